This is an optimization exercise on Yosys and OpenROAD, whose aim is small area and few clock cycles per item, not a production implementation. The RTL was checked by simulation tests, not by an equivalence proof against the original design. Runs are listed by start time; runs that overlapped did not see each other's results, and the first one shown may already differ from the original design. Some runs may be left out. An edit can pass the tests and still lose a function that they never use. Power figures rest on the tool's default switching activity, not on a simulated workload.

## design/flow/design.v

```verilog
module dnp_codec (
    input  wire        clk,
    input  wire        rst,         
    input  wire        req_valid,
    input  wire        req_write,
    input  wire [25:0] req_addr,
    input  wire [63:0] req_wdata,
    output reg         rsp_valid,
    output reg  [63:0] rsp_rdata
);
    localparam FRAME_MAX   = 64;
    localparam PAYLOAD_MAX = FRAME_MAX - 28;
    localparam HDR_BYTES   = 28;
    localparam [7:0] A_CMD      = 8'h00, A_STATUS   = 8'h08, A_CTRL     = 8'h10,
                     A_CAP      = 8'h18, A_FLG_IN   = 8'h20, A_FLG_OUT  = 8'h28,
                     A_ADDR_IN  = 8'h30, A_ADDR_SVC = 8'h38, A_ADDR_CMP = 8'h40,
                     A_ADDR_RES = 8'h48, A_ADDR_TGT = 8'h50, A_PKT_ID   = 8'h58,
                     A_PKT_FLAGS= 8'h60, A_PKT_REQ  = 8'h68, A_PKT_RSP  = 8'h70,
                     A_PKT_DWS  = 8'h78, A_PKT_DWE  = 8'h80, A_PKT_PLEN = 8'h88,
                     A_PKT_PRES = 8'h90, A_IN_LEN   = 8'h98, A_OUT_LEN  = 8'hA0;
    localparam [3:0] OP_NOP = 4'h0, OP_PACK = 4'h1, OP_UNPACK = 4'h2, OP_PARSE = 4'h3,
                     OP_SERIAL = 4'h4, OP_DECODE = 4'h5, OP_CLEAR = 4'h6;
    localparam [3:0] E_NONE = 4'd0, E_FLAGS_RANGE = 4'd1, E_LEN_RANGE = 4'd2,
                     E_MISSING = 4'd3, E_SHORT = 4'd4, E_OVERFLOW = 4'd5, E_BAD_CMD = 4'd6;
    localparam [1:0] K_NONE = 2'd0, K_SERVICE = 2'd1, K_COMPONENT = 2'd2, K_RESOURCE = 2'd3;
    reg [63:0] flg_in;
    reg [15:0] flg_out;
    reg [63:0] addr_in;
    reg [15:0] addr_svc, addr_cmp, addr_res;
    reg [1:0]  tgt_kind;
    reg [15:0] tgt_id;
    reg [63:0] pkt_id;
    reg [7:0]  pkt_flags;
    reg [63:0] pkt_req, pkt_rsp, pkt_dws, pkt_dwe;
    reg [63:0] pkt_plen;
    reg        pres_id, pres_flags;
    reg [63:0] in_len, out_len;
    reg        st_done, st_err, st_sticky;
    reg [3:0]  st_code, st_last_op;
    reg        strict;
    reg [8*FRAME_MAX-1:0]   ibuf;
    reg [8*FRAME_MAX-1:0]   obuf;
    reg [8*PAYLOAD_MAX-1:0] pbuf;
    wire [1:0]  win     = req_addr[25:24];
    wire [23:0] boff    = req_addr[23:0];
    wire        is_reg  = (win == 2'd0);
    wire [7:0]  roff    = req_addr[7:0];
    wire        wr      = req_valid & req_write;
    wire        reg_wr  = wr & is_reg & (req_addr[23:8] == 16'd0);
    wire        cmd_wr  = reg_wr & (roff == A_CMD);
    wire        ibuf_wr = wr & (win == 2'd1) & (boff < FRAME_MAX);
    wire        pbuf_wr = wr & (win == 2'd3) & (boff < PAYLOAD_MAX);
    wire [3:0]  op      = req_wdata[3:0];
    wire        bad_cmd = (req_wdata[63:4] != 60'd0) | (op > OP_CLEAR);
    reg [8*HDR_BYTES-1:0] hdr_in;    
    integer i;
    always @(*) begin
        for (i = 0; i < HDR_BYTES; i = i + 1)
            hdr_in[8*(HDR_BYTES-1-i) +: 8] = (i < in_len) ? ibuf[8*i +: 8] : 8'h00;
    end
    wire [15:0] p_id    = hdr_in[223:208];
    wire [15:0] p_flags = hdr_in[207:192];
    wire [47:0] p_req   = hdr_in[191:144];
    wire [47:0] p_rsp   = hdr_in[143:96];
    wire [47:0] p_dws   = hdr_in[95:48];
    wire [47:0] p_dwe   = hdr_in[47:0];
    wire [63:0] p_plen  = (in_len > HDR_BYTES) ? in_len - HDR_BYTES : 64'd0;
    wire parse_len_err   = in_len > FRAME_MAX;
    wire parse_short_err = strict & (in_len < HDR_BYTES);
    wire [8*HDR_BYTES-1:0] hdr_out = {pkt_id[15:0], pkt_flags, 8'h00,
                                      pkt_req[47:0], pkt_rsp[47:0],
                                      pkt_dws[47:0], pkt_dwe[47:0]};
    wire ser_missing  = ~(pres_id & pres_flags);
    wire ser_len_err  = pkt_plen > PAYLOAD_MAX;
    wire ser_overflow = strict & ((pkt_id[63:16] != 48'd0) | (pkt_req[63:48] != 16'd0) |
                                  (pkt_rsp[63:48] != 16'd0) | (pkt_dws[63:48] != 16'd0) |
                                  (pkt_dwe[63:48] != 16'd0));
    reg [3:0] cmd_err;
    always @(*) begin
        cmd_err = E_NONE;
        if (bad_cmd)
            cmd_err = E_BAD_CMD;
        else case (op)
            OP_UNPACK: if (flg_in > 64'hFFFF) cmd_err = E_FLAGS_RANGE;
            OP_PARSE: begin
                if (parse_len_err)        cmd_err = E_LEN_RANGE;
                else if (parse_short_err) cmd_err = E_SHORT;
            end
            OP_SERIAL: begin
                if (ser_missing)       cmd_err = E_MISSING;
                else if (ser_len_err)  cmd_err = E_LEN_RANGE;
                else if (ser_overflow) cmd_err = E_OVERFLOW;
            end
            default: cmd_err = E_NONE;
        endcase
    end
    wire cmd_ok   = cmd_wr & (cmd_err == E_NONE);
    wire do_pack   = cmd_ok & (op == OP_PACK);
    wire do_unpack = cmd_ok & (op == OP_UNPACK);
    wire do_parse  = cmd_ok & (op == OP_PARSE);
    wire do_serial = cmd_ok & (op == OP_SERIAL);
    wire do_decode = cmd_ok & (op == OP_DECODE);
    wire do_clear  = cmd_ok & (op == OP_CLEAR);
    wire [15:0] d_svc = addr_in[47:32];
    wire [15:0] d_cmp = addr_in[31:16];
    wire [15:0] d_res = addr_in[15:0];
    always @(posedge clk) begin
        if (rst || do_clear) begin
            flg_in     <= 64'd0;
            flg_out    <= 16'd0;
            addr_in    <= 64'd0;
            addr_svc   <= 16'd0;
            addr_cmp   <= 16'd0;
            addr_res   <= 16'd0;
            tgt_kind   <= K_NONE;
            tgt_id     <= 16'd0;
            pkt_id     <= 64'd0;
            pkt_flags  <= 8'd0;
            pkt_req    <= 64'd0;
            pkt_rsp    <= 64'd0;
            pkt_dws    <= 64'd0;
            pkt_dwe    <= 64'd0;
            pkt_plen   <= 64'd0;
            pres_id    <= 1'b0;
            pres_flags <= 1'b0;
            in_len     <= 64'd0;
            out_len    <= 64'd0;
            strict     <= 1'b0;
        end else begin
            if (reg_wr) begin
                case (roff)
                    A_CTRL:      strict <= req_wdata[0];
                    A_FLG_IN:    flg_in <= req_wdata;
                    A_ADDR_IN:   addr_in <= req_wdata;
                    A_PKT_ID:    begin pkt_id <= req_wdata; pres_id <= 1'b1; end
                    A_PKT_FLAGS: begin pkt_flags <= req_wdata[7:0]; pres_flags <= 1'b1; end
                    A_PKT_REQ:   pkt_req <= req_wdata;
                    A_PKT_RSP:   pkt_rsp <= req_wdata;
                    A_PKT_DWS:   pkt_dws <= req_wdata;
                    A_PKT_DWE:   pkt_dwe <= req_wdata;
                    A_PKT_PLEN:  pkt_plen <= req_wdata;
                    A_IN_LEN:    in_len <= req_wdata;
                    default: ;
                endcase
            end
            if (do_pack)
                flg_out <= {flg_in[7:0], 8'h00};
            if (do_unpack)
                flg_out <= {8'h00, flg_in[15:8]};
            if (do_decode) begin
                addr_svc <= d_svc;
                addr_cmp <= d_cmp;
                addr_res <= d_res;
                if (d_res != 16'd0) begin
                    tgt_kind <= K_RESOURCE;  tgt_id <= d_res;
                end else if (d_cmp != 16'd0) begin
                    tgt_kind <= K_COMPONENT; tgt_id <= d_cmp;
                end else if (d_svc != 16'd0) begin
                    tgt_kind <= K_SERVICE;   tgt_id <= d_svc;
                end else begin
                    tgt_kind <= K_NONE;      tgt_id <= 16'd0;
                end
            end
            if (do_parse) begin
                pkt_id     <= {48'd0, p_id};
                pkt_flags  <= p_flags[15:8];
                pkt_req    <= {16'd0, p_req};
                pkt_rsp    <= {16'd0, p_rsp};
                pkt_dws    <= {16'd0, p_dws};
                pkt_dwe    <= {16'd0, p_dwe};
                pkt_plen   <= p_plen;
                pres_id    <= 1'b1;
                pres_flags <= 1'b1;
            end
            if (do_serial)
                out_len <= pkt_plen + HDR_BYTES;
        end
    end
    always @(posedge clk) begin
        if (rst) begin
            st_done    <= 1'b0;
            st_err     <= 1'b0;
            st_sticky  <= 1'b0;
            st_code    <= 4'd0;
            st_last_op <= 4'd0;
        end else if (cmd_wr) begin
            st_done    <= 1'b1;
            st_last_op <= op;
            st_code    <= cmd_err;
            st_err     <= (cmd_err != E_NONE);
            if (cmd_err != E_NONE)
                st_sticky <= 1'b1;
            else if (op == OP_CLEAR)
                st_sticky <= 1'b0;
        end
    end
    integer k;
    always @(posedge clk) begin
        for (k = 0; k < FRAME_MAX; k = k + 1) begin
            if (ibuf_wr && boff == k)
                ibuf[8*k +: 8] <= req_wdata[7:0];
        end
        for (k = 0; k < PAYLOAD_MAX; k = k + 1) begin
            if (pbuf_wr && boff == k)
                pbuf[8*k +: 8] <= req_wdata[7:0];
            else if (do_parse && (HDR_BYTES + k) < in_len)
                pbuf[8*k +: 8] <= ibuf[8*(HDR_BYTES+k) +: 8];
        end
        if (do_serial) begin
            for (k = 0; k < HDR_BYTES; k = k + 1)
                obuf[8*k +: 8] <= hdr_out[8*(HDR_BYTES-1-k) +: 8];
            for (k = 0; k < PAYLOAD_MAX; k = k + 1)
                if (k < pkt_plen)
                    obuf[8*(HDR_BYTES+k) +: 8] <= pbuf[8*k +: 8];
        end
    end
    reg [63:0] rdata;
    always @(*) begin
        rdata = 64'd0;
        case (win)
            2'd0: if (req_addr[23:8] == 16'd0) begin
                case (roff)
                    A_STATUS:    rdata = {52'd0, st_last_op, st_code, 1'b0, st_sticky, st_err, st_done};
                    A_CTRL:      rdata = {63'd0, strict};
                    A_CAP:       rdata = {16'd0, 8'd1, 32'd64, 8'd28};
                    A_FLG_IN:    rdata = flg_in;
                    A_FLG_OUT:   rdata = {48'd0, flg_out};
                    A_ADDR_IN:   rdata = addr_in;
                    A_ADDR_SVC:  rdata = {48'd0, addr_svc};
                    A_ADDR_CMP:  rdata = {48'd0, addr_cmp};
                    A_ADDR_RES:  rdata = {48'd0, addr_res};
                    A_ADDR_TGT:  rdata = {46'd0, tgt_kind, tgt_id};
                    A_PKT_ID:    rdata = pkt_id;
                    A_PKT_FLAGS: rdata = {56'd0, pkt_flags};
                    A_PKT_REQ:   rdata = pkt_req;
                    A_PKT_RSP:   rdata = pkt_rsp;
                    A_PKT_DWS:   rdata = pkt_dws;
                    A_PKT_DWE:   rdata = pkt_dwe;
                    A_PKT_PLEN:  rdata = pkt_plen;
                    A_PKT_PRES:  rdata = {62'd0, pres_flags, pres_id};
                    A_IN_LEN:    rdata = in_len;
                    A_OUT_LEN:   rdata = out_len;
                    default:     rdata = 64'd0;
                endcase
            end
            2'd1: if (boff < FRAME_MAX)   rdata = {56'd0, ibuf[8*boff[5:0] +: 8]};
            2'd2: if (boff < FRAME_MAX)   rdata = {56'd0, obuf[8*boff[5:0] +: 8]};
            2'd3: if (boff < PAYLOAD_MAX) rdata = {56'd0, pbuf[8*boff[5:0] +: 8]};
        endcase
    end
    always @(posedge clk) begin
        if (rst) begin
            rsp_valid <= 1'b0;
            rsp_rdata <= 64'd0;
        end else begin
            rsp_valid <= req_valid;
            rsp_rdata <= rdata;
        end
    end
endmodule
```

## design/flow/constraint.sdc

```tcl
create_clock -name core_clock -period 10.0 [get_ports {clk}]
set_input_delay 2.0000 -clock core_clock [delete_from_list [all_inputs] [get_ports {clk}]]
set_output_delay 2.0000 -clock core_clock [all_outputs]
set_load 0.01 [all_outputs]
```

## design/flow/run.sh

```bash
#!/bin/bash
# synth_recipe.tcl (not shown) runs the flow's synth.tcl, then flattens the netlist and writes it again
# the make line also repeats each setting of config.mk as NAME=value (left out here)
make -C /OpenROAD-flow-scripts/flow DESIGN_CONFIG=/design/flow/config.mk WORK_HOME=/design/flow/orfs CLKGATE_MAP_FILE= SYNTH_SCRIPT=/design/flow/synth_recipe.tcl finish
```

## design/flow/config.mk

```make
export PLATFORM = sky130hd
export DESIGN_NAME = dnp_codec
export DESIGN_NICKNAME = dnp_codec
export VERILOG_FILES = /design/flow/design.v
export SDC_FILE = /design/flow/constraint.sdc
export NUM_CORES = 4
export LEC_CHECK = 0
export CAP_MARGIN = 20
export CORE_MARGIN = 2
export CORE_UTILIZATION = 40
export SLEW_MARGIN = 20
```

==> results of run 1 <==
-- registers in the layout, summed over array words and instances (netlist names), 2 cells and up --
signal      cells
pkt_flags       8
in_len         64
pkt_plen       64
flg_in         64
addr_in        64
out_len        64
st_code         3
flg_out        16
pkt_rsp        64
pkt_id         64
addr_res       16
pkt_dwe        64
rsp_rdata      64
obuf          504
pbuf          288
tgt_kind        2
pkt_req        64
ibuf          512
tgt_id         16
addr_svc       16
addr_cmp       16
st_last_op      4
pkt_dws        64
-- cells in the mapped netlist, types with 7 or more instances --
cell and number:
a211oi_1 132, a21o_1 13, a21oi_1 550, a221o_1 9, a221oi_1 83, a222oi_1 104, a22o_1 81, a22oi_1 85
a311oi_1 7, a31oi_1 94, a32oi_1 30, and3_1 75, and4_1 7, buf_1 37, buf_2 163, buf_4 14
clkbuf_1 348, dfxtp_1 808, edfxtp_1 1304, ha_1 10, inv_1 25, mux2_2 300, mux2i_1 38, mux4_2 398
nand2_1 1036, nand2b_1 16, nand3_1 96, nand4_1 34, nor2_1 337, nor2b_1 20, nor3_1 87, nor3_2 7
nor4_1 100, o211ai_1 17, o21ai_0 201, o22ai_1 17, or3_1 8
-- kinds of logic after synthesis --
family          count (synthesis)
flops                        2112
buf+inv                       593
mux                           736
xor+xnor                        6
compound gates               1460
simple gates                 1863
fa+ha+maj                      10
-- final cells by class --
| class | instances | area (um^2) |
|---|---|---|
| multi-input cells | 4075 | 31000 |
| flip-flops and latches | 2112 | 55300 |
| repair buffers | 365 | 3250 |
| clock buffers | 277 | 5850 |
| clock inverters | 124 | 1420 |
| inverters | 26 | 105 |
| diodes | 17 | 42.5 |
| well taps | 2958 | 3700 |
| fillers | 19446 | 119000 |
-- worst max-delay path: stages --
cell and delay (ps):
clkdlybuf4s50_1 780, nor4_1 1160, nand4_1 330, nor4_1 880
buf_4 270, and3_1 360, nand3_1 120, buf_4 270
or4_4 720, inv_8 360, nand2_1 660, o31ai_2 930
-- worst paths after layout --
check,to,slack [ps],cells after the start,startpoint
min,obuf[244]$_DFFE_PP_,440,0,pbuf[20]$_DFFE_PP_
min reg2reg,obuf[244]$_DFFE_PP_,440,0,pbuf[20]$_DFFE_PP_
max reg2reg,obuf[452]$_DFFE_PP_,3230,10,pkt_id[18]$_SDFFE_PP0P_
max,obuf[452]$_DFFE_PP_,1580,12,req_wdata[17]
-- power by group --
group / internal, W / leakage [nW] / total [W] / switching (W)
Combinational: 0.000232 / 9.73 / 0.000767 / 0.000535
Clock: 0.00476 / 3.55 / 0.00839 / 0.00363
Sequential: 0.00917 / 17.8 / 0.00917 / 0.0000000532
Total: 0.0142 / 31.1 / 0.0183 / 0.00416
-- per-stage QoR --
stage | power [W] | instances | hold WS (ps)
5_1_grt | 0.0186 | 9939 | 444
2_1_floorplan | 0.00974 | 6780 | 420
3_3_place_gp | 0.0101 | 9532 | 426
3_5_place_dp | 0.0101 | 9533 | 433
4_1_cts | 0.0183 | 9934 | 436
6_report | 0.0183 | 9954 | 442
-- per-layer routing --
metal	vias up	track usage (%)	part of all wire, %
li1	26194	-	-
met1	33979	45.6	37
met2	5842	48.0	41
met3	1016	14.1	16
met4	40	17.1	6.1
met5	-	0	0.064
==> impl_results.md, run 1 <==
- DRT iter0 DRCs: 13.2k
- Top-area cell type share of the netlist area: 44.3%
- Synthesized area per cell: 13.0 um^2
- Compound-gate portion of the synthesized area: 10.8%
- Worst endpoint data arrival time: 8930 ps
- Cell area after synthesis: 88400 um^2
- Post-DP Area: 93300 um^2
- Largest family of logic cells by synthesized area: multiplexers
- Kind of critical path: input pin to register
- Adder-cell share of the synthesized area: 0.141%
- CTS tree: built
- Worst Slack Setup Final: 1580 ps
- I/O Buffers: 158
- EDFF count, synth: 1304
- Vias/cell: 6.74
- Most frequent cells in the layout: 1304 x edfxtp_1, 1030 x nand2_1, 808 x dfxtp_1
- Die height: 474 um
- Final Max Tran Viols: 0
- Fin area: 101000 um^2
- First-pass GRT wire length: 531 mm
- Top_reg_cell synth: edfxtp_1
- Pwr/cell area: 182 nW/um^2
- Fin util: 45.8%
- Ys async rst share: 0%
- Hold Crit Class: register to register
- Tightest Pin Transition: 1330 ps
- Total of max-cap violations: 0
- Maximum vdd drop: 0.164 mV
- CTS Buffer Depth: 3
- Chip Width: 474 um
- CTS buffer count: 211
- Initial antenna violation count: 40
- Commonest non-fill, non-tap cell in the layout: edfxtp_1
- Core area: 220000 um^2
- Total negative slack: 0 ps
- FMAX: 0.119 GHz
- Final nets: 6895
- CTS root buf: clkbuf_16
- Largest net degree at the start of global routing: 192
- Leading cell types by total area after synthesis: edfxtp_1 44%, dfxtp_1 18%, mux4_2 10%
- Initial Utilization: 40.2%
- Syn nets: 6884
- Cts hold-fix bufs: 0
- Clock-pin slew on the worst setup and hold paths: 60 ps
- Max-slew headroom: 11.3%
- Row count: 172
- Final setup violation count: 0
- Final period utilization: 84.2%
- Distinct cells, synth: 81
- RSZ-0062 raised after global routing: false
- Final min period: 8420 ps
- Sequential share of the synthesized area: 62.6%
- GR Overflow Total: 0
- Leakage: 31.1 nW
- Xor/xnor share of the synthesized area: 0.0594%
- Sink Count: 2112
- Worst-path maximum fanout: 41
- H-tree Lvls: 4
- #FFs+latches synth: 2112
- Routability Congestion: 1.02
- YS warnings: 1
- Simple-Gate Fraction of Synth Area: 9.21%
- Full die area: 225000 um^2
- Clock Latency Late Sink: 910 ps
- Post-synth top area cell: edfxtp_1
- DR vias: 67.1k
- Post-route antenna net violation count: 0
- Final hold violation count: 0
- Drt drc: 0
- PostCTS Resize Cnt: 0
- Area grow syn2layout: 13.8%
- Post-Syn Instances: 6780
- Avg WL per Cell: 39.6 um
- DP Worst Slack: 997 ps
- Worst path required time: 10500 ps
- Post-DP HPWL: 279 mm
- Share of cells above drive strength 1: 19.6%
- Worst Skew: 38.2 ps
- TritonRoute pass-1 iters: 10
- CP startpoint kind: input pin
- Vias in the first global route: 61.3k
- Crit end category: register
- IO Count: 159
- Status: finished clean
- Global-route usage over all layers: 34.3%
- Routed wire length: 394 mm
- Mux cell area share after synthesis: 14.4%
- Post-CTS setup buffers: 0
Testbench counts, summed over its fixed seeds: cycles 45,046, accesses 45,046.
==> inputs of run 2 (changes only) <==
==> design/flow/design.v (replaced) <==
module dnp_codec (
    input  wire        clk,
    input  wire        rst,         
    input  wire        req_valid,
    input  wire        req_write,
    input  wire [25:0] req_addr,
    input  wire [63:0] req_wdata,
    output reg         rsp_valid,
    output reg  [63:0] rsp_rdata
);
    localparam FRAME_MAX   = 64;
    localparam PAYLOAD_MAX = 36;
    localparam HDR_BYTES   = 28;
    localparam [7:0] A_CMD      = 8'h00, A_STATUS   = 8'h08, A_CTRL     = 8'h10,
                     A_CAP      = 8'h18, A_FLG_IN   = 8'h20, A_FLG_OUT  = 8'h28,
                     A_ADDR_IN  = 8'h30, A_ADDR_SVC = 8'h38, A_ADDR_CMP = 8'h40,
                     A_ADDR_RES = 8'h48, A_ADDR_TGT = 8'h50, A_PKT_ID   = 8'h58,
                     A_PKT_FLAGS= 8'h60, A_PKT_REQ  = 8'h68, A_PKT_RSP  = 8'h70,
                     A_PKT_DWS  = 8'h78, A_PKT_DWE  = 8'h80, A_PKT_PLEN = 8'h88,
                     A_PKT_PRES = 8'h90, A_IN_LEN   = 8'h98, A_OUT_LEN  = 8'hA0;
    localparam [3:0] OP_PACK = 4'h1, OP_UNPACK = 4'h2, OP_PARSE = 4'h3,
                     OP_SERIAL = 4'h4, OP_DECODE = 4'h5, OP_CLEAR = 4'h6;
    localparam [3:0] E_NONE = 4'd0, E_FLAGS_RANGE = 4'd1, E_LEN_RANGE = 4'd2,
                     E_MISSING = 4'd3, E_SHORT = 4'd4, E_OVERFLOW = 4'd5, E_BAD_CMD = 4'd6;
    reg [63:0] flg_in;
    reg [7:0]  flg_v;           
    reg        flg_hi;          
    reg [63:0] addr_in;
    reg [47:0] dec;             
    reg        dec_v;
    reg [63:0] pkt_id_n;        
    reg [7:0]  pkt_flags_n;
    reg [63:0] pkt_req_n, pkt_rsp_n, pkt_dws_n, pkt_dwe_n;
    reg [63:0] pkt_plen;
    reg        pres_id, pres_flags;
    reg [63:0] in_len;
    reg [6:0]  out_len;
    reg        st_done, st_sticky;
    reg [3:0]  st_code, st_last_op;
    reg        strict;
    reg [7:0] ibuf [0:FRAME_MAX-1];
    reg [7:0] obuf_n [0:FRAME_MAX-1];   
    reg [7:0] pbuf_n [0:PAYLOAD_MAX-1];  
    wire [1:0]  win     = req_addr[25:24];
    wire [7:0]  roff    = req_addr[7:0];
    wire        hi0     = (req_addr[23:8] == 16'd0);
    wire        lo_ok   = hi0 & (req_addr[7:6] == 2'd0);           
    wire        wr      = req_valid & req_write;
    wire        reg_wr  = wr & (win == 2'd0) & hi0;
    wire        cmd_wr  = reg_wr & (roff == A_CMD);
    wire        ibuf_wr = wr & (win == 2'd1) & lo_ok;
    wire        pbuf_wr = wr & (win == 2'd3) & lo_ok & (roff[5:0] < PAYLOAD_MAX);
    wire [3:0]  op      = req_wdata[3:0];
    wire        bad_cmd = (req_wdata[63:4] != 60'd0) | (op[3] | (op[2] & op[1] & op[0]));
    wire [6:0] n7          = in_len[6:0];
    wire       n_big       = (in_len[63:7] != 57'd0) | (n7 > 7'd64);
    wire       parse_short = strict & (n7 < HDR_BYTES);
    wire [5:0] p_plen      = (n7 > HDR_BYTES) ? 6'(n7 - HDR_BYTES) : 6'd0;
    wire ser_missing  = ~(pres_id & pres_flags);
    wire ser_len_err  = (pkt_plen[63:6] != 58'd0) | (pkt_plen[5:0] > PAYLOAD_MAX);
    wire ser_overflow = strict & ~(&{pkt_id_n[63:16], pkt_req_n[63:48], pkt_rsp_n[63:48],
                                     pkt_dws_n[63:48], pkt_dwe_n[63:48]});
    reg [3:0] cmd_err;
    always @(*) begin
        cmd_err = E_NONE;
        if (bad_cmd)
            cmd_err = E_BAD_CMD;
        else case (op)
            OP_UNPACK: if (flg_in[63:16] != 48'd0) cmd_err = E_FLAGS_RANGE;
            OP_PARSE: begin
                if (n_big)            cmd_err = E_LEN_RANGE;
                else if (parse_short) cmd_err = E_SHORT;
            end
            OP_SERIAL: begin
                if (ser_missing)       cmd_err = E_MISSING;
                else if (ser_len_err)  cmd_err = E_LEN_RANGE;
                else if (ser_overflow) cmd_err = E_OVERFLOW;
            end
            default: cmd_err = E_NONE;
        endcase
    end
    wire cmd_ok    = cmd_wr & (cmd_err == E_NONE);
    wire do_pack   = cmd_ok & (op == OP_PACK);
    wire do_unpack = cmd_ok & (op == OP_UNPACK);
    wire do_parse  = cmd_ok & (op == OP_PARSE);
    wire do_serial = cmd_ok & (op == OP_SERIAL);
    wire do_decode = cmd_ok & (op == OP_DECODE);
    wire do_clear  = cmd_ok & (op == OP_CLEAR);
    wire rc = rst | do_clear;
    wire [63:0] wdp = (rst | cmd_wr) ? 64'd0 : req_wdata;
    wire rw_ctrl  = reg_wr & (roff == A_CTRL);
    wire rw_flgin = reg_wr & (roff == A_FLG_IN);
    wire rw_adin  = reg_wr & (roff == A_ADDR_IN);
    wire rw_id    = reg_wr & (roff == A_PKT_ID);
    wire rw_flags = reg_wr & (roff == A_PKT_FLAGS);
    wire rw_req   = reg_wr & (roff == A_PKT_REQ);
    wire rw_rsp   = reg_wr & (roff == A_PKT_RSP);
    wire rw_dws   = reg_wr & (roff == A_PKT_DWS);
    wire rw_dwe   = reg_wr & (roff == A_PKT_DWE);
    wire rw_plen  = reg_wr & (roff == A_PKT_PLEN);
    wire rw_inlen = reg_wr & (roff == A_IN_LEN);
    reg [FRAME_MAX-1:0] psel;
    integer i;
    always @(*) begin
        for (i = 0; i < FRAME_MAX; i = i + 1)
            psel[i] = do_parse & (n7 > i);
    end
    always @(posedge clk) begin
        if (rw_ctrl | rc)  strict  <= wdp[0];
        if (rw_flgin | rc) flg_in  <= wdp;
        if (rw_adin | rc)  addr_in <= wdp;
        if (rw_inlen | rc) in_len  <= wdp;
    end
    always @(posedge clk) begin
        if (rc | do_pack | do_unpack) begin
            flg_v  <= ({8{do_pack}} & flg_in[7:0]) | ({8{do_unpack}} & flg_in[15:8]);
            flg_hi <= do_pack;
        end
    end
    always @(posedge clk) begin
        if (do_decode) dec <= addr_in[47:0];
        if (rc | do_decode) dec_v <= ~rc;
    end
    integer b;
    always @(posedge clk) begin
        if (rw_id | rc | do_parse) begin
            pkt_id_n[63:16] <= ~wdp[63:16];
            pkt_id_n[15:8]  <= ~(({8{psel[0]}} & ibuf[0]) | wdp[15:8]);
            pkt_id_n[7:0]   <= ~(({8{psel[1]}} & ibuf[1]) | wdp[7:0]);
        end
        if (rw_flags | rc | do_parse)
            pkt_flags_n <= ~(({8{psel[2]}} & ibuf[2]) | wdp[7:0]);
        if (rw_req | rc | do_parse) begin
            pkt_req_n[63:48] <= ~wdp[63:48];
            for (b = 0; b < 6; b = b + 1)
                pkt_req_n[8*(5-b) +: 8] <= ~(({8{psel[4+b]}} & ibuf[4+b]) | wdp[8*(5-b) +: 8]);
        end
        if (rw_rsp | rc | do_parse) begin
            pkt_rsp_n[63:48] <= ~wdp[63:48];
            for (b = 0; b < 6; b = b + 1)
                pkt_rsp_n[8*(5-b) +: 8] <= ~(({8{psel[10+b]}} & ibuf[10+b]) | wdp[8*(5-b) +: 8]);
        end
        if (rw_dws | rc | do_parse) begin
            pkt_dws_n[63:48] <= ~wdp[63:48];
            for (b = 0; b < 6; b = b + 1)
                pkt_dws_n[8*(5-b) +: 8] <= ~(({8{psel[16+b]}} & ibuf[16+b]) | wdp[8*(5-b) +: 8]);
        end
        if (rw_dwe | rc | do_parse) begin
            pkt_dwe_n[63:48] <= ~wdp[63:48];
            for (b = 0; b < 6; b = b + 1)
                pkt_dwe_n[8*(5-b) +: 8] <= ~(({8{psel[22+b]}} & ibuf[22+b]) | wdp[8*(5-b) +: 8]);
        end
        if (rw_plen | rc | do_parse) begin
            pkt_plen[63:6] <= wdp[63:6];
            pkt_plen[5:0]  <= ({6{do_parse}} & p_plen) | wdp[5:0];
        end
        if (rw_id | rc | do_parse)
            pres_id <= ~rc;
        if (rw_flags | rc | do_parse)
            pres_flags <= ~rc;
        if (rc | do_serial)
            out_len <= rc ? 7'd0 : 7'(pkt_plen[5:0] + HDR_BYTES);
    end
    always @(posedge clk) begin
        if (rst) begin
            st_done    <= 1'b0;
            st_sticky  <= 1'b0;
            st_code    <= 4'd0;
            st_last_op <= 4'd0;
        end else if (cmd_wr) begin
            st_done    <= 1'b1;
            st_last_op <= op;
            st_code    <= cmd_err;
            if (cmd_err != E_NONE)
                st_sticky <= 1'b1;
            else if (op == OP_CLEAR)
                st_sticky <= 1'b0;
        end
    end
    wire [8*HDR_BYTES-1:0] hdr_n = {pkt_id_n[15:0], pkt_flags_n, 8'hFF,
                                    pkt_req_n[47:0], pkt_rsp_n[47:0],
                                    pkt_dws_n[47:0], pkt_dwe_n[47:0]};
    integer k;
    always @(posedge clk) begin
        for (k = 0; k < FRAME_MAX; k = k + 1)
            if (ibuf_wr && roff[5:0] == k)
                ibuf[k] <= req_wdata[7:0];
        for (k = 0; k < PAYLOAD_MAX; k = k + 1)
            if ((pbuf_wr && roff[5:0] == k) || psel[HDR_BYTES + k])
                pbuf_n[k] <= ~(({8{psel[HDR_BYTES + k]}} & ibuf[HDR_BYTES + k]) | wdp[7:0]);
        for (k = 0; k < HDR_BYTES; k = k + 1)
            if (do_serial && k != 3)
                obuf_n[k] <= hdr_n[8*(HDR_BYTES-1-k) +: 8];
        for (k = 0; k < PAYLOAD_MAX; k = k + 1)
            if (do_serial && k < pkt_plen[5:0])
                obuf_n[HDR_BYTES + k] <= pbuf_n[k];
    end
    reg [1:0] r_win;
    reg [7:0] r_off;
    reg       r_ok;
    always @(posedge clk) begin
        rsp_valid <= req_valid & ~rst;
        r_win     <= win;
        r_off     <= roff;
        r_ok      <= (win == 2'd0) ? hi0 :
                     (win == 2'd3) ? (lo_ok & (roff[5:0] < PAYLOAD_MAX)) : lo_ok;
    end
    wire [15:0] d_svc = dec[47:32];
    wire [15:0] d_cmp = dec[31:16];
    wire [15:0] d_res = dec[15:0];
    wire [17:0] tgt = (d_res != 16'd0) ? {2'd3, d_res} :
                      (d_cmp != 16'd0) ? {2'd2, d_cmp} :
                      (d_svc != 16'd0) ? {2'd1, d_svc} : 18'd0;
    reg [63:0] rdata;
    always @(*) begin
        rdata = 64'd0;
        if (r_ok) case (r_win)
            2'd0: case (r_off)
                A_STATUS:    rdata = {52'd0, st_last_op, st_code, 1'b0, st_sticky, (st_code != 4'd0), st_done};
                A_CTRL:      rdata = {63'd0, strict};
                A_CAP:       rdata = {16'd0, 8'd1, 32'd64, 8'd28};
                A_FLG_IN:    rdata = flg_in;
                A_FLG_OUT:   rdata = flg_hi ? {48'd0, flg_v, 8'd0} : {56'd0, flg_v};
                A_ADDR_IN:   rdata = addr_in;
                A_ADDR_SVC:  rdata = dec_v ? {48'd0, d_svc} : 64'd0;
                A_ADDR_CMP:  rdata = dec_v ? {48'd0, d_cmp} : 64'd0;
                A_ADDR_RES:  rdata = dec_v ? {48'd0, d_res} : 64'd0;
                A_ADDR_TGT:  rdata = dec_v ? {46'd0, tgt} : 64'd0;
                A_PKT_ID:    rdata = ~pkt_id_n;
                A_PKT_FLAGS: rdata = {56'd0, ~pkt_flags_n};
                A_PKT_REQ:   rdata = ~pkt_req_n;
                A_PKT_RSP:   rdata = ~pkt_rsp_n;
                A_PKT_DWS:   rdata = ~pkt_dws_n;
                A_PKT_DWE:   rdata = ~pkt_dwe_n;
                A_PKT_PLEN:  rdata = pkt_plen;
                A_PKT_PRES:  rdata = {62'd0, pres_flags, pres_id};
                A_IN_LEN:    rdata = in_len;
                A_OUT_LEN:   rdata = {57'd0, out_len};
                default:     rdata = 64'd0;
            endcase
            2'd1: rdata = {56'd0, ibuf[r_off[5:0]]};
            2'd2: rdata = (r_off[5:0] == 6'd3) ? 64'd0 : {56'd0, ~obuf_n[r_off[5:0]]};
            2'd3: rdata = {56'd0, ~pbuf_n[r_off[5:0]]};
        endcase
    end
    always @(*) rsp_rdata = rdata;
endmodule
==> design/flow/flow/run.sh (new file) <==
#!/bin/bash
# Own flow: the standard layout (standard.sh) with these changes:
#  - synthesis maps the combinational logic with ABC's area-oriented mapper
#    followed by ABC's timing-driven buffering and sizing (flow/map.script),
#    instead of ORFS's abc_speed/abc_area script; the registers, their names
#    and cell types are the standard synthesis's (flip-flops are mapped
#    before ABC runs, and ABC only sees the combinational logic);
#  - port buffers are the smallest buffer cell (buf_1);
#  - CTS uses clkbuf_8 with sink clusters of at most 18 and no dummy loads.
# Each make step writes its own log under orfs/logs; make's output goes to
# make_finish.log.
set -euo pipefail
W=$(pwd)
export MY_ABC_SCRIPT=$W/flow/map.script
export BUFFER_PORTS_ARGS="-buffer_cell sky130_fd_sc_hd__buf_1"
export CTS_ARGS="-sink_clustering_enable -repair_clock_nets -dont_use_dummy_load -buf_list sky130_fd_sc_hd__clkbuf_8 -sink_clustering_size 18 -sink_clustering_max_diameter 50"
sed -E "s#SYNTH_SCRIPT=[^ ]+#SYNTH_SCRIPT=$W/flow/my_synth.tcl#" standard.sh > my_standard.sh
grep -q "SYNTH_SCRIPT=$W/flow/my_synth.tcl" my_standard.sh
bash my_standard.sh finish > make_finish.log 2>&1
==> design/flow/flow/map.script (new file) <==
strash
dch -f
amap
topo
stime -c
buffer -c
upsize -c
dnsize -c
==> design/flow/flow/my_synth.tcl (new file) <==
# synth_recipe.tcl with one change: ABC maps the combinational logic with
# the script in $::env(MY_ABC_SCRIPT) instead of ORFS's abc_area/abc_speed.
proc synth {args} { yosys synth -nofsm -noshare {*}$args }
set fh [open $::env(SCRIPTS_DIR)/synth.tcl r]
set synth_txt [read $fh]
close $fh
set abc_old {log_cmd abc {*}$abc_args}
if {[string first $abc_old $synth_txt] < 0} { error "abc call not found in synth.tcl" }
set synth_txt [string map [list $abc_old {log_cmd abc {*}[lreplace $abc_args 1 1 $::env(MY_ABC_SCRIPT)]}] $synth_txt]
eval $synth_txt
# left out here: clear keep_hierarchy, flatten, clean up, hide names made inside functions, write 1_2_yosys.v
==> design/flow/standard.sh (new file) <==
#!/bin/bash
# synth_recipe.tcl (not shown) runs the flow's synth.tcl, then flattens the netlist and writes it again
# the make line also repeats each setting of config.mk as NAME=value (left out here)
make -C /OpenROAD-flow-scripts/flow DESIGN_CONFIG=/design/flow/config.mk WORK_HOME=/design/flow/orfs CLKGATE_MAP_FILE= SYNTH_SCRIPT=/design/flow/synth_recipe.tcl "${@:-finish}"
==> design/flow/config.mk (replaced) <==
export PLATFORM = sky130hd
export DESIGN_NAME = dnp_codec
export DESIGN_NICKNAME = dnp_codec
export VERILOG_FILES = /design/flow/design.v
export SDC_FILE = /design/flow/constraint.sdc
export NUM_CORES = 4
export LEC_CHECK = 0
export CAP_MARGIN = 5
export CORE_MARGIN = 2
export CORE_UTILIZATION = 65
export GPL_TIMING_DRIVEN = 0
export PLACE_DENSITY = 0.75
export SLEW_MARGIN = 5
removed: design/flow/run.sh
==> run 2 against run 1 <==
Wire length shrank 2.8%. Clock-buffer cell count shrank 120. Worst setup slack lost 2100 ps. Critical endpoint is now rsp_rdata[7]. Area after synthesis shrank 11%. The layout now fails its checks (max-capacitance violations, max-slew violations, negative setup slack). Largest power group unchanged. Global-route usage grew 27 points.
==> impl_results.md, run 2 <==
- Clock Latency Late Sink: 1040 ps
- Post-CTS setup buffers: 0
- Sequential share of the synthesized area: 75.4%
- Post-Syn Instances: 5307
- Top_reg_cell synth: edfxtp_1
- Most common cell in the synthesized netlist: edfxtp_1
- Area grow syn2layout: 8.81%
- DR vias: 65.8k
- Cts hold-fix bufs: 0
- Worst path required time: 8000 ps
- Syn nets: 5410
- Mux cell area share after synthesis: 0%
- Worst Skew: 113 ps
- Worst-path maximum fanout: 10
- Final period utilization: 105%
- Fin util: 71.3%
- Ys async rst share: 0%
- #FFs+latches synth: 1977
- Comb pwr share: 6.1%
- Final setup violation count: 48
- Tightest Pin Transition: 1690 ps
- Worst Slack Setup Final: -522 ps
- Sw Ratio: 24.8%
- Status: failed layout checks
- First-pass GRT wire length: 489 mm
- CP startpoint kind: register
- TritonRoute pass-1 iters: 33
- R2r endpoint: pkt_id_n[32]$_DFFE_PP_
- Reg2reg setup slack: 1850 ps
- GR Overflow Total: 0
- Power share of the sequential group: 66.1%
- Avg WL per Cell: 51.4 um
- Kind of critical path: register to output pin
- Compound-gate portion of the synthesized area: 14.4%
- Final min period: 10520 ps
- Synthesized area per cell: 14.8 um^2
- Final Max Tran Viols: 229
- Largest reg by FF count: ibuf
- EDFF count, synth: 1956
- Maximum vdd drop: 0.165 mV
- Total of max-cap violations: 25
- CTS tree: built
- CTS Buffer Depth: 3
- RSZ-0062 raised after global routing: false
- Full die area: 123000 um^2
- CTS buffer count: 157
- Failing Checks: max-capacitance violations, max-slew violations, negative setup slack
- FMAX: 0.0950 GHz
- Crit end category: output pin
- RR Startpoint: in_len[2]$_DFFE_PP_
- Core area: 120000 um^2
- H-tree Lvls: 4
- Cell area after synthesis: 78500 um^2
- Most frequent cells in the layout: 1956 x edfxtp_1, 486 x a21oi_1, 350 x nor2_1
- Vias in the first global route: 57.0k
- Leading cell types by total area after synthesis: edfxtp_1 75%, a21oi_1 3.1%, a222oi_1 2.6%
- YS warnings: 4
- Simple-Gate Fraction of Synth Area: 7.44%
- Initial antenna violation count: 62
- Routed wire length: 383 mm
- R2R cell count: 22
- Adder-cell share of the synthesized area: 0.144%
- Hold Crit Class: register to register
- Clock power share: 27.8%
- Global-route usage over all layers: 61.2%
- Most instantiated cells after synthesis: 1956 x edfxtp_1, 487 x a21oi_1, 369 x nor2_1
- Largest net degree at the start of global routing: 40
- IO Count: 159
- Commonest non-fill, non-tap cell in the layout: edfxtp_1
- Sw Pwr: 0.00358 W
- Worst Setup EP: rsp_rdata[7]
- Chip Width: 351 um
- Worst endpoint data arrival time: 8520 ps
- Row count: 127
- DRT iter0 DRCs: 20.0k
- Routability Congestion: 1.15
- Share of cells above drive strength 1: 7.76%
- Post-synth top area cell: edfxtp_1
- DP Worst Slack: 744 ps
- Largest regs: ibuf: 512 flops, obuf_n: 504 flops, pbuf_n: 288 flops
- Internal power: 0.0109 W
- CTS root buf: clkbuf_8
- Distinct cells, synth: 71
- Leakage: 27.3 nW
- Die height: 351 um
- Crit. Startpoint: r_off[2]$_DFF_P_
- Final nets: 5856
- Xor/xnor share of the synthesized area: 0%
- Top-area cell type share of the netlist area: 74.9%
- Max-slew headroom: -13.0%
- Drt drc: 0
- Clock-pin slew on the worst setup and hold paths: 110 ps
- I/O Buffers: 158
- Vias/cell: 8.83
- Initial Utilization: 65.5%
- Post-route antenna net violation count: 0
- Final hold violation count: 0
- Sink Count: 1977
- Max FFs per register: 512
- Largest family of logic cells by synthesized area: compound AO/OA/AOI/OAI gates
- Pwr/cell area: 169 nW/um^2
- Post-DP HPWL: 290 mm
## run 2: critical path, stage by stage, from the launching register on
cell	delay, ps
dfxtp_1	320
clkbuf_1	340
clkinv_1	340
nand4_1	770
nor2_2	300
buf_16	260
clkbuf_1	550
clkbuf_1	680
a222oi_1	600
nand4_1	810
nor4_1	1410
a31oi_1	190
o21ai_0	320
o22ai_1	290
nor2b_1	150
buf_1	160
## run 2: cell families (layout without fill, tap and decap cells)
kind of cell | count (synthesis) | count (layout)
buffers and inverters | 545 | 989
and+or+nand+nor | 1168 | 1168
adders and majority gates | 9 | 9
DFF | 1977 | 1977
AOI/OAI and AO/OA | 1608 | 1608
other | 0 | 83
## run 2: power by group through the flow
stage / clock [W] / combinational [W] / sequential (W)
floorplan: 0 / 0.000297 / 0.00958
global placement: 0 / 0.000697 / 0.00973
detailed placement: 0 / 0.000764 / 0.00970
CTS: 0.00386 / 0.000768 / 0.00951
global route: 0.00411 / 0.000831 / 0.00954
finish: 0.00402 / 0.000884 / 0.00957
## run 2: worst min-delay path by stage
stage	startpoint	end	slack, ps	cells past startpoint
floorplan	pbuf_n[0][6]$_DFFE_PP_	obuf_n[28][6]$_DFFE_PP_	420	0
global placement	addr_in[13]$_DFFE_PP_	dec[13]$_DFFE_PP_	420	0
detailed placement	pbuf_n[12][3]$_DFFE_PP_	obuf_n[40][3]$_DFFE_PP_	430	0
CTS	pbuf_n[6][1]$_DFFE_PP_	obuf_n[34][1]$_DFFE_PP_	430	0
global route	pbuf_n[4][3]$_DFFE_PP_	obuf_n[32][3]$_DFFE_PP_	440	0
finish	pbuf_n[6][1]$_DFFE_PP_	obuf_n[34][1]$_DFFE_PP_	430	0
## run 2: per-stage QoR
stage | hold WS, ps | total power [W] | TNS (ps) | instances | instance area [um^2]
after CTS | 428 | 0.0141 | 0 | 7361 | 85100
after detailed placement | 432 | 0.0105 | 0 | 7204 | 82900
after global routing | 437 | 0.0145 | 0 | 7383 | 85200
after floorplan | 417 | 0.00987 | 0 | 5307 | 78500
final | 425 | 0.0145 | -12150 | 7446 | 85400
after global placement | 425 | 0.0104 | -5344990 | 7077 | 81100
## run 2: layout make-up
class	count	area, um^2
Antenna cell	83	208
Buffer	288	1140
Clock buffer	157	2160
Fill cell	7972	34400
Inverter	257	965
Multi-Input combinational cell	2785	17500
Sequential cell	1977	59200
Tap cell	1612	2020
Timing Repair Buffer	287	2240
## run 2: what timing repair did
item	CTS	global route
gates resized for setup	1	4
endpoints found under the setup margin	43	43
endpoints found under the hold margin	0	0
## run 2: per-layer routing
layer	global-route usage (%)	up-vias	share of wire, %
met2	76.8	9376	37
li1	-	22499	-
met5	15.7	-	0.80
met3	46.9	2455	24
met4	35.5	96	8.9
met1	72.2	31329	29
Testbench counts for the RTL of run 2, summed over its fixed seeds: cycles 45,046, accesses 45,046.
==> inputs of run 3 (changes only) <==
--- a/design/flow/design.v
+++ b/design/flow/design.v
@@ -38,7 +38,13 @@
     reg        st_done, st_sticky;
     reg [3:0]  st_code, st_last_op;
     reg        strict;
-    reg [7:0] ibuf [0:FRAME_MAX-1];
+    reg        big_flg, big_inlen, big_plen, big_id, big_req, big_rsp, big_dws, big_dwe;
+    reg [7:0] ibt [0:FRAME_MAX/2-1];
+    reg [7:0] ibn [0:FRAME_MAX/2-1];
+    reg       phase;
+    reg       pend_ib, pend_parse;
+    reg [7:0] pdata;
+    reg [4:0] pj;
     reg [7:0] obuf_n [0:FRAME_MAX-1];   
     reg [7:0] pbuf_n [0:PAYLOAD_MAX-1];  
     wire [1:0]  win     = req_addr[25:24];
@@ -50,23 +56,33 @@
     wire        cmd_wr  = reg_wr & (roff == A_CMD);
     wire        ibuf_wr = wr & (win == 2'd1) & lo_ok;
     wire        pbuf_wr = wr & (win == 2'd3) & lo_ok & (roff[5:0] < PAYLOAD_MAX);
-    wire [3:0]  op      = req_wdata[3:0];
-    wire        bad_cmd = (req_wdata[63:4] != 60'd0) | (op[3] | (op[2] & op[1] & op[0]));
+    wire [3:0]  op_in   = req_wdata[3:0];
+    wire        bad_in  = (req_wdata[63:4] != 60'd0) | (op_in[3] | (op_in[2] & op_in[1] & op_in[0]));
+    wire        ib_def  = ibuf_wr & (roff[0] == phase);
+    wire        p_def   = cmd_wr & ~bad_in & (op_in == OP_PARSE) & phase;
+    wire        cmd_x   = (cmd_wr & ~p_def) | pend_parse;
+    wire [3:0]  op      = pend_parse ? OP_PARSE : op_in;
+    wire        bad_cmd = bad_in & ~pend_parse;
+    wire [7:0]  ibuf [0:FRAME_MAX-1];
+    genvar gi;
+    for (gi = 0; gi < FRAME_MAX/2; gi = gi + 1) begin : g_ib
+        assign ibuf[2*gi]     = ibt[gi];
+        assign ibuf[2*gi + 1] = ibn[gi];
+    end
     wire [6:0] n7          = in_len[6:0];
-    wire       n_big       = (in_len[63:7] != 57'd0) | (n7 > 7'd64);
+    wire       n_big       = big_inlen | (n7 > 7'd64);
     wire       parse_short = strict & (n7 < HDR_BYTES);
     wire [5:0] p_plen      = (n7 > HDR_BYTES) ? 6'(n7 - HDR_BYTES) : 6'd0;
     wire ser_missing  = ~(pres_id & pres_flags);
-    wire ser_len_err  = (pkt_plen[63:6] != 58'd0) | (pkt_plen[5:0] > PAYLOAD_MAX);
-    wire ser_overflow = strict & ~(&{pkt_id_n[63:16], pkt_req_n[63:48], pkt_rsp_n[63:48],
-                                     pkt_dws_n[63:48], pkt_dwe_n[63:48]});
+    wire ser_len_err  = big_plen | (pkt_plen[5:0] > PAYLOAD_MAX);
+    wire ser_overflow = strict & (big_id | big_req | big_rsp | big_dws | big_dwe);
     reg [3:0] cmd_err;
     always @(*) begin
         cmd_err = E_NONE;
         if (bad_cmd)
             cmd_err = E_BAD_CMD;
         else case (op)
-            OP_UNPACK: if (flg_in[63:16] != 48'd0) cmd_err = E_FLAGS_RANGE;
+            OP_UNPACK: if (big_flg) cmd_err = E_FLAGS_RANGE;
             OP_PARSE: begin
                 if (n_big)            cmd_err = E_LEN_RANGE;
                 else if (parse_short) cmd_err = E_SHORT;
@@ -79,7 +95,7 @@
             default: cmd_err = E_NONE;
         endcase
     end
-    wire cmd_ok    = cmd_wr & (cmd_err == E_NONE);
+    wire cmd_ok    = cmd_x & (cmd_err == E_NONE);
     wire do_pack   = cmd_ok & (op == OP_PACK);
     wire do_unpack = cmd_ok & (op == OP_UNPACK);
     wire do_parse  = cmd_ok & (op == OP_PARSE);
@@ -87,7 +103,7 @@
     wire do_decode = cmd_ok & (op == OP_DECODE);
     wire do_clear  = cmd_ok & (op == OP_CLEAR);
     wire rc = rst | do_clear;
-    wire [63:0] wdp = (rst | cmd_wr) ? 64'd0 : req_wdata;
+    wire [63:0] wdp = (rst | cmd_x | cmd_wr) ? 64'd0 : req_wdata;
     wire rw_ctrl  = reg_wr & (roff == A_CTRL);
     wire rw_flgin = reg_wr & (roff == A_FLG_IN);
     wire rw_adin  = reg_wr & (roff == A_ADDR_IN);
@@ -105,6 +121,19 @@
         for (i = 0; i < FRAME_MAX; i = i + 1)
             psel[i] = do_parse & (n7 > i);
     end
+    wire or_hi  = |wdp[63:48];
+    wire or_mid = |wdp[47:16];
+    wire or_lo  = |wdp[15:7];
+    always @(posedge clk) begin
+        if (rw_flgin | rc) big_flg   <= or_hi | or_mid;
+        if (rw_inlen | rc) big_inlen <= or_hi | or_mid | or_lo;
+        if (rw_plen | rc | do_parse) big_plen <= or_hi | or_mid | or_lo | wdp[6];
+        if (rw_id | rc | do_parse)   big_id   <= or_hi | or_mid;
+        if (rw_req | rc | do_parse)  big_req  <= or_hi;
+        if (rw_rsp | rc | do_parse)  big_rsp  <= or_hi;
+        if (rw_dws | rc | do_parse)  big_dws  <= or_hi;
+        if (rw_dwe | rc | do_parse)  big_dwe  <= or_hi;
+    end
     always @(posedge clk) begin
         if (rw_ctrl | rc)  strict  <= wdp[0];
         if (rw_flgin | rc) flg_in  <= wdp;
@@ -167,7 +196,7 @@
             st_sticky  <= 1'b0;
             st_code    <= 4'd0;
             st_last_op <= 4'd0;
-        end else if (cmd_wr) begin
+        end else if (cmd_x) begin
             st_done    <= 1'b1;
             st_last_op <= op;
             st_code    <= cmd_err;
@@ -180,11 +209,27 @@
     wire [8*HDR_BYTES-1:0] hdr_n = {pkt_id_n[15:0], pkt_flags_n, 8'hFF,
                                     pkt_req_n[47:0], pkt_rsp_n[47:0],
                                     pkt_dws_n[47:0], pkt_dwe_n[47:0]};
+    wire [7:0] wbus = pend_ib ? pdata : req_wdata[7:0];
     integer k;
     always @(posedge clk) begin
-        for (k = 0; k < FRAME_MAX; k = k + 1)
-            if (ibuf_wr && roff[5:0] == k)
-                ibuf[k] <= req_wdata[7:0];
+        for (k = 0; k < FRAME_MAX/2; k = k + 1) begin
+            ibn[k] <= ibt[k];
+            if ((ibuf_wr && !ib_def && roff[5:1] == k) || (pend_ib && pj == k))
+                ibt[k] <= wbus;
+            else
+                ibt[k] <= ibn[k];
+        end
+    end
+    always @(posedge clk) begin
+        phase      <= ~rst & ~phase;
+        pend_ib    <= ~rst & ib_def;
+        pend_parse <= ~rst & p_def;
+        if (ib_def) begin
+            pdata <= req_wdata[7:0];
+            pj    <= roff[5:1];
+        end
+    end
+    always @(posedge clk) begin
         for (k = 0; k < PAYLOAD_MAX; k = k + 1)
             if ((pbuf_wr && roff[5:0] == k) || psel[HDR_BYTES + k])
                 pbuf_n[k] <= ~(({8{psel[HDR_BYTES + k]}} & ibuf[HDR_BYTES + k]) | wdp[7:0]);
@@ -199,7 +244,7 @@
     reg [7:0] r_off;
     reg       r_ok;
     always @(posedge clk) begin
-        rsp_valid <= req_valid & ~rst;
+        rsp_valid <= ~rst & ((req_valid & ~ib_def & ~p_def) | pend_ib | pend_parse);
         r_win     <= win;
         r_off     <= roff;
         r_ok      <= (win == 2'd0) ? hi0 :
@@ -238,7 +283,7 @@
                 A_OUT_LEN:   rdata = {57'd0, out_len};
                 default:     rdata = 64'd0;
             endcase
-            2'd1: rdata = {56'd0, ibuf[r_off[5:0]]};
+            2'd1: rdata = {56'd0, (r_off[0] == phase) ? ibt[r_off[5:1]] : ibn[r_off[5:1]]};
             2'd2: rdata = (r_off[5:0] == 6'd3) ? 64'd0 : {56'd0, ~obuf_n[r_off[5:0]]};
             2'd3: rdata = {56'd0, ~pbuf_n[r_off[5:0]]};
         endcase
==> design/flow/flow/run.sh (replaced) <==
#!/bin/bash
# Own flow: the standard layout (standard.sh) with these changes:
#  - synthesis maps the combinational logic with ABC (structural choices,
#    the area-recovering &nf mapper)
#    then ABC's timing-driven buffering and sizing (flow/map.script),
#    instead of ORFS's abc_speed/abc_area script; the registers, their names
#    and cell types are the standard synthesis's (flip-flops are mapped
#    before ABC runs, and ABC only sees the combinational logic);
#  - port buffers are the smallest buffer cell (buf_1);
#  - CTS uses clkbuf_8 with sink clusters of at most 18 and no dummy loads;
#  - after global routing, one more repair_design with wider margins
#    (flow/post_grt.tcl), so the layout keeps its slew and capacitance limits
#    after detailed routing.
# Each make step writes its own log under orfs/logs; make's output goes to
# make_finish.log.
set -euo pipefail
W=$(pwd)
export MY_ABC_SCRIPT=$W/flow/map.script
export BUFFER_PORTS_ARGS="-buffer_cell sky130_fd_sc_hd__buf_1"
export CTS_ARGS="-sink_clustering_enable -repair_clock_nets -dont_use_dummy_load -buf_list sky130_fd_sc_hd__clkbuf_8 -sink_clustering_size 18 -sink_clustering_max_diameter 50"
export POST_GLOBAL_ROUTE_TCL=$W/flow/post_grt.tcl
sed -E "s#SYNTH_SCRIPT=[^ ]+#SYNTH_SCRIPT=$W/flow/my_synth.tcl#" standard.sh > my_standard.sh
grep -q "SYNTH_SCRIPT=$W/flow/my_synth.tcl" my_standard.sh
bash my_standard.sh finish > make_finish.log 2>&1
==> design/flow/flow/map.script (replaced) <==
strash
&get -n
&st
&syn2
&dch -f
&nf -R 1000 -p -C 32
&put
topo
stime -c
buffer -c
upsize -c
dnsize -c
==> design/flow/flow/post_grt.tcl (new file) <==
# Runs at the end of ORFS's global route step (POST_GLOBAL_ROUTE_TCL): one more
# repair_design with wider margins than the step's own, so that the slews and
# capacitances still meet the limits after detailed routing and antenna diodes;
# then the incremental placement/route clean-up the step itself uses, and the
# route guides written again for detailed routing.
log_cmd estimate_parasitics -global_routing
log_cmd repair_design -slew_margin 35 -cap_margin 35 -verbose
log_cmd global_route -start_incremental
log_cmd detailed_placement
log_cmd global_route -end_incremental \
  -congestion_report_file $::env(REPORTS_DIR)/congestion_post_bench_repair.rpt
log_cmd estimate_parasitics -global_routing
report_check_types -max_slew -max_capacitance -violators
report_worst_slack -max
report_worst_slack -min
write_guides $::env(RESULTS_DIR)/route.guide
==> design/flow/config.mk (replaced) <==
export PLATFORM = sky130hd
export DESIGN_NAME = dnp_codec
export DESIGN_NICKNAME = dnp_codec
export VERILOG_FILES = /design/flow/design.v
export SDC_FILE = /design/flow/constraint.sdc
export NUM_CORES = 4
export LEC_CHECK = 0
export CAP_MARGIN = 20
export CORE_MARGIN = 2
export CORE_UTILIZATION = 45
export GPL_TIMING_DRIVEN = 0
export PLACE_DENSITY = 0.6
export SETUP_SLACK_MARGIN = 1.5
export SLEW_MARGIN = 20
==> run 3 against run 2 <==
Register-to-register slack improved by 1400 ps. Power increased by 2.1%. Hold slack got worse by 81 ps. Clock skew increased by 11 ps. Clock power increased by 11%. Cell area decreased by 0.58%. Maximum frequency increased by 17%. Now clean on timing, DRC and antenna. Largest power group unchanged.
==> impl_results.md, run 3 <==
- Status: finished clean
- DR vias: 66.3k
- Reg area: 54700 um^2
- Routability Congestion: 1.21
- Largest regs: obuf_n: 504 flops, pbuf_n: 288 flops
- Area grow syn2layout: 12.1%
- Overall Power: 0.0148 W
- Sw Ratio: 25.8%
- Kind of critical path: register to output pin
- Ys async rst share: 0%
- Worst path required time: 8000 ps
- Final min period: 8960 ps
- CTS root buf: clkbuf_8
- Sink Count: 2001
- YS warnings: 5
- Final Max Tran Viols: 0
- Post-DP HPWL: 396 mm
- Top-area cell type share of the netlist area: 58.1%
- Avg WL per Cell: 57.1 um
- Leakage: 27.9 nW
- CTS buffer count: 185
- First-pass GRT wire length: 603 mm
- DRT iter0 DRCs: 17.9k
- CTS Buffer Depth: 3
- Synthesized area per cell: 13.2 um^2
- Vias in the first global route: 57.3k
- Total of max-cap violations: 0
- Commonest non-fill, non-tap cell in the layout: edfxtp_1
- Drt drc: 0
- Sequential share of the synthesized area: 72.3%
- Sw Pwr: 0.00381 W
- Initial antenna violation count: 112
- I/O Buffers: 158
- IO Count: 159
- Post-CTS setup buffers: 0
- Final period utilization: 89.6%
- H-tree Lvls: 4
- Leading cell types by total area after synthesis: edfxtp_1 58%, dfxtp_1 14%, a21oi_1 5.2%
- Largest net degree at the start of global routing: 33
- Chip Width: 414 um
- Worst endpoint data arrival time: 6960 ps
- Distinct cells, synth: 78
- Crit end category: output pin
- Fill cells: 14.6k
- Post-Syn Instances: 5728
- Vias/cell: 7.80
- #FFs+latches synth: 2001
- Routed wire length: 486 mm
- Internal power: 0.0110 W
- Share of cells above drive strength 1: 10.7%
- Full die area: 172000 um^2
- Most instantiated cells after synthesis: 1465 x edfxtp_1, 793 x a21oi_1, 536 x dfxtp_1
- Clock Latency Late Sink: 1080 ps
- Worst Skew: 124 ps
- Core area: 167000 um^2
- Most common cell in the synthesized netlist: edfxtp_1
- Syn nets: 5831
- Largest reg by FF count: obuf_n
- Power share of the sequential group: 63.7%
- Multi-input gate area: 20300 um^2
- Pwr/cell area: 174 nW/um^2
- Clock-pin slew on the worst setup and hold paths: 120 ps
- Cts hold-fix bufs: 0
- EDFF count, synth: 1465
- Worst-path maximum fanout: 10
- Top_reg_cell synth: edfxtp_1
- PostCTS Resize Cnt: 42
- Max FFs per register: 504
- Max-slew headroom: 24.3%
- Maximum vdd drop: 0.158 mV
- Global-route usage over all layers: 55.0%
- CP startpoint kind: register
- TritonRoute pass-1 iters: 12
- FMAX: 0.112 GHz
- Clock power share: 30.1%
- Tightest Pin Transition: 1130 ps
- Hold slack: 344 ps
- Initial Utilization: 45.3%
- Post-synth top area cell: edfxtp_1
- Die height: 414 um
- GR Overflow Total: 0
- Final hold violation count: 0
- Cell area after synthesis: 75700 um^2
- Most frequent cells in the layout: 1465 x edfxtp_1, 768 x a21oi_1, 533 x dfxtp_1
- Comb pwr share: 6.2%
- Final nets: 6312
- Final setup violation count: 0
- Hold Crit Class: register to register
- Post-route antenna net violation count: 0
- Row count: 150
- CTS tree: built
[run 3: cell types whose count changed after synthesis, moves of 53 or more]
cell      previous run  this run
a21oi_1            487       793
a221oi_1            59       112
a31oi_1            138        36
clkbuf_1           229       295
dfxtp_1             21       536
edfxtp_1          1956      1465
inv_1              226        69
nand2_1            205       450
nand3_1            115        56
nor2_1             369       452
o21ai_0             85       229
[run 3: cell type report]
cell class,instances,share of cell area (%)
Antenna cell,91,0.268
Buffer,334,1.70
Clock buffer,185,3.00
Inverter,70,0.314
Multi-Input combinational cell,3323,23.9
Sequential cell,2001,64.5
Tap cell,2204,3.25
Timing Repair Buffer,294,3.08
[run 3: power by group through the flow]
stage | sequential (W) | clock (W) | combinational [W]
finish | 0.00941 | 0.00445 | 0.000911
CTS | 0.00937 | 0.00433 | 0.000827
detailed placement | 0.00956 | 0 | 0.000819
global placement | 0.00959 | 0 | 0.000741
floorplan | 0.00940 | 0 | 0.000320
[run 3: logic make-up (layout without fill, tap and decap cells)]
group	count (synthesis)	after routing	share of synthesized area, %
xor+xnor	5	5	0.0579
mux	8	8	0.106
simple gates	1354	1354	8.34
fa+ha+maj	9	9	0.149
other cells	0	91	0
flops	2001	2001	72.3
buf+inv	404	883	2.09
compound gates	1947	1947	17.0
[run 3: final timing paths]
kind | slack [ps] | to | startpoint | depth (start not counted)
max | 1040 | rsp_rdata[0] | r_off[3]$_DFF_P_ | 13
min | 340 | ibn[25][0]$_DFF_P_ | ibt[25][0]$_DFF_P_ | 0
min reg2reg | 340 | ibn[25][0]$_DFF_P_ | ibt[25][0]$_DFF_P_ | 0
max reg2reg | 3270 | obuf_n[53][3]$_DFFE_PP_ | pkt_plen[2]$_DFFE_PP_ | 14
[run 3: worst max-delay path: stages, from the launching register on]
cell and delay (ps):
dfxtp_1 460, clkbuf_2 440, nor2b_1 400, nand2_1 400, nor2_2 880, clkbuf_1 850, a222oi_1 240, nand4_1 270
nor4_1 120, nand4_1 280, o21ai_0 290, a222oi_1 880, a211oi_1 180, buf_1 220
[run 3: metrics by stage]
| step | cell area [um^2] | utilization [%] | std cells | setup TNS, ps | setup WS, ps |
|---|---|---|---|---|---|
| after floorplan | 75700 | - | 5728 | 0 | 1630 |
| after detailed placement | 81400 | 48.7 | 8204 | 0 | 1150 |
| after CTS | 84100 | 50.4 | 8389 | 0 | 1420 |
| final | 84900 | 50.8 | 8502 | 0 | 1040 |
| after global placement | 79100 | 47.3 | 8090 | -3638310 | -5030 |
[run 3: layer usage]
metal  GRT usage (%)  share of wire (%)  vias to the layer above
li1                -                  -                    23513
met1            66.7                 34                    32997
met2            68.6                 36                     8079
met3            37.6                 20                     1668
met4            37.2                8.8                       59
met5            2.70               0.23                        -
Testbench counts for the RTL of run 3, summed over its fixed seeds: cycles 45,333, accesses 45,046.
==> inputs of run 4 (changes only) <==
--- a/design/flow/flow/run.sh
+++ b/design/flow/flow/run.sh
@@ -7,7 +7,7 @@
 #    and cell types are the standard synthesis's (flip-flops are mapped
 #    before ABC runs, and ABC only sees the combinational logic);
 #  - port buffers are the smallest buffer cell (buf_1);
-#  - CTS uses clkbuf_8 with sink clusters of at most 18 and no dummy loads;
+#  - CTS uses clkbuf_8 with sink clusters of at most 14 and no dummy loads;
 #  - after global routing, one more repair_design with wider margins
 #    (flow/post_grt.tcl), so the layout keeps its slew and capacitance limits
 #    after detailed routing.
@@ -17,7 +17,7 @@
 W=$(pwd)
 export MY_ABC_SCRIPT=$W/flow/map.script
 export BUFFER_PORTS_ARGS="-buffer_cell sky130_fd_sc_hd__buf_1"
-export CTS_ARGS="-sink_clustering_enable -repair_clock_nets -dont_use_dummy_load -buf_list sky130_fd_sc_hd__clkbuf_8 -sink_clustering_size 18 -sink_clustering_max_diameter 50"
+export CTS_ARGS="-sink_clustering_enable -repair_clock_nets -dont_use_dummy_load -buf_list sky130_fd_sc_hd__clkbuf_8 -sink_clustering_size 14 -sink_clustering_max_diameter 40"
 export POST_GLOBAL_ROUTE_TCL=$W/flow/post_grt.tcl
 sed -E "s#SYNTH_SCRIPT=[^ ]+#SYNTH_SCRIPT=$W/flow/my_synth.tcl#" standard.sh > my_standard.sh
 grep -q "SYNTH_SCRIPT=$W/flow/my_synth.tcl" my_standard.sh
--- a/design/flow/config.mk
+++ b/design/flow/config.mk
@@ -7,8 +7,8 @@
 export LEC_CHECK = 0
 export CAP_MARGIN = 20
 export CORE_MARGIN = 2
-export CORE_UTILIZATION = 45
+export CORE_UTILIZATION = 50
 export GPL_TIMING_DRIVEN = 0
-export PLACE_DENSITY = 0.6
+export PLACE_DENSITY = 0.62
 export SETUP_SLACK_MARGIN = 1.5
 export SLEW_MARGIN = 20
==> run 4 against run 3 <==
Critical path depth fell by 3. Via count rose by 2.1%. First-iteration DRC count fell by 2.0%. Critical endpoint unchanged. Non-clock buffer count fell by 10. Synthesized cell count did not move. Die area fell by 9.9%. Area after synthesis did not move. Still clean on timing, DRC and antenna. Sequential power barely moved. Utilization rose by 5.8 points.
==> impl_results.md, run 4 <==
- Status: finished clean
- Row count: 142
- Die height: 393 um
- Synthesized area per cell: 13.2 um^2
- Reg area: 54700 um^2
- First-pass GRT wire length: 570 mm
- Cts hold-fix bufs: 0
- Clock-pin slew on the worst setup and hold paths: 100 ps
- Global-route usage over all layers: 58.2%
- Largest regs: obuf_n: 504 flops, pbuf_n: 288 flops
- Routability Congestion: 1.22
- Xor/xnor share of the synthesized area: 0.0578%
- Post-DP HPWL: 371 mm
- GR Overflow Total: 0
- Routed wire length: 460 mm
- Max-slew headroom: 20.2%
- Initial Utilization: 50.4%
- CP startpoint kind: register
- Clock Latency Late Sink: 1010 ps
- Compound-gate portion of the synthesized area: 17.0%
- Post-DP Area: 80700 um^2
- Maximum vdd drop: 0.130 mV
- Sink Count: 2001
- Post-Syn Instances: 5728
- Final Max Tran Viols: 0
- Mux cell area share after synthesis: 0.106%
- Top_reg_cell synth: edfxtp_1
- Multi-input gate area: 20100 um^2
- Distinct cells, synth: 78
- Pwr/cell area: 179 nW/um^2
- Share of cells above drive strength 1: 10.6%
- RR Startpoint: pkt_plen[2]$_DFFE_PP_
- Drt drc: 0
- DR vias: 67.7k
- CTS root buf: clkbuf_8
- EDFF count, synth: 1465
- Vias in the first global route: 57.4k
- Worst-path maximum fanout: 10
- CTS tree: built
- Post-route antenna net violation count: 0
- Largest net degree at the start of global routing: 33
- H-tree Lvls: 4
- Top-area cell type share of the netlist area: 58.1%
- Worst Skew: 128 ps
- Sequential share of the synthesized area: 72.3%
- Largest reg by FF count: obuf_n
- Reg2reg setup slack: 2430 ps
- DRT iter0 DRCs: 17.5k
- Final period utilization: 91.3%
- Initial antenna violation count: 93
- Most instantiated cells after synthesis: 1465 x edfxtp_1, 793 x a21oi_1, 536 x dfxtp_1
- Hold slack: 329 ps
- Worst path required time: 8000 ps
- Largest family of logic cells by synthesized area: compound AO/OA/AOI/OAI gates
- Leakage: 28.0 nW
- Tightest Pin Transition: 1200 ps
- Final min period: 9130 ps
- Commonest non-fill, non-tap cell in the layout: edfxtp_1
- Simple-Gate Fraction of Synth Area: 8.34%
- Final hold violation count: 0
- Most used cell, CP: a222oi_1
- I/O Buffers: 158
- #FFs+latches synth: 2001
- Crit end category: output pin
- Adder-cell share of the synthesized area: 0.149%
- Leading cell types by total area after synthesis: edfxtp_1 58%, dfxtp_1 14%, a21oi_1 5.2%
- Final setup violation count: 0
- Syn nets: 5831
- CTS Buffer Depth: 3
- Worst Hold Path Cells: 0
- R2R cell count: 17
- Kind of critical path: register to output pin
- Post-synth top area cell: edfxtp_1
- Area grow syn2layout: 12.3%
- Critical-path top delay cell: nor4_2
- PostCTS Resize Cnt: 24
- Hold Crit Class: register to register
- R2r endpoint: obuf_n[53][4]$_DFFE_PP_
- Chip Width: 393 um
- Avg WL per Cell: 54.9 um
- Full die area: 155000 um^2
- Worst Path Buf+Inv: 2
- Fin area: 85000 um^2
- Fill cells: 12.2k
- CP delay by family, top: simple AND/OR/NAND/NOR gates
- Hold Crit Start: ibt[30][5]$_DFF_P_
- Core area: 150000 um^2
- TritonRoute pass-1 iters: 12
- Worst endpoint data arrival time: 7130 ps
- CTS buffer count: 237
- Ys async rst share: 0%
- Most frequent cells in the layout: 1465 x edfxtp_1, 766 x a21oi_1, 533 x dfxtp_1
- Total of max-cap violations: 0
- Final nets: 6354
- YS warnings: 5
- Max FFs per register: 504
- Post-CTS setup buffers: 0
- IO Count: 159
- Most common cell in the synthesized netlist: edfxtp_1
- Vias/cell: 8.08
- Max stage delay on crit path: 940 ps
- Cell area after synthesis: 75700 um^2
- FMAX: 0.110 GHz
- Hold EP: ibn[30][5]$_DFF_P_
- Crit-path cells: clkbuf_2 > or2_2 > nor2_1 > a222oi_1 > nand4_1 > nor4_2 > o221ai_1 > a222oi_1 > a211oi_1 > buf_1
[run 4: cell counts after synthesis]
Identical to the previous run, type by type.
[run 4: kinds of logic after synthesis]
family | count (synthesis)
fa+ha+maj | 9
buf+inv | 404
compound gates | 1947
simple gates | 1354
flops | 2001
mux | 8
xor+xnor | 5
[run 4: area by class of cell]
type                    count  area share (%)
diodes                    117           0.344
plain buffers             334            1.68
clock buffers             237            3.84
inverters                  70           0.314
multi-input cells        3323            23.7
flip-flops and latches   2001            64.4
well taps                2016            2.97
repair buffers            284            2.78
[run 4: report_power, final]
part           internal (W)  total, W  switching (W)
clock               0.00207   0.00492        0.00284
sequential          0.00914   0.00941       0.000273
combinational      0.000180  0.000882       0.000702
[run 4: worst max-delay path by stage]
stage | start | end | depth (start not counted)
after CTS | r_off[1]$_DFF_P_ | rsp_rdata[6] | 12
after global placement | req_addr[3] | pkt_req_n[54]$_DFFE_PP_ | 7
after detailed placement | req_wdata[3] | obuf_n[52][5]$_DFFE_PP_ | 18
after floorplan | req_addr[17] | big_id$_DFFE_PP_ | 6
final | r_off[2]$_DFF_P_ | rsp_rdata[0] | 10
[run 4: metal layers]
metal	vias up	wire (um)	track usage (%)
met2	8841	164000	70.1
met5	-	2530	12.5
met1	33017	151000	68.5
li1	23633	-	-
met3	2117	99200	45.0
met4	83	42600	38.9
[run 4: stage by stage]
stage               util, %  setup slack, ps  instances  setup TNS, ps  total power, W
floorplan                 -             1630       5728              0         0.00972
global placement       52.5            -4750       7902       -3460070          0.0103
detailed placement     53.8              873       7996              0          0.0103
CTS                    56.0             1500       8233              0          0.0149
finish                 56.6              874       8382              0          0.0152

static timing again, ports no longer ideal:
The results above use ideal ports. As a check the final layouts listed here were re-extracted and re-timed, cells and wires unchanged. Step 1: set_driving_cell puts a clkbuf_16 on clk and a buf_2 on each other input, an assumption about the parent block. Step 2 moves the port delays by t, midway between the first and last clock arrival at a register: inputs arrive t later, outputs are due t later. That takes back most of the time a late clock gives input paths. a / b / c = no drivers / after step 1 / after step 2; a / b = the first two.
| run | shift t [ns] | slack for setup (ns) | worst hold slack (ns) | worst setup path after step 2 |
|---|---|---|---|---|
| run 1 | 0.974 | 1.579 / 1.578 / 0.604 | 0.442 / 0.442 / 0.442 | input to register |
| run 2 | 1.069 | -0.522 / -0.608 / -0.066 | 0.425 / 0.425 / 0.425 | input to register |
| run 3 | 1.116 | 1.042 / 0.952 / 1.575 | 0.344 / 0.344 / 0.344 | input to register |
| run 4 | 1.045 | 0.874 / 0.781 / 0.679 | 0.329 / 0.329 / 0.329 | input to register |
For run 1, which loses most, drivers alone change the setup slack by -0.001 ns; drivers and shift together by -0.975 ns.
